Background: an optimization exercise with open tools, aiming at small area, a short achievable clock period and few clock cycles per item. Do not read the settings as production practice.
In this exercise RTL edits were held to simulation tests only and were not proved equivalent to the original.
The runs stand in the order in which they began. Some may have run side by side, so a run need not build on the results above it, and the first need not be the original design.
The series may have gaps, and a smaller design here may also do less where the tests do not look.
Power and IR drop assume default switching activity.

==> flow/design.v <==
module fe_inv (
    input  wire         clk,
    input  wire         rst,
    input  wire         start,
    input  wire [259:0] a,
    output wire         ready,
    output wire         done,
    output wire [1:0]   fault,
    output wire [259:0] result
);
    localparam [259:0] L    = 260'h1000000000000000000000000000000014def9dea2f79cd65812631a5cf5d3ed;
    localparam [252:0] LL   = L[252:0];
    localparam [253:0] NEGL = 254'h2fffffffffffffffffffffffffffffffeb2106215d086329a7ed9ce5a30a2c13;
    reg         a_busy;
    reg  [1:0]  a_fault;
    reg  [253:0] nu;      
    reg  [252:0] v;
    reg  [252:0] r, s;    
    reg  [8:0]  k;
    reg         b_busy;
    reg  [1:0]  b_fault;
    reg  [252:0] x;
    reg  [8:0]  kb;
    wire b_done = b_busy & (kb == 9'd0);
    wire b_free = ~b_busy | b_done;
    wire gcd_end = (&nu) & (v == 253'd1);
    wire a_fin   = a_busy & ((a_fault != 2'd0) | gcd_end);
    wire hand    = a_fin & b_free;
    assign ready  = ~a_busy | hand;
    assign done   = b_done;
    assign fault  = b_fault;
    assign result = {7'd0, x};
    wire accept = start & ready;
    wire [1:0] a_fcode = (a >= L) ? 2'd2 : (a == 260'd0) ? 2'd1 : 2'd0;
    wire u_even = ~nu[0];
    wire v_even = ~v[0];
    wire [253:0] d = (u_even ? 254'd0 : {1'b0, v}) + (v_even ? 254'd0 : nu);
    wire         neg = d[253];           
    wire [2:0]   j = d[1] ? 3'd1 : d[2] ? 3'd2 : d[3] ? 3'd3 : 3'd4;
    wire [257:0] dx = {{4{d[253]}}, d} >> j;
    wire [253:0] ds = dx[253:0];
    wire [252:0] rs = (v_even ? 253'd0 : r) + (u_even ? 253'd0 : s);
    wire [252:0] r_sh = r << j;
    wire [252:0] s_sh = s << j;
    wire [3:0] jb   = (kb >= 9'd3) ? 4'd3 : {2'd0, kb[1:0]};
    wire [2:0] q3   = (3'd0 - x[2:0]) * 3'd5;    
    wire [2:0] q    = (jb == 4'd3) ? q3 : (jb == 4'd2) ? {1'b0, q3[1:0]} : {2'd0, q3[0]};
    reg  [255:0] qL;
    always @(*) begin
        case (q)
            3'd0: qL = 256'h0;
            3'd1: qL = 256'h1000000000000000000000000000000014def9dea2f79cd65812631a5cf5d3ed;
            3'd2: qL = 256'h2000000000000000000000000000000029bdf3bd45ef39acb024c634b9eba7da;
            3'd3: qL = 256'h300000000000000000000000000000003e9ced9be8e6d6830837294f16e17bc7;
            3'd4: qL = 256'h40000000000000000000000000000000537be77a8bde735960498c6973d74fb4;
            3'd5: qL = 256'h50000000000000000000000000000000685ae1592ed6102fb85bef83d0cd23a1;
            3'd6: qL = 256'h600000000000000000000000000000007d39db37d1cdad06106e529e2dc2f78e;
            default: qL = 256'h700000000000000000000000000000009218d51674c549dc6880b5b88ab8cb7b;
        endcase
    end
    wire [255:0] xs = {3'd0, x} + qL;
    wire [252:0] xh = (jb == 4'd3) ? xs[255:3] : (jb == 4'd2) ? xs[254:2] : xs[253:1];
    always @(posedge clk) begin
        if (rst) begin
            a_busy <= 1'b0;
            b_busy <= 1'b0;
        end else begin
            if (accept) begin
                a_busy  <= 1'b1;
                a_fault <= a_fcode;
                nu      <= NEGL;
                v       <= a[252:0];
                r       <= 253'd0;
                s       <= 253'd1;
                k       <= 9'd0;
            end else if (hand) begin
                a_busy <= 1'b0;
            end else if (a_busy & ~a_fin) begin
                k <= k + {6'd0, j};
                if (neg) begin
                    nu <= ds;
                    r  <= rs;
                    s  <= s_sh;
                end else begin
                    v  <= ds[252:0];
                    s  <= rs;
                    r  <= r_sh;
                end
            end
            if (hand) begin
                b_busy  <= 1'b1;
                b_fault <= a_fault;
                x       <= s;
                kb      <= (a_fault != 2'd0) ? 9'd0 : k;
            end else if (b_done) begin
                b_busy <= 1'b0;
            end else if (b_busy) begin
                x  <= xh;
                kb <= kb - {5'd0, jb};
            end
        end
    end
endmodule
==> flow/run.sh <==
#!/bin/bash
# synth_recipe.tcl (not shown) runs the flow's synth.tcl, then flattens the netlist and writes it again
# the make line also repeats each setting of config.mk as NAME=value (left out here)
make -C /OpenROAD-flow-scripts/flow DESIGN_CONFIG=/design/flow/config.mk WORK_HOME=/design/flow/orfs CLKGATE_MAP_FILE= SYNTH_SCRIPT=/design/flow/synth_recipe.tcl finish
==> flow/config.mk <==
export PLATFORM = sky130hd
export DESIGN_NAME = fe_inv
export DESIGN_NICKNAME = fe_inv
export VERILOG_FILES = /design/flow/design.v
export SDC_FILE = /design/flow/constraint.sdc
export NUM_CORES = 4
export LEC_CHECK = 0
export CAP_MARGIN = 20
export CORE_MARGIN = 2
export CORE_UTILIZATION = 30
export SLEW_MARGIN = 20
==> flow/constraint.sdc <==
create_clock -name core_clock -period 9.0 [get_ports {clk}]
set_input_delay 1.8000 -clock core_clock [delete_from_list [all_inputs] [get_ports {clk}]]
set_output_delay 1.8000 -clock core_clock [all_outputs]
set_load 0.01 [all_outputs]
==> results of run 1 <==
-- cells by family (layout without fill, tap and decap cells) --
family	Yosys count	in the layout	share of synthesized area, %
simple gates	7294	7294	25.8
compound gates	5677	5677	27.0
buf+inv	1614	1401	4.39
flops	1290	1290	27.9
xor+xnor	777	777	4.92
fa+ha+maj	651	651	5.85
mux	451	451	4.18
other cells	1	32	0.00270
-- placed cells by master (no fill, tap or decap), drive strengths merged, types with 78 or more instances in the layout --
master,netlist,routed
edfxtp,1288,1288
xor2,336,336
nor4bb,85,85
and2,1064,1064
o22ai,78,78
nand2,2291,2291
a221oi,118,118
nor2,1457,1457
a21oi,1572,1572
inv,236,246
mux4,101,101
ha,627,627
o21ai,957,957
o311a,218,218
mux2i,330,330
a31oi,284,284
a21o,388,388
o221ai,99,99
a21boi,81,81
clkdlybuf4s50,0,519
nor4,200,200
clkbuf,1252,219
o21bai,173,173
and3,469,469
a211oi,783,783
xnor2,439,439
nand4,516,516
o31ai,90,90
o211ai,112,112
o21a,267,267
nand3,573,573
nor3,270,270
buf,125,327
-- worst max-delay path by stage --
stage,cells after the start,endpoint,from
floorplan,6,k[0],start
global placement,17,v[60],v[0]
detailed placement,25,x[165],kb[2]
CTS,25,x[165],kb[2]
global route,28,x[108],kb[5]
finish,25,x[165],kb[2]
-- synthesized netlist by cell type (all sizes together), types with 284 or more instances --
library cell / number / share of area (%)
o21ai: 957 / 3.4
and2: 1064 / 4.8
and3: 469 / 2.1
xor2: 336 / 2.1
a21oi: 1572 / 5.7
a21o: 388 / 2.1
a211oi: 783 / 4.2
nor2: 1457 / 3.9
edfxtp: 1288 / 28
nand2: 2291 / 6.2
ha: 627 / 5.6
nand4: 516 / 2.3
nand3: 573 / 2.1
clkbuf: 1252 / 3.4
xnor2: 439 / 2.8
mux2i: 330 / 2.4
a31oi: 284 / 1.3
-- stage by stage --
stage | power, mW | worst slack [ns] | instances
4_1_cts | 54.1 | 0.774 | 23700
6_report | 55.2 | 0.510 | 23700
2_1_floorplan | 33.0 | -1.52 | 17800
3_5_place_dp | 46.8 | 0.845 | 23400
5_1_grt | 57.6 | 0.263 | 23700
3_3_place_gp | 46.9 | 0.536 | 23400
-- routing by layer --
metal,GRT usage (%),vias up
met3,5.10,1340
met1,38.0,73100
li1,-,66300
met5,0,-
met2,44.7,7567
met4,16.4,10
-- flip-flops by register name (all words and copies together) (netlist names) --
register  flops
nu          254
r           253
s           253
v           253
x           253
k             9
kb            9
a_fault       2
b_fault       2
a_busy        1
b_busy        1
-- power groups by stage --
stage | combinational (mW) | clock, mW | sequential (mW)
after CTS | 37.2 | 7.23 | 9.64
after global routing | 40.5 | 7.43 | 9.69
after global placement | 37.1 | 0 | 9.77
after floorplan | 23.8 | 0 | 9.14
final | 38.4 | 7.17 | 9.70
after detailed placement | 37.0 | 0 | 9.74
-- cell type report --
| class | count | area [um2] |
|---|---|---|
| antenna | 25 | 62.6 |
| clock buffer | 219 | 4590 |
| clock inverter | 99 | 972 |
| fill | 48900 | 305000 |
| inverter | 237 | 916 |
| multi-input combinational | 14900 | 94500 |
| sequential | 1290 | 38700 |
| tap | 6149 | 7690 |
| timing repair buffer | 846 | 8450 |
-- worst max-delay path: cells and delay by family, from the launching register on --
kind | cells | cell delay, ns
and+or+nand+nor | 12 | 3.86
AOI/OAI and AO/OA | 8 | 2.24
adders and majority gates | 2 | 0.81
buffers and inverters | 2 | 0.47
DFF | 1 | 0.46
xor gates and xnor gates | 1 | 0.32
==> flow_metrics.py, run 1 <==
metrics = {
    "setup_path": {
        "crit_path_max_fanout": 13,
        "r2r_start": "kb[2]",
        "path_class": "flop to flop",
        "cp_data_required_time_ns": 9.61,
        "slowest_stage": "nor4bb_1",
        "crit_arrival_ns": 9.10,
        "endpoint_kind": "flop",
        "slowest_delay_ns": 0.74,
        "regToRegSetupSlack_ns": 0.51,
        "r2r_end": "x[165]",
        "r2r_cells": 25,
        "startpoint_type": "flop",
    },
    "floorplan": {
        "coreArea_um2": 460000,
        "die_x_um": 685,
        "rows": 249,
        "pin_count": 527,
        "dieArea_um2": 469000,
        "initial_core_util_pct": 30.2,
        "die_h_um": 685,
    },
    "flow_run": {
        "drv_cap": 0,
    },
    "worst_hold_path": {
        "hold_depth": 0,
        "hp-class": "flop to flop",
        "min_to": "b_fault[1]",
        "hp-start": "a_fault[1]",
    },
    "clock_tree": {
        "ctsHtreeMaxLevel": 4,
        "holdBufCountCts": 0,
        "cts_resized": 0,
        "cts_tree": "done",
        "cts-root-buf": "clkbuf_16",
        "clk_latency_ns": 0.98,
        "clk_pin_slew_worst_paths_ns": 0.06,
        "cts.sinks": 1290,
        "cts_buffer_depth": 4,
        "cts_setup_buffers": 0,
        "cts_made_buffers": 175,
    },
    "pwr": {
        "clkPwrFrac_pct": 13.0,
        "vdd_drop_max_v": 0.000343,
        "p_sw_mw": 29.9,
        "combPwrFrac_pct": 69.5,
        "p_per_area_nw_per_um2": 354,
        "leakage_nw": 56.8,
        "swShare_pct": 54.1,
        "intPower_mw": 25.4,
        "seq_power_share_pct": 17.6,
    },
    "yosys": {
        "syn_inst": 17800,
        "async_flop_share_pct": 0,
        "seq_area_frac_synth_pct": 27.9,
        "avgSynthCellArea_um2": 7.83,
        "synth_cell_type_count": 112,
        "synth_flop_cell": "edfxtp_1",
        "synth_edf_count": 1288,
        "ys_ff_latch": 1290,
        "synth_area_um2": 139000,
        "yosysWarnings": 1,
    },
    "detailed_routing": {
        "vias": 148000,
        "highest_layer": "met5",
        "final_antenna_net_count": 0,
        "drt-total-wl_mm": 715,
        "drc_errors": 0,
        "met3WireLength_mm": 60.9,
        "drt-initial-drc-count": 19200,
        "routedWlPerCell_um": 30.1,
        "wl_met1_mm": 293,
        "via_per_inst": 6.25,
        "drt_pre_antenna_iters": 10,
        "wl_met2_mm": 313,
    },
    "cells_and_area": {
        "final_util_pct": 33.9,
        "area_delta_synth_final_pct": 12.2,
        "drive_gt1_share_pct": 5.13,
        "design_area_um2": 156000,
        "nets": 18300,
    },
    "sta": {
        "worst_pin_slew_ns": 1.25,
        "hold_ws_ns": 0.480,
        "slew_headroom_pct": 16.3,
        "min_period_ns": 8.49,
        "setup_viol": 0,
        "hold_violations": 0,
        "slew_viol_final": 0,
        "fmax_ghz": 0.118,
        "rsz0062_at_grt": "false",
        "min_period_over_period_pct": 94.3,
        "tns_ns": 0,
        "skew_ns": 0.117,
    },
    "global_routing": {
        "grt.overflow.total": 0,
        "grt_pass1_wl_mm": 1020,
        "antenna_found_initial": 38,
        "grt_usage_pct": 28.9,
        "grt_pass1_vias": 139000,
        "grt_max_degree": 203,
    },
    "placement": {
        "placed_area_um2": 150000,
        "gp_congestion": 1.07,
        "numPortBuffers": 519,
        "dpl.hpwl_mm": 558,
    },
    "run_status": {
        "run_status": "timing/DRC/antenna clean",
    },
}
Testbench counts, summed over its fixed seeds: cycles 62,058, items 320.
==> run 2: changes to the inputs <==
--- a/flow/design.v
+++ b/flow/design.v
@@ -22,5 +22,7 @@
     reg  [252:0] x;
     reg  [8:0]  kb;
-    wire b_done = b_busy & (kb == 9'd0);
+    reg         kb_ge3;   
+    reg         kb_zero;  
+    wire b_done = b_busy & kb_zero;
     wire b_free = ~b_busy | b_done;
     wire gcd_end = (&nu) & (v == 253'd1);
@@ -37,11 +39,12 @@
     wire [253:0] d = (u_even ? 254'd0 : {1'b0, v}) + (v_even ? 254'd0 : nu);
     wire         neg = d[253];           
-    wire [2:0]   j = d[1] ? 3'd1 : d[2] ? 3'd2 : d[3] ? 3'd3 : 3'd4;
-    wire [257:0] dx = {{4{d[253]}}, d} >> j;
-    wire [253:0] ds = dx[253:0];
+    wire [1:0]   jm = d[1] ? 2'd0 : d[2] ? 2'd1 : d[3] ? 2'd2 : 2'd3;
+    wire [256:0] dy = {{4{d[253]}}, d[253:1]} >> jm;
+    wire [253:0] ds = dy[253:0];
     wire [252:0] rs = (v_even ? 253'd0 : r) + (u_even ? 253'd0 : s);
-    wire [252:0] r_sh = r << j;
-    wire [252:0] s_sh = s << j;
-    wire [3:0] jb   = (kb >= 9'd3) ? 4'd3 : {2'd0, kb[1:0]};
+    wire [252:0] r_sh = {r[251:0], 1'b0} << jm;
+    wire [252:0] s_sh = {s[251:0], 1'b0} << jm;
+    wire [3:0] jb   = kb_ge3 ? 4'd3 : {2'd0, kb[1:0]};
+    wire [8:0] kb_n = kb - {5'd0, jb};
     wire [2:0] q3   = (3'd0 - x[2:0]) * 3'd5;    
     wire [2:0] q    = (jb == 4'd3) ? q3 : (jb == 4'd2) ? {1'b0, q3[1:0]} : {2'd0, q3[0]};
@@ -77,5 +80,5 @@
                 a_busy <= 1'b0;
             end else if (a_busy & ~a_fin) begin
-                k <= k + {6'd0, j};
+                k <= k + {7'd0, jm} + 9'd1;
                 if (neg) begin
                     nu <= ds;
@@ -93,9 +96,13 @@
                 x       <= s;
                 kb      <= (a_fault != 2'd0) ? 9'd0 : k;
+                kb_ge3  <= (a_fault == 2'd0) & (k >= 9'd3);
+                kb_zero <= (a_fault != 2'd0) | (k == 9'd0);
             end else if (b_done) begin
                 b_busy <= 1'b0;
             end else if (b_busy) begin
                 x  <= xh;
-                kb <= kb - {5'd0, jb};
+                kb      <= kb_n;
+                kb_ge3  <= (kb_n >= 9'd3);
+                kb_zero <= (kb_n == 9'd0);
             end
         end
--- a/flow/config.mk
+++ b/flow/config.mk
@@ -9,3 +9,4 @@
 export CORE_MARGIN = 2
 export CORE_UTILIZATION = 30
+export SETUP_SLACK_MARGIN = 3
 export SLEW_MARGIN = 20
==> run 2 against run 1 <==
Combinational power decreased by 59%; worst setup slack improved by 2.3 ns; sequential cell count increased by 2; via count increased by 0.52%; sequential power decreased by 15%; core utilization increased by 1.5 points.
==> flow_metrics.py, run 2 <==
metrics = {
    "run_status": {
        "run_status": "timing/DRC/antenna clean",
    },
    "placement": {
        "numPortBuffers": 519,
        "pre_cts_ws_ns": 0.350,
        "placed_area_um2": 146000,
        "dpl.hpwl_mm": 550,
        "place_inst": 23400,
        "gp_congestion": 1.12,
    },
    "sta": {
        "fmax_ghz": 0.162,
        "rsz0062_at_grt": "true",
        "setup_ws_ns": 2.84,
        "tns_ns": 0,
        "skew_ns": 0.0706,
        "worst_pin_slew_ns": 1.32,
        "slew_viol_final": 0,
        "hold_violations": 0,
        "min_period_ns": 6.16,
        "min_period_over_period_pct": 68.4,
        "hold_ws_ns": 0.450,
        "setup_viol": 0,
        "slew_headroom_pct": 11.2,
    },
    "clock_tree": {
        "ctsHtreeMaxLevel": 4,
        "cts_tree": "done",
        "clk_latency_ns": 0.95,
        "cts_buffer_depth": 4,
        "holdBufCountCts": 0,
        "clk_pin_slew_worst_paths_ns": 0.06,
        "cts_made_buffers": 165,
        "cts.sinks": 1292,
        "cts-root-buf": "clkbuf_16",
    },
    "cells_and_area": {
        "area_delta_synth_final_pct": 17.2,
        "regMostFlops": "nu",
        "design_area_um2": 158000,
        "final_util_pct": 35.4,
        "mostFrequentLayoutCells": "nand2_1, a21oi_1, edfxtp_1",
        "stdcell_count": 23900,
        "nets": 18800,
        "drive_gt1_share_pct": 8.71,
        "largest_register_ffs": 254,
        "final_common_cell": "nand2_1",
    },
    "yosys": {
        "yosysMostFrequentCell": "nand2_1",
        "synth_flop_cell": "edfxtp_1",
        "seq_area_frac_synth_pct": 28.8,
        "synth_top_cell_area_share_pct": 28.8,
        "synth_area_leaders": "edfxtp_1, nand2_1, a21oi_1, ha_1, and2_1",
        "yosysWarnings": 1,
        "synth_area_um2": 135000,
        "ys_ff_latch": 1292,
        "avgSynthCellArea_um2": 7.53,
        "async_flop_share_pct": 0,
        "syn_inst": 17900,
        "synth_top_area_cell": "edfxtp_1",
        "synth_commonest_cells": "nand2_1, a21oi_1, edfxtp_1, nor2_1, o21ai_0",
        "synth_cell_type_count": 110,
        "synth_edf_count": 1290,
    },
    "pwr": {
        "clkPwrFrac_pct": 22.8,
        "p_sw_mw": 14.2,
        "swShare_pct": 45.8,
        "combPwrFrac_pct": 50.6,
        "total_power_mw": 31.0,
        "intPower_mw": 16.8,
        "p_per_area_nw_per_um2": 196,
        "seq_power_share_pct": 26.6,
        "vdd_drop_max_v": 0.000148,
        "leakage_nw": 57.9,
    },
    "global_routing": {
        "grt.overflow.total": 0,
        "grt_pass1_vias": 136000,
        "antenna_found_initial": 53,
        "grt_max_degree": 167,
        "grt_usage_pct": 29.6,
        "grt_pass1_wl_mm": 997,
    },
    "floorplan": {
        "rows": 245,
        "coreArea_um2": 446000,
        "die_h_um": 674,
        "die_x_um": 674,
        "pin_count": 527,
        "initial_core_util_pct": 30.2,
        "dieArea_um2": 454000,
    },
    "detailed_routing": {
        "drc_errors": 0,
        "vias": 149000,
        "drt-initial-drc-count": 21200,
        "via_per_inst": 6.23,
        "drt_pre_antenna_iters": 6,
        "final_antenna_net_count": 0,
        "drt-total-wl_mm": 719,
        "routedWlPerCell_um": 30.0,
    },
    "worst_hold_path": {
        "hp-class": "flop to flop",
    },
    "setup_path": {
        "endpoint_kind": "flop",
        "crit_path_max_fanout": 61,
        "regToRegSetupSlack_ns": 2.84,
        "cp_data_required_time_ns": 9.67,
        "path_class": "flop to flop",
        "crit_arrival_ns": 6.82,
        "startpoint_type": "flop",
    },
    "flow_run": {
        "drv_cap": 0,
    },
}
==> run 2: cell count changes in the layout (fill, tap and decap cells not counted), sizes merged, moves of 112 or more <==
cell | previous run | this run
nor2 | 1457 | 1250
buf | 327 | 500
a211oi | 783 | 303
o21a | 267 | 155
nand3 | 573 | 931
and3 | 469 | 148
nand2 | 2291 | 3063
o21ai | 957 | 1158
o311a | 218 | 26
a31oi | 284 | 127
a21oi | 1572 | 1850
==> run 2: path summary, 6_finish.rpt <==
kind,start,end,cells past startpoint
setup / recovery,v[0],s[128],19
hold / removal,a_fault[1],b_fault[1],0
hold reg to reg,a_fault[1],b_fault[1],0
setup reg to reg,v[0],s[128],19
==> run 2: final cells by class <==
cell class	instances	area, um2
fill	47000	288000
multi-input combinational	15100	94000
sequential	1292	38800
timing repair buffer	1043	10800
tap	5928	7420
clock buffer	205	4340
inverter	301	1170
clock inverter	91	1020
antenna	30	75.1
==> run 2: what timing repair did <==
action,CTS,global route
gates resized for setup,442,442
gates cloned,10,15
setup buffers,125,70
endpoints found under the setup margin,2079,1298
pin swaps,90,91
==> run 2: per-layer routing <==
| layer | GRT usage, % | vias up | share of wire, % |
|---|---|---|---|
| li1 | - | 65700 | - |
| met1 | 40.7 | 72700 | 41 |
| met2 | 42.3 | 9157 | 40 |
| met3 | 7.37 | 1516 | 12 |
| met4 | 15.9 | 24 | 6.5 |
| met5 | 0.340 | - | 0.10 |
==> run 2: critical path, cell delays in order, from the launching register on <==
cell and delay, ns:
edfxtp_1 0.42, buf_4 0.18, buf_16 0.17, buf_4 0.31
and2_1 0.17, ha_1 0.42, nand2_1 0.12, nor2_1 0.76
nand2_1 0.19, a21oi_1 0.47, o21ai_0 0.18, o221ai_1 0.50
a21oi_1 0.27, or2_2 0.35, o21ai_1 0.36, a21oi_1 0.20
o21bai_1 0.20, xnor2_1 0.23, a21oi_1 0.23, nor2_1 0.06
==> run 2: cells by family after synthesis <==
family / count (synthesis) / share of synthesized area, %
muxes: 372 / 2.84
xor gates and xnor gates: 768 / 5.03
AOI/OAI and AO/OA: 5248 / 24.3
buffers and inverters: 1527 / 4.34
other: 1 / 0.00279
adders and majority gates: 648 / 6.02
DFF: 1292 / 28.8
and+or+nand+nor: 8012 / 28.6
==> run 2: power groups by stage <==
| stage | clock [mW] | combinational [mW] | sequential [mW] |
|---|---|---|---|
| after global routing | 7.29 | 16.6 | 8.24 |
| final | 7.05 | 15.7 | 8.24 |
| after CTS | 7.11 | 14.8 | 8.18 |
| after detailed placement | 0 | 14.2 | 8.29 |
| after floorplan | 0 | 9.49 | 7.97 |
| after global placement | 0 | 14.2 | 8.29 |
Testbench counts for the RTL of run 2, summed over its fixed seeds: cycles 62,058, items 320.
==> run 3: changes to the inputs <==
==> flow/design.v (replaced) <==
module fe_inv (
    input  wire         clk,
    input  wire         rst,
    input  wire         start,
    input  wire [259:0] a,
    output wire         ready,
    output wire         done,
    output wire [1:0]   fault,
    output wire [259:0] result
);
    localparam [259:0] L    = 260'h1000000000000000000000000000000014def9dea2f79cd65812631a5cf5d3ed;
    localparam [252:0] LL   = L[252:0];
    localparam [253:0] NEGL = 254'h2fffffffffffffffffffffffffffffffeb2106215d086329a7ed9ce5a30a2c13;
    reg         a_busy;
    reg  [1:0]  a_fault;
    reg  [253:0] nu;      
    reg  [252:0] v;
    reg  [252:0] r, s;    
    reg  [8:0]  k;
    reg         b_busy;
    reg  [1:0]  b_fault;
    reg  [252:0] x;
    reg  [8:0]  kb;
    reg         kb_ge2;   
    reg         kb_zero;  
    wire b_done = b_busy & kb_zero;
    wire b_free = ~b_busy | b_done;
    wire gcd_end = (&nu) & (v == 253'd1);
    wire a_fin   = a_busy & ((a_fault != 2'd0) | gcd_end);
    wire hand    = a_fin & b_free;
    assign ready  = ~a_busy | hand;
    assign done   = b_done;
    assign fault  = b_fault;
    assign result = {7'd0, x};
    wire accept = start & ready;
    wire [1:0] a_fcode = (a >= L) ? 2'd2 : (a == 260'd0) ? 2'd1 : 2'd0;
    wire u_even = ~nu[0];
    wire v_even = ~v[0];
    wire [253:0] d = {1'b0, v} + nu;
    wire [253:0] src = u_even ? nu : v_even ? {1'b0, v} : d;
    wire         neg = u_even | (~v_even & d[253]);    
    wire [1:0]   jm = src[1] ? 2'd0 : src[2] ? 2'd1 : src[3] ? 2'd2 : 2'd3;
    wire [256:0] dy = {{4{src[253]}}, src[253:1]} >> jm;
    wire [253:0] ds = dy[253:0];
    wire [252:0] rs = (v_even ? 253'd0 : r) + (u_even ? 253'd0 : s);
    wire [252:0] r_sh = {r[251:0], 1'b0} << jm;
    wire [252:0] s_sh = {s[251:0], 1'b0} << jm;
    wire [1:0] jb   = kb_ge2 ? 2'd2 : {1'b0, kb[0]};
    wire [8:0] kb_n = kb - {7'd0, jb};
    wire [1:0] q2   = 2'd0 - x[1:0];                 
    wire [1:0] q    = kb_ge2 ? q2 : {1'b0, q2[0]};
    reg  [254:0] qL;
    always @(*) begin
        case (q)
            2'd0: qL = 255'h0;
            2'd1: qL = 255'h1000000000000000000000000000000014def9dea2f79cd65812631a5cf5d3ed;
            2'd2: qL = 255'h2000000000000000000000000000000029bdf3bd45ef39acb024c634b9eba7da;
            default: qL = 255'h300000000000000000000000000000003e9ced9be8e6d6830837294f16e17bc7;
        endcase
    end
    wire [254:0] xs = {2'd0, x} + qL;
    wire [252:0] xh = kb_ge2 ? xs[254:2] : xs[253:1];
    wire step = a_busy & ~a_fin;
    always @(posedge clk) begin
        if (rst) begin
            a_busy <= 1'b0;
            b_busy <= 1'b0;
        end else begin
            if (accept)
                a_busy <= 1'b1;
            else if (hand)
                a_busy <= 1'b0;
            if (hand)
                b_busy <= 1'b1;
            else if (b_done)
                b_busy <= 1'b0;
        end
    end
    always @(posedge clk) begin
        if (accept) begin
            a_fault <= a_fcode;
            nu      <= NEGL;
            v       <= a[252:0];
            s       <= 253'd1;
            k       <= 9'd0;
        end else if (step) begin
            k <= k + {7'd0, jm} + 9'd1;
            if (neg) begin
                nu <= ds;
                s  <= s_sh;
            end else begin
                v  <= ds[252:0];
                s  <= rs;
            end
        end
        r <= accept ? 253'd0 : neg ? rs : r_sh;
    end
    always @(posedge clk) begin
        x <= hand ? s : xh;
        if (hand) begin
            b_fault <= a_fault;
            kb      <= (a_fault != 2'd0) ? 9'd0 : k;
            kb_ge2  <= (a_fault == 2'd0) & (k >= 9'd2);
            kb_zero <= (a_fault != 2'd0) | (k == 9'd0);
        end else if (b_busy & ~b_done) begin
            kb      <= kb_n;
            kb_ge2  <= (kb_n >= 9'd2);
            kb_zero <= (kb_n == 9'd0);
        end
    end
endmodule
==> run 3 against run 2 <==
Still clean on timing, DRC and antenna; sequential share of layout area decreased by 4.6 points; first-iteration DRC count decreased by 26%; via count decreased by 5.1%; total power increased by 9.4%; combinational power increased by 17%; die area decreased by 7.4%; critical path type is now flop to output pin; largest power group unchanged.
==> flow_metrics.py, run 3 <==
metrics = {
    "setup_path": {
        "startpoint_type": "flop",
        "regToRegSetupSlack_ns": 3.08,
        "cp_data_required_time_ns": 7.20,
        "crit_arrival_ns": 4.14,
        "r2r_cells": 21,
        "r2r_end": "s[238]",
        "crit_path_max_fanout": 4,
        "startpoint": "nu[127]",
        "r2r_start": "v[0]",
        "path_class": "flop to output pin",
        "endpoint_kind": "output pin",
        "endpoint": "ready",
    },
    "floorplan": {
        "coreArea_um2": 413000,
        "initial_core_util_pct": 30.1,
        "die_h_um": 648,
        "pin_count": 527,
        "rows": 236,
        "dieArea_um2": 420000,
        "die_x_um": 648,
    },
    "sta": {
        "rsz0062_at_grt": "true",
        "slew_headroom_pct": 9.26,
        "slew_viol_final": 0,
        "hold_violations": 0,
        "skew_ns": 0.0812,
        "fmax_ghz": 0.168,
        "setup_viol": 0,
        "min_period_over_period_pct": 66.0,
        "min_period_ns": 5.94,
        "tns_ns": 0,
        "worst_pin_slew_ns": 1.36,
    },
    "clock_tree": {
        "cts_tree": "done",
        "holdBufCountCts": 0,
        "cts-root-buf": "clkbuf_16",
        "clk_pin_slew_worst_paths_ns": 0.07,
        "cts_made_buffers": 169,
        "cts_buffer_depth": 4,
        "ctsHtreeMaxLevel": 4,
        "cts.sinks": 1292,
        "clk_latency_ns": 0.92,
    },
    "cells_and_area": {
        "area_delta_synth_final_pct": 14.9,
        "regMostFlops": "nu",
        "largest_register_ffs": 254,
        "fillCellCount": 44700,
        "drive_gt1_share_pct": 5.97,
        "final_common_cell": "nand2_1",
        "multi_input_area_um2": 92000,
        "mostFrequentLayoutCells": "nand2_1, a21oi_1, nor2_1",
        "nets": 18900,
        "seqCellArea_um2": 28600,
    },
    "yosys": {
        "synth_top_cell_area_share_pct": 16.5,
        "avgSynthCellArea_um2": 6.82,
        "synth_fa_ha_area_share_pct": 6.34,
        "synth-simple-area-share_pct": 29.3,
        "yosysWarnings": 1,
        "seq_area_frac_synth_pct": 22.9,
        "synth_top_area_cell": "dfxtp_1",
        "muxShareOfSynthArea_pct": 5.51,
        "synthXorXnorAreaFrac_pct": 5.25,
        "synth_comb_area_leader": "simple AND/OR/NAND/NOR gates",
        "synth_flop_cell": "dfxtp_1",
        "synth_area_um2": 125000,
        "yosysMostFrequentCell": "nand2_1",
        "synth_commonest_cells": "nand2_1, a21oi_1, nor2_1, o21ai_0, clkbuf_1",
        "synth_edf_count": 268,
        "syn_inst": 18300,
        "synth_compound_area_share_pct": 25.8,
        "synth_area_leaders": "dfxtp_1, nand2_1, a21oi_1, edfxtp_1, ha_1",
        "synth_cell_type_count": 119,
        "async_flop_share_pct": 0,
        "ys_ff_latch": 1292,
    },
    "detailed_routing": {
        "final_antenna_net_count": 0,
        "vias": 141000,
        "drt-total-wl_mm": 644,
        "drt_pre_antenna_iters": 10,
        "routedWlPerCell_um": 27.3,
        "via_per_inst": 5.99,
        "drt-initial-drc-count": 15600,
        "drc_errors": 0,
    },
    "global_routing": {
        "antenna_found_initial": 44,
        "grt_max_degree": 222,
        "grt_pass1_vias": 132000,
        "grt_pass1_wl_mm": 925,
        "grt_usage_pct": 29.1,
        "grt.overflow.total": 0,
    },
    "placement": {
        "dpl.hpwl_mm": 482,
        "numPortBuffers": 519,
        "gp_congestion": 1.01,
    },
    "flow_run": {
        "drv_cap": 0,
    },
    "pwr": {
        "total_power_mw": 33.9,
        "p_per_area_nw_per_um2": 237,
        "leakage_nw": 55.1,
        "vdd_drop_max_v": 0.000177,
    },
    "worst_hold_path": {
        "hp-class": "flop to flop",
        "hp-start": "a_fault[0]",
    },
    "run_status": {
        "run_status": "timing/DRC/antenna clean",
    },
}
==> run 3: cell types whose count changed in the layout (fill, tap and decap cells not counted), sizes merged, moves of 216 or more <==
cell	change
dfxtp	+1022
edfxtp	-1022
and2	-545
nor2	+466
mux2i	+320
nand2	+252
a21oi	+216
==> run 3: how the worst min path moves through the flow <==
stage                 end  cells after the start
6_report       b_fault[0]                      0
5_1_grt        b_fault[1]                      0
4_1_cts        b_fault[1]                      0
3_5_place_dp   b_fault[1]                      0
3_3_place_gp   b_fault[0]                      0
2_1_floorplan  b_fault[1]                      0
==> run 3: layout make-up <==
| cell class | instances | area share (%) |
|---|---|---|
| Multi-Input combinational cell | 15400 | 64.3 |
| Sequential cell | 1292 | 20.0 |
| Timing Repair Buffer | 836 | 6.32 |
| Tap cell | 5474 | 4.79 |
| Clock buffer | 229 | 3.36 |
| Inverter | 247 | 0.684 |
| Clock inverter | 78 | 0.512 |
| Antenna cell | 21 | 0.0367 |
==> run 3: cells by family after synthesis <==
logic type | count (synthesis)
xor+xnor | 746
flops | 1292
simple gates | 8058
other cells | 1
compound gates | 5315
fa+ha+maj | 629
mux | 679
buf+inv | 1547
==> run 3: routing by layer <==
metal / vias to the layer above / GRT usage, % / part of all wire, %
li1: 65300 / - / -
met1: 68100 / 38.3 / 42
met2: 6783 / 45.9 / 44
met3: 1227 / 4.21 / 8.2
met4: 20 / 15.4 / 6.2
met5: - / 0 / 0.027
==> run 3: what timing repair did <==
| action | 4_1_cts | 5_1_grt |
|---|---|---|
| gates cloned | 24 | 3 |
| pin swaps | 55 | 47 |
| endpoints found under the setup margin | 1421 | 1093 |
| gates resized for setup | 237 | 222 |
| endpoints found under the hold margin | 0 | 0 |
| setup buffers | 71 | 38 |
==> run 3: metrics by stage <==
stage	instance area [um2]	util [%]	setup slack, ns	std cells	hold WS (ns)
finish	143000	34.6	3.06	23600	0.477
global route	143000	34.6	2.91	23600	0.486
floorplan	125000	-	3.04	18300	0.427
CTS	142000	34.3	2.95	23600	0.480
detailed placement	134000	32.4	1.33	23200	0.461
global placement	134000	32.4	1.35	23200	0.453
==> run 3: worst max-delay path, stage by stage (launching register included) <==
cell	delay [ns]
dfxtp_2	0.41
nand4_1	0.41
nor4_4	0.54
nand4_1	0.45
or4_4	0.66
o21a_4	0.29
o21ai_4	0.27
clkbuf_2	0.19
==> run 3: where the power goes <==
part | total (mW) | internal (mW) | switching, mW | leakage (nW)
clock | 7.11 | 4.00 | 3.11 | 2.73
combinational | 18.4 | 6.72 | 11.7 | 41.3
sequential | 8.31 | 6.89 | 1.42 | 11.0
Testbench counts for the RTL of run 3, summed over its fixed seeds: cycles 62,574, items 320.
==> run 4: changes to the inputs <==
--- a/flow/design.v
+++ b/flow/design.v
@@ -29,5 +29,5 @@
     wire a_fin   = a_busy & ((a_fault != 2'd0) | gcd_end);
     wire hand    = a_fin & b_free;
-    assign ready  = ~a_busy | hand;
+    assign ready  = ~a_busy;
     assign done   = b_done;
     assign fault  = b_fault;
--- a/flow/config.mk
+++ b/flow/config.mk
@@ -8,5 +8,6 @@
 export CAP_MARGIN = 20
 export CORE_MARGIN = 2
-export CORE_UTILIZATION = 30
-export SETUP_SLACK_MARGIN = 3
+export CORE_UTILIZATION = 40
+export SETUP_SLACK_MARGIN = 4
 export SLEW_MARGIN = 20
+export TNS_END_PERCENT = 20
==> run 4 against run 3 <==
Hold slack is essentially flat; total power rose by 22%; count of clock-buffer cells in the layout is 6 higher; now fails the layout checks on max-slew violations; critical path depth grew 15; largest power group unchanged; register-to-register slack better by 0.44 ns; cell count shrank 2.7%; first-iteration DRC count is 22% higher; die area down 23%; critical endpoint is now x[207]; sequential cell count did not move; combinational power grew 37%; routed wire length grew 7.4%; synthesized area rose by 2.7%.
==> flow_metrics.py, run 4 <==
metrics = {
    "placement": {
        "dpl.hpwl_mm": 504,
        "pre_cts_ws_ns": 1.60,
        "numPortBuffers": 519,
        "gp_congestion": 1.07,
        "place_inst": 22100,
        "placed_area_um2": 136000,
    },
    "floorplan": {
        "die_h_um": 569,
        "rows": 207,
        "initial_core_util_pct": 40.2,
        "pin_count": 527,
        "dieArea_um2": 324000,
        "coreArea_um2": 318000,
        "die_x_um": 569,
    },
    "sta": {
        "worst_pin_slew_ns": 1.53,
        "tns_ns": 0,
        "hold_violations": 0,
        "min_period_over_period_pct": 60.8,
        "skew_ns": 0.0645,
        "fmax_ghz": 0.183,
        "slew_headroom_pct": -1.75,
        "setup_viol": 0,
        "slew_viol_final": 53,
        "rsz0062_at_grt": "true",
        "hold_ws_ns": 0.477,
        "min_period_ns": 5.48,
        "setup_ws_ns": 3.52,
    },
    "clock_tree": {
        "holdBufCountCts": 0,
        "ctsHtreeMaxLevel": 4,
        "cts_made_buffers": 171,
        "clk_pin_slew_worst_paths_ns": 0.06,
        "cts_buffer_depth": 4,
        "clk_latency_ns": 0.93,
        "cts-root-buf": "clkbuf_16",
        "cts.sinks": 1292,
        "cts_tree": "done",
    },
    "run_status": {
        "run_status": "complete, but fails checks",
        "check.faults": "max-slew violations",
    },
    "setup_path": {
        "crit_arrival_ns": 6.30,
        "regToRegSetupSlack_ns": 3.52,
        "slowest_stage": "or4b_4",
        "endpoint_kind": "flop",
        "worst_path_most_repeated_cell": "buf_12",
        "startpoint_type": "flop",
        "slowest_delay_ns": 0.57,
        "crit_path_max_fanout": 6,
        "crit_family": "compound AO/OA/AOI/OAI gates",
        "cp_data_required_time_ns": 9.83,
        "crit_chain": "buf_12 > buf_12 > mux2_4 > buf_6 > ha_4 > o21ai_2 > o2bb2ai_2 > a31oi_4 > a41oi_4 > o21ai_1 > a221o_2 > a31oi_4 > buf_6 > or4_4 > a31o_4 > a2111oi_4 > buf_12 > o2111ai_4 > or4b_4 > xor2_2 > mux2_4 > a21oi_2",
        "path_class": "flop to flop",
        "cp_num_buf_inv": 5,
    },
    "cells_and_area": {
        "drive_gt1_share_pct": 12.6,
        "mostFrequentLayoutCells": "nand2_1, a21oi_1, nor2_1",
        "nets": 19500,
        "largest_register_ffs": 254,
        "final_common_cell": "nand2_1",
        "design_area_um2": 155000,
        "regMostFlops": "nu",
        "area_delta_synth_final_pct": 21.3,
        "stdcell_count": 23000,
        "final_util_pct": 48.8,
        "fillCellCount": 32400,
    },
    "yosys": {
        "avgSynthCellArea_um2": 6.89,
        "synth_comb_area_leader": "simple AND/OR/NAND/NOR gates",
        "yosysWarnings": 1,
        "synth_cell_type_count": 104,
        "yosysMostFrequentCell": "nand2_1",
        "synth_top_cell_area_share_pct": 16.0,
        "muxShareOfSynthArea_pct": 6.87,
        "seq_area_frac_synth_pct": 22.3,
        "synth_compound_area_share_pct": 27.4,
        "synthXorXnorAreaFrac_pct": 4.70,
        "ys_ff_latch": 1292,
        "synth_flop_cell": "dfxtp_1",
        "async_flop_share_pct": 0,
        "syn_inst": 18600,
        "synth_edf_count": 268,
        "synth_area_leaders": "dfxtp_1, nand2_1, a21oi_1, edfxtp_1, ha_1",
        "synth_area_um2": 128000,
        "synth_fa_ha_area_share_pct": 6.17,
        "synth_commonest_cells": "nand2_1, a21oi_1, nor2_1, o21ai_0, clkbuf_1",
        "synth-simple-area-share_pct": 27.7,
        "synth_top_area_cell": "dfxtp_1",
    },
    "pwr": {
        "leakage_nw": 60.2,
        "vdd_drop_max_v": 0.000268,
        "p_per_area_nw_per_um2": 266,
        "total_power_mw": 41.3,
    },
    "global_routing": {
        "grt_usage_pct": 39.4,
        "grt_pass1_vias": 137000,
        "grt.overflow.total": 0,
        "antenna_found_initial": 55,
        "grt_pass1_wl_mm": 966,
        "grt_max_degree": 208,
    },
    "detailed_routing": {
        "drt-initial-drc-count": 19100,
        "drt-total-wl_mm": 692,
        "vias": 151000,
        "drc_errors": 0,
        "via_per_inst": 6.58,
        "routedWlPerCell_um": 30.1,
        "drt_pre_antenna_iters": 6,
        "final_antenna_net_count": 0,
    },
    "flow_run": {
        "drv_cap": 0,
    },
    "worst_hold_path": {
        "hp-class": "flop to flop",
    },
}
[run 4: kinds of logic after synthesis]
group | after synthesis
compound gates | 5713
xor+xnor | 686
fa+ha+maj | 629
buf+inv | 1606
flops | 1292
mux | 865
other cells | 1
simple gates | 7766
[run 4: layer usage]
| layer | up-vias | global-route usage [%] | wire (um) | share of wire [%] |
|---|---|---|---|---|
| met4 | 36 | 22.0 | 47800 | 6.9 |
| met1 | 72900 | 52.1 | 280000 | 40 |
| li1 | 67700 | - | - | - |
| met3 | 1804 | 8.03 | 71400 | 10 |
| met5 | - | 0 | 402 | 0.058 |
| met2 | 8813 | 59.6 | 292000 | 42 |
[run 4: power by group]
group | leakage, nW | switching, mW | internal [mW]
clock | 2.73 | 3.11 | 4.05
combinational | 46.5 | 15.8 | 9.43
sequential | 11.0 | 1.68 | 7.26
total | 60.2 | 20.6 | 20.7
[run 4: worst paths after layout]
kind / startpoint / to / cells past startpoint
worst max-delay path: kb_ge2 / x[207] / 22
worst min-delay path: a_fault[1] / b_fault[1] / 0
worst max register to register: kb_ge2 / x[207] / 22
worst min register to register: a_fault[1] / b_fault[1] / 0
[run 4: layout make-up]
| type | instances | area, um2 | share of cell area, % |
|---|---|---|---|
| multi-input cells | 15700 | 102000 | 65.7 |
| flip-flops and latches | 1292 | 28600 | 18.4 |
| inverters | 277 | 1140 | 0.738 |
| well taps | 4180 | 5230 | 3.37 |
| repair inverters | 2 | 20.0 | 0.0129 |
| clock buffers | 235 | 4840 | 3.12 |
| diodes | 17 | 42.5 | 0.0274 |
| repair buffers | 1221 | 12600 | 8.14 |
| clock inverters | 76 | 793 | 0.511 |
[run 4: worst reg2reg max path: cells and delay by family (launching register included)]
family,cells,cell delay (ns)
compound gates,11,2.02
xor+xnor,1,0.18
fa+ha+maj,1,0.26
buf+inv,5,0.80
flops,1,0.41
mux,2,0.68
simple gates,2,1.05
[run 4: what timing repair did]
action / in CTS / in global routing
gates resized for setup: 476 / 1425
gates cloned: 33 / 30
setup endpoints to repair: 1468 / 1361
pin swaps: 80 / 412
setup buffers: 128 / 352
Testbench counts for the RTL of run 4, summed over its fixed seeds: cycles 62,871, items 320.
==> run 5: changes to the inputs <==
--- a/flow/design.v
+++ b/flow/design.v
@@ -29,5 +29,5 @@
     wire a_fin   = a_busy & ((a_fault != 2'd0) | gcd_end);
     wire hand    = a_fin & b_free;
-    assign ready  = ~a_busy;
+    assign ready  = ~a_busy | hand;
     assign done   = b_done;
     assign fault  = b_fault;
--- a/flow/config.mk
+++ b/flow/config.mk
@@ -9,5 +9,4 @@
 export CORE_MARGIN = 2
 export CORE_UTILIZATION = 40
-export SETUP_SLACK_MARGIN = 4
+export SETUP_SLACK_MARGIN = 3
 export SLEW_MARGIN = 20
-export TNS_END_PERCENT = 20
==> run 5 against run 4 <==
Now clean on timing, DRC and antenna; maximum frequency decreased by 10%; die area shrank 2.6%; largest cell class unchanged; sequential cell count unchanged.
==> flow_metrics.py, run 5 <==
metrics = {
    "run_status": {
        "run_status": "timing/DRC/antenna clean",
    },
    "setup_path": {
        "crit_arrival_ns": 4.30,
        "crit_path_max_fanout": 3,
        "startpoint_type": "flop",
        "path_class": "flop to output pin",
        "cp_data_required_time_ns": 7.20,
        "endpoint_kind": "output pin",
    },
    "yosys": {
        "synth_area_leaders": "dfxtp_1, nand2_1, a21oi_1, edfxtp_1, ha_1",
        "async_flop_share_pct": 0,
        "seq_area_frac_synth_pct": 22.9,
        "synth_flop_cell": "dfxtp_1",
        "avgSynthCellArea_um2": 6.82,
        "synth_edf_count": 268,
        "synth_top_cell_area_share_pct": 16.5,
        "synth_area_um2": 125000,
        "synth_commonest_cells": "nand2_1, a21oi_1, nor2_1, o21ai_0, clkbuf_1",
        "synth_cell_type_count": 119,
        "yosysMostFrequentCell": "nand2_1",
        "syn_inst": 18300,
        "synth_top_area_cell": "dfxtp_1",
        "ys_ff_latch": 1292,
        "yosysWarnings": 1,
    },
    "clock_tree": {
        "cts_buffer_depth": 4,
        "clk_pin_slew_worst_paths_ns": 0.06,
        "cts_made_buffers": 169,
        "cts-root-buf": "clkbuf_16",
        "cts_tree": "done",
        "cts.sinks": 1292,
        "clk_latency_ns": 0.91,
        "ctsHtreeMaxLevel": 4,
    },
    "pwr": {
        "leakage_nw": 54.7,
        "vdd_drop_max_v": 0.000280,
        "p_per_area_nw_per_um2": 236,
    },
    "placement": {
        "pre_cts_ws_ns": 1.59,
        "gp_congestion": 1.12,
        "dpl.hpwl_mm": 444,
        "numPortBuffers": 519,
    },
    "sta": {
        "setup_ws_ns": 2.90,
        "setup_viol": 0,
        "tns_ns": 0,
        "slew_headroom_pct": 14.6,
        "min_period_over_period_pct": 67.8,
        "min_period_ns": 6.10,
        "skew_ns": 0.0712,
        "rsz0062_at_grt": "true",
        "worst_pin_slew_ns": 1.27,
        "slew_viol_final": 0,
        "hold_violations": 0,
        "fmax_ghz": 0.164,
    },
    "cells_and_area": {
        "nets": 18800,
        "final_common_cell": "nand2_1",
        "area_delta_synth_final_pct": 13.3,
        "drive_gt1_share_pct": 5.74,
        "fillCellCount": 32300,
        "mostFrequentLayoutCells": "nand2_1, a21oi_1, nor2_1",
        "regMostFlops": "nu",
        "final_util_pct": 45.6,
        "largest_register_ffs": 254,
    },
    "global_routing": {
        "antenna_found_initial": 41,
        "grt_max_degree": 209,
        "grt_pass1_vias": 128000,
        "grt_pass1_wl_mm": 855,
        "grt.overflow.total": 0,
        "grt_usage_pct": 35.0,
    },
    "detailed_routing": {
        "drt-total-wl_mm": 589,
        "routedWlPerCell_um": 26.5,
        "drt_pre_antenna_iters": 8,
        "via_per_inst": 6.37,
        "vias": 141000,
        "drc_errors": 0,
        "drt-initial-drc-count": 16800,
        "final_antenna_net_count": 0,
    },
    "flow_run": {
        "drv_cap": 0,
    },
    "floorplan": {
        "initial_core_util_pct": 40.2,
        "die_x_um": 562,
        "pin_count": 527,
        "die_h_um": 562,
        "rows": 204,
        "dieArea_um2": 316000,
        "coreArea_um2": 309000,
    },
    "worst_hold_path": {
        "hp-class": "flop to flop",
    },
}
## run 5: cell types whose count changed after synthesis, moves of 103 or more
cell      change
buf_2       +109
a211oi_1    -143
nand3_1     +272
clkbuf_1    -151
nor2_1      +103
mux2i_1     -139
## run 5: logic make-up after synthesis
| kind of cell | count (synthesis) | synth area share, % |
|---|---|---|
| compound gates | 5315 | 25.8 |
| other cells | 1 | 0.00301 |
| fa+ha+maj | 629 | 6.34 |
| buf+inv | 1547 | 4.83 |
| xor+xnor | 746 | 5.25 |
| mux | 679 | 5.51 |
| flops | 1292 | 22.9 |
| simple gates | 8058 | 29.3 |
## run 5: through the flow
step	power [mW]	cells	hold WS [ns]	instance area [um2]
2_1_floorplan	19.4	18300	0.427	125000
3_3_place_gp	25.2	21800	0.457	132000
3_5_place_dp	25.1	21800	0.461	132000
4_1_cts	32.5	22100	0.475	139000
5_1_grt	35.0	22200	0.496	141000
6_report	33.2	22200	0.474	141000
## run 5: repair_timing
item                       4_1_cts  5_1_grt
setup endpoints to repair     1508     1070
hold buffers                     0        0
cloned                           9       13
hold endpoints to repair         0        0
setup buffers                   40       46
pin swaps                       26       58
resized for setup              156      308
## run 5: metal layers
layer  track usage (%)  up-vias  share of wire (%)
met5                 0        -              0.043
met4              16.0       36                5.3
met3              6.42     1281                 10
met2              52.5     7572                 42
met1              48.3    67400                 42
li1                  -    65100                  -
## run 5: worst paths after layout
path / endpoint / cells after the start / slack (ns) / from
setup / recovery: ready / 7 / 2.90 / v[223]
hold / removal: b_fault[0] / 0 / 0.47 / a_fault[0]
setup reg to reg: v[204] / 16 / 3.03 / v[34]
hold reg to reg: b_fault[0] / 0 / 0.47 / a_fault[0]
## run 5: worst max-delay path: stages, from the launching register on
cell           delay (ns)
edfxtp_1             0.44
nor4_2               0.66
nand4_1              0.39
nor4_2               0.69
nand4_1              0.34
o21a_4               0.40
o21ai_4              0.20
dlygate4sd2_1        0.30
## run 5: cell type report
class                           instances  area (um2)  share of cell area [%]
Clock inverter                         63         771                   0.547
Clock buffer                          239        4860                    3.45
Tap cell                             4120        5150                    3.66
Sequential cell                      1292       28600                    20.3
Timing Repair Buffer                  797        8450                    5.99
Antenna cell                            8        20.0                  0.0142
Inverter                              247         973                   0.690
Multi-Input combinational cell      15400       92200                    65.4
## run 5: power breakdown
group | total (mW) | switching [mW] | internal, mW
registers | 8.11 | 1.22 | 6.89
clock network | 7.14 | 2.96 | 4.17
logic | 18.0 | 11.3 | 6.64
total | 33.2 | 15.5 | 17.7
Testbench counts for the RTL of run 5, summed over its fixed seeds: cycles 62,574, items 320.
==> run 6: changes to the inputs <==
--- a/flow/config.mk
+++ b/flow/config.mk
@@ -8,5 +8,5 @@
 export CAP_MARGIN = 20
 export CORE_MARGIN = 2
-export CORE_UTILIZATION = 40
-export SETUP_SLACK_MARGIN = 3
+export CORE_UTILIZATION = 30
+export SETUP_SLACK_MARGIN = 3.5
 export SLEW_MARGIN = 20
==> run 6 against run 5 <==
Sequential cell count unchanged; the layout now fails its checks (max-capacitance violations); global-route usage down 6.0 points; largest cell class unchanged; count of clock-buffer cells in the layout down 21; largest power group unchanged.
==> flow_metrics.py, run 6 <==
metrics = {
    "yosys": {
        "ys_ff_latch": 1292,
        "synth_commonest_cells": "nand2_1, a21oi_1, nor2_1, o21ai_0, clkbuf_1",
        "synth_flop_cell": "dfxtp_1",
        "syn_inst": 18300,
        "synth_area_leaders": "dfxtp_1, nand2_1, a21oi_1, edfxtp_1, ha_1",
        "avgSynthCellArea_um2": 6.82,
        "synth_top_cell_area_share_pct": 16.5,
        "seq_area_frac_synth_pct": 22.9,
        "yosysMostFrequentCell": "nand2_1",
        "synthXorXnorAreaFrac_pct": 5.25,
        "async_flop_share_pct": 0,
        "synth_top_area_cell": "dfxtp_1",
        "muxShareOfSynthArea_pct": 5.51,
        "synth-simple-area-share_pct": 29.3,
        "synth_fa_ha_area_share_pct": 6.34,
        "synth_edf_count": 268,
        "synth_cell_type_count": 119,
        "synth_comb_area_leader": "simple AND/OR/NAND/NOR gates",
        "synth_area_um2": 125000,
        "synth_compound_area_share_pct": 25.8,
        "yosysWarnings": 1,
    },
    "global_routing": {
        "grt_usage_pct": 29.0,
        "grt_max_degree": 181,
        "grt_pass1_vias": 133000,
        "grt_util_met3_pct": 4.72,
        "met2_usage_pct": 44.9,
        "grt_pass1_wl_mm": 923,
        "grt.busiest_layer": "met2",
        "grt.overflow.total": 0,
        "met1_usage_pct": 38.2,
        "antenna_found_initial": 43,
    },
    "pwr": {
        "leakage_nw": 58.4,
        "p_per_area_nw_per_um2": 233,
        "vdd_drop_max_v": 0.000274,
        "seq_power_share_pct": 23.5,
        "p_sw_mw": 16.8,
        "total_power_mw": 35.5,
        "combPwrFrac_pct": 56.4,
        "clkPwrFrac_pct": 20.1,
        "intPower_mw": 18.6,
        "swShare_pct": 47.5,
    },
    "sta": {
        "min_period_over_period_pct": 64.7,
        "min_period_ns": 5.82,
        "slew_viol_final": 3,
        "hold_violations": 0,
        "setup_viol": 0,
        "worst_pin_slew_ns": 1.54,
        "skew_ns": 0.109,
        "rsz0062_at_grt": "true",
        "tns_ns": 0,
        "fmax_ghz": 0.172,
        "slew_headroom_pct": -3.24,
    },
    "clock_tree": {
        "cts.sinks": 1292,
        "ctsHtreeMaxLevel": 4,
        "clk_latency_ns": 0.96,
        "cts-root-buf": "clkbuf_16",
        "holdBufCountCts": 0,
        "cts_buffer_depth": 4,
        "cts_tree": "done",
        "cts_made_buffers": 169,
        "clk_pin_slew_worst_paths_ns": 0.06,
    },
    "placement": {
        "gp_congestion": 1.03,
        "place_inst": 23200,
        "placed_area_um2": 134000,
        "dpl.hpwl_mm": 480,
        "numPortBuffers": 519,
    },
    "floorplan": {
        "coreArea_um2": 413000,
        "initial_core_util_pct": 30.1,
        "die_x_um": 648,
        "die_h_um": 648,
        "rows": 236,
        "pin_count": 527,
        "dieArea_um2": 420000,
    },
    "setup_path": {
        "crit_arrival_ns": 4.02,
        "endpoint_kind": "output pin",
        "regToRegSetupSlack_ns": 3.31,
        "r2r_cells": 23,
        "r2r_start": "kb_ge2",
        "startpoint": "nu[185]",
        "crit_path_max_fanout": 4,
        "endpoint": "ready",
        "path_class": "flop to output pin",
        "cp_data_required_time_ns": 7.20,
        "r2r_end": "x[227]",
        "startpoint_type": "flop",
    },
    "cells_and_area": {
        "drive_gt1_share_pct": 11.3,
        "final_util_pct": 36.9,
        "seqCellArea_um2": 28600,
        "fillCellCount": 43800,
        "largest_register_ffs": 254,
        "regMostFlops": "nu",
        "nets": 19300,
        "stdcell_count": 24000,
        "multi_input_area_um2": 97000,
        "area_delta_synth_final_pct": 22.4,
        "mostFrequentLayoutCells": "nand2_1, a21oi_1, nor2_1",
        "final_common_cell": "nand2_1",
        "design_area_um2": 152000,
    },
    "detailed_routing": {
        "via_per_inst": 6.03,
        "vias": 145000,
        "drt_pre_antenna_iters": 7,
        "drt-initial-drc-count": 16700,
        "drc_errors": 0,
        "routedWlPerCell_um": 27.6,
        "final_antenna_net_count": 0,
        "drt-total-wl_mm": 663,
    },
    "worst_hold_path": {
        "hp-start": "a_fault[0]",
        "hp-class": "flop to flop",
    },
    "flow_run": {
        "drv_cap": 1,
    },
    "run_status": {
        "check.faults": "max-capacitance violations",
        "run_status": "complete, but fails checks",
    },
}
-- run 6: cell counts after synthesis --
Identical to the previous run, type by type.
-- run 6: critical path, stage by stage, from the launching register on --
cell     delay [ns]
dfxtp_2        0.47
nand4_1        0.44
nor4_4         0.41
nand4_1        0.43
or4_4          0.65
o21a_4         0.31
o21ai_4        0.28
buf_6          0.15
-- run 6: area by class of cell --
cell class,instances,share of cell area (%)
Sequential cell,1292,18.8
Clock buffer,218,3.03
Inverter,247,0.648
Multi-Input combinational cell,15400,63.6
Tap cell,5474,4.50
Antenna cell,16,0.0263
Clock inverter,80,0.576
Timing Repair Buffer,1227,8.82
-- run 6: per-layer routing --
| layer | share of wire, % | wire length [um] | vias to the layer above |
|---|---|---|---|
| met5 | 0.015 | 102 | - |
| li1 | - | - | 66200 |
| met2 | 43 | 285000 | 7538 |
| met1 | 41 | 273000 | 69600 |
| met3 | 9.1 | 60600 | 1446 |
| met4 | 6.8 | 44800 | 16 |
-- run 6: cell families (layout without fill, tap and decap cells) --
group | count (synthesis) | after routing
flops | 1292 | 1292
mux | 679 | 680
other cells | 1 | 23
xor+xnor | 746 | 746
compound gates | 5315 | 5317
buf+inv | 1547 | 1772
simple gates | 8058 | 8063
fa+ha+maj | 629 | 629
-- run 6: stage by stage --
stage,hold WS (ns),setup slack (ns)
after floorplan,0.427,3.48
after global placement,0.453,1.28
after detailed placement,0.460,1.31
after CTS,0.460,3.13
after global routing,0.478,3.19
final,0.456,3.18
-- run 6: worst min-delay path by stage --
stage,depth (start not counted),endpoint
after floorplan,0,b_fault[1]
final,0,b_fault[0]
after global placement,0,b_fault[1]
after global routing,0,b_fault[1]
after detailed placement,0,b_fault[0]
after CTS,0,b_fault[0]
-- run 6: what timing repair did --
item,in CTS,in global routing
setup buffers,196,229
resized for setup,757,825
setup endpoints to repair,1469,1246
pin swaps,164,364
gates cloned,35,54
-- run 6: power by group through the flow --
stage	combinational, mW	sequential (mW)	clock (mW)
2_1_floorplan	11.8	7.70	0
3_3_place_gp	17.4	8.36	0
3_5_place_dp	17.4	8.33	0
4_1_cts	18.6	8.28	7.20
5_1_grt	21.4	8.35	7.40
6_report	20.0	8.33	7.12
==> run 7: changes to the inputs <==
--- a/flow/design.v
+++ b/flow/design.v
@@ -20,7 +20,6 @@
     reg         b_busy;
     reg  [1:0]  b_fault;
-    reg  [252:0] x;
+    reg  [253:0] x;       
     reg  [8:0]  kb;
-    reg         kb_ge2;   
     reg         kb_zero;  
     wire b_done = b_busy & kb_zero;
@@ -32,5 +31,5 @@
     assign done   = b_done;
     assign fault  = b_fault;
-    assign result = {7'd0, x};
+    assign result = {7'd0, x[252:0]};
     wire accept = start & ready;
     wire [1:0] a_fcode = (a >= L) ? 2'd2 : (a == 260'd0) ? 2'd1 : 2'd0;
@@ -43,22 +42,20 @@
     wire [256:0] dy = {{4{src[253]}}, src[253:1]} >> jm;
     wire [253:0] ds = dy[253:0];
-    wire [252:0] rs = (v_even ? 253'd0 : r) + (u_even ? 253'd0 : s);
+    wire [252:0] rs = r + s;
     wire [252:0] r_sh = {r[251:0], 1'b0} << jm;
     wire [252:0] s_sh = {s[251:0], 1'b0} << jm;
-    wire [1:0] jb   = kb_ge2 ? 2'd2 : {1'b0, kb[0]};
-    wire [8:0] kb_n = kb - {7'd0, jb};
-    wire [1:0] q2   = 2'd0 - x[1:0];                 
-    wire [1:0] q    = kb_ge2 ? q2 : {1'b0, q2[0]};
-    reg  [254:0] qL;
+    wire [1:0] q = 2'd0 - x[1:0];
+    reg  [255:0] qL;
     always @(*) begin
         case (q)
-            2'd0: qL = 255'h0;
-            2'd1: qL = 255'h1000000000000000000000000000000014def9dea2f79cd65812631a5cf5d3ed;
-            2'd2: qL = 255'h2000000000000000000000000000000029bdf3bd45ef39acb024c634b9eba7da;
-            default: qL = 255'h300000000000000000000000000000003e9ced9be8e6d6830837294f16e17bc7;
+            2'd0: qL = 256'h0;
+            2'd1: qL = 256'h1000000000000000000000000000000014def9dea2f79cd65812631a5cf5d3ed;
+            2'd2: qL = 256'h2000000000000000000000000000000029bdf3bd45ef39acb024c634b9eba7da;
+            default: qL = 256'h300000000000000000000000000000003e9ced9be8e6d6830837294f16e17bc7;
         endcase
     end
-    wire [254:0] xs = {2'd0, x} + qL;
-    wire [252:0] xh = kb_ge2 ? xs[254:2] : xs[253:1];
+    wire [255:0] xs = {2'd0, x} + qL;
+    wire [253:0] xh = xs[255:2];
+    wire [8:0]   kb_n = kb - 9'd2;
     wire step = a_busy & ~a_fin;
     always @(posedge clk) begin
@@ -91,19 +88,17 @@
             end else begin
                 v  <= ds[252:0];
-                s  <= rs;
+                s  <= v_even ? s : rs;
             end
         end
-        r <= accept ? 253'd0 : neg ? rs : r_sh;
+        r <= accept ? 253'd0 : neg ? (u_even ? r : rs) : r_sh;
     end
     always @(posedge clk) begin
-        x <= hand ? s : xh;
+        x <= hand ? (k[0] ? {s, 1'b0} : {1'b0, s}) : xh;
         if (hand) begin
             b_fault <= a_fault;
-            kb      <= (a_fault != 2'd0) ? 9'd0 : k;
-            kb_ge2  <= (a_fault == 2'd0) & (k >= 9'd2);
+            kb      <= (a_fault != 2'd0) ? 9'd0 : k + {8'd0, k[0]};
             kb_zero <= (a_fault != 2'd0) | (k == 9'd0);
         end else if (b_busy & ~b_done) begin
             kb      <= kb_n;
-            kb_ge2  <= (kb_n >= 9'd2);
             kb_zero <= (kb_n == 9'd0);
         end
--- a/flow/config.mk
+++ b/flow/config.mk
@@ -9,4 +9,4 @@
 export CORE_MARGIN = 2
 export CORE_UTILIZATION = 30
-export SETUP_SLACK_MARGIN = 3.5
+export SETUP_SLACK_MARGIN = 3
 export SLEW_MARGIN = 20
==> run 7 against run 6 <==
Now clean on timing, DRC and antenna; cell count shrank 1.6%; synthesized cell count grew 1.4%; first-iteration DRC count grew 1.0%; clock skew grew 0.013 ns; die area grew 1.1%; hold slack gained 0.039 ns; sequential cell count shrank 1; count of clock-buffer cells in the layout grew 13; core utilization shrank 3.0 points; non-clock buffer count shrank 460; largest power group unchanged.
==> flow_metrics.py, run 7 <==
metrics = {
    "run_status": {
        "run_status": "timing/DRC/antenna clean",
    },
    "worst_hold_path": {
        "hold_depth": 2,
        "min_to": "r[174]",
        "hp-class": "flop to flop",
        "hp-start": "r[174]",
    },
    "pwr": {
        "vdd_drop_max_v": 0.000207,
        "leakage_nw": 53.2,
        "total_power_mw": 35.6,
        "p_per_area_nw_per_um2": 252,
    },
    "clock_tree": {
        "cts_tree": "done",
        "cts_buffer_depth": 4,
        "clk_pin_slew_worst_paths_ns": 0.07,
        "cts.sinks": 1291,
        "cts_made_buffers": 176,
        "holdBufCountCts": 0,
        "cts-root-buf": "clkbuf_16",
        "clk_latency_ns": 0.96,
        "ctsHtreeMaxLevel": 4,
    },
    "sta": {
        "min_period_ns": 6.00,
        "slew_headroom_pct": 11.0,
        "fmax_ghz": 0.167,
        "setup_viol": 0,
        "worst_pin_slew_ns": 1.34,
        "slew_viol_final": 0,
        "skew_ns": 0.123,
        "rsz0062_at_grt": "true",
        "hold_violations": 0,
        "hold_ws_ns": 0.495,
        "min_period_over_period_pct": 66.7,
        "tns_ns": 0,
    },
    "detailed_routing": {
        "drt_pre_antenna_iters": 8,
        "final_antenna_net_count": 0,
        "vias": 143000,
        "drt-initial-drc-count": 16900,
        "drc_errors": 0,
        "routedWlPerCell_um": 26.4,
        "via_per_inst": 6.04,
        "drt-total-wl_mm": 622,
    },
    "global_routing": {
        "grt.overflow.total": 0,
        "grt_max_degree": 185,
        "antenna_found_initial": 38,
        "met1_usage_pct": 38.0,
        "grt_pass1_wl_mm": 898,
        "met2_usage_pct": 41.7,
        "grt.busiest_layer": "met2",
        "grt_usage_pct": 27.6,
        "grt_util_met3_pct": 4.73,
        "grt_pass1_vias": 131000,
    },
    "setup_path": {
        "r2r_start": "v[25]",
        "path_class": "flop to flop",
        "endpoint_kind": "flop",
        "cp_data_required_time_ns": 9.64,
        "r2r_end": "v[215]",
        "crit_path_max_fanout": 8,
        "crit_arrival_ns": 6.64,
        "startpoint_type": "flop",
        "r2r_cells": 19,
        "regToRegSetupSlack_ns": 3.00,
    },
    "yosys": {
        "async_flop_share_pct": 0,
        "synth_cell_type_count": 114,
        "yosysMostFrequentCell": "nand2_1",
        "synth_commonest_cells": "nand2_1, a21oi_1, nor2_1, o21ai_0, nand3_1",
        "ys_ff_latch": 1291,
        "synth_top_cell_area_share_pct": 16.3,
        "synth_flop_cell": "dfxtp_1",
        "yosysWarnings": 1,
        "synth_area_um2": 126000,
        "avgSynthCellArea_um2": 6.80,
        "synth_top_area_cell": "dfxtp_1",
        "synth_edf_count": 266,
        "synth_area_leaders": "dfxtp_1, nand2_1, a21oi_1, edfxtp_1, ha_1",
        "syn_inst": 18500,
        "seq_area_frac_synth_pct": 22.7,
    },
    "cells_and_area": {
        "reg.largest.list": "nu (254), x (254)",
        "nets": 18800,
        "drive_gt1_share_pct": 5.02,
        "multi_input_area_um2": 91000,
        "area_delta_synth_final_pct": 12.4,
        "final_common_cell": "nand2_1",
        "final_util_pct": 33.9,
        "seqCellArea_um2": 28500,
        "mostFrequentLayoutCells": "nand2_1, a21oi_1, nor2_1",
        "fillCellCount": 45100,
    },
    "floorplan": {
        "initial_core_util_pct": 30.2,
        "dieArea_um2": 425000,
        "die_x_um": 652,
        "coreArea_um2": 417000,
        "rows": 237,
        "die_h_um": 652,
        "pin_count": 527,
    },
    "placement": {
        "dpl.hpwl_mm": 474,
        "gp_congestion": 1.05,
        "numPortBuffers": 519,
    },
    "flow_run": {
        "drv_cap": 0,
    },
}
==> run 7: kinds of logic (layout without fill, tap and decap cells) <==
family / Yosys count / after routing / share of synthesized area [%]
and+or+nand+nor: 7867 / 7872 / 27.9
AOI/OAI and AO/OA: 5618 / 5618 / 26.9
buffers and inverters: 1756 / 1320 / 6.14
DFF: 1291 / 1291 / 22.7
xor gates and xnor gates: 743 / 743 / 5.17
adders and majority gates: 636 / 636 / 6.34
muxes: 605 / 605 / 4.86
other: 1 / 26 / 0.00298
==> run 7: what timing repair did <==
item | in CTS | in global routing
setup buffers | 21 | 37
endpoints found under the hold margin | 0 | 0
cloned | 7 | 5
gates resized for setup | 148 | 116
endpoints found under the setup margin | 1066 | 996
pin swaps | 31 | 35
==> run 7: worst max path at each step <==
stage	from	endpoint	slack, ns	cells past startpoint
global route	nu[124]	ready	2.90	8
CTS	nu[36]	v[204]	2.93	18
floorplan	v[77]	v[0]	3.11	18
global placement	a[206]	a_fault[0]	0.83	7
finish	v[25]	v[215]	3.00	19
detailed placement	x[1]	x[250]	1.72	24
==> run 7: worst max-delay path, stage by stage (launching register included) <==
cell and delay (ns):
edfxtp_1 0.42, ha_1 0.48, a21oi_1 0.11, o21ai_0 0.51, a21oi_1 0.18, o31ai_1 0.58
o21ai_0 0.30, a31oi_2 0.49, a31oi_1 0.16, buf_4 0.21, o211ai_1 0.79, a21oi_1 0.30
xor2_1 0.27, nand2_1 0.07, o21ai_0 0.11, a21oi_1 0.14, nand2_1 0.09, o21ai_0 0.08
o21ai_0 0.34, o21ai_0 0.13
==> run 7: cell type report <==
cell class                      instances  share of cell area, %
Sequential cell                      1291                   20.2
Tap cell                             5497                   4.86
Antenna cell                           19                 0.0336
Clock buffer                          231                   3.47
Timing Repair Buffer                  767                   5.59
Clock inverter                         93                  0.894
Inverter                              229                  0.638
Multi-Input combinational cell      15500                   64.3
==> run 7: metrics by stage <==
step / cells / setup slack, ns / area (um2)
after detailed placement: 23200 / 1.72 / 133000
after global routing: 23600 / 2.90 / 141000
after CTS: 23500 / 2.93 / 140000
after global placement: 23200 / 0.826 / 133000
final: 23600 / 3.00 / 141000
after floorplan: 18500 / 3.11 / 126000
==> run 7: power by group <==
| group | internal, mW | switching [mW] | total [mW] |
|---|---|---|---|
| Clock | 4.51 | 3.24 | 7.76 |
| Sequential | 6.93 | 1.21 | 8.14 |
| Combinational | 7.20 | 12.5 | 19.7 |
| Total | 18.6 | 17.0 | 35.6 |
==> run 7: metal layers <==
| layer | wire (um) | up-vias |
|---|---|---|
| met5 | 244 | - |
| met4 | 32800 | 36 |
| met3 | 52800 | 1083 |
| met2 | 263000 | 6587 |
| met1 | 273000 | 68800 |
| li1 | - | 66200 |
Testbench counts for the RTL of run 7, summed over its fixed seeds: cycles 62,574, items 320.
==> run 8: changes to the inputs <==
--- a/flow/config.mk
+++ b/flow/config.mk
@@ -8,5 +8,5 @@
 export CAP_MARGIN = 20
 export CORE_MARGIN = 2
-export CORE_UTILIZATION = 30
+export CORE_UTILIZATION = 40
 export SETUP_SLACK_MARGIN = 3
 export SLEW_MARGIN = 20
==> run 8 against run 7 <==
Synthesized area did not move; non-clock buffer count fell by 27; sequential power rose by 0.6%; critical path depth fell by 12; global-route usage rose by 8.2 points; cell count fell by 5.9%; first-iteration DRC count rose by 3.5%; count of clock-buffer cells in the layout rose by 7; synthesized cell count did not move; via count fell by 0.21%; sequential cell count did not move.
==> flow_metrics.py, run 8 <==
metrics = {
    "sta": {
        "hold_violations": 0,
        "tns_ns": 0,
        "slew_headroom_pct": 18.3,
        "setup_viol": 0,
        "rsz0062_at_grt": "true",
        "min_period_ns": 6.03,
        "slew_viol_final": 0,
        "fmax_ghz": 0.166,
        "skew_ns": 0.0813,
        "worst_pin_slew_ns": 1.22,
        "min_period_over_period_pct": 66.9,
    },
    "setup_path": {
        "crit_path_max_fanout": 4,
        "path_class": "flop to output pin",
        "endpoint": "ready",
        "cp_data_required_time_ns": 7.20,
        "crit_arrival_ns": 4.23,
        "startpoint": "nu[187]",
        "r2r_start": "s[2]",
        "endpoint_kind": "output pin",
        "r2r_end": "r[174]",
        "startpoint_type": "flop",
        "r2r_cells": 18,
        "regToRegSetupSlack_ns": 3.05,
    },
    "detailed_routing": {
        "routedWlPerCell_um": 27.1,
        "drt-initial-drc-count": 17500,
        "drc_errors": 0,
        "via_per_inst": 6.41,
        "final_antenna_net_count": 0,
        "drt_pre_antenna_iters": 6,
        "drt-total-wl_mm": 601,
        "vias": 142000,
    },
    "cells_and_area": {
        "final_util_pct": 44.4,
        "area_delta_synth_final_pct": 10.2,
        "design_area_um2": 139000,
        "final_common_cell": "nand2_1",
        "mostFrequentLayoutCells": "nand2_1, a21oi_1, nor2_1",
        "nets": 18800,
        "drive_gt1_share_pct": 4.57,
        "reg.largest.list": "nu (254), x (254)",
    },
    "yosys": {
        "synth-simple-area-share_pct": 27.9,
        "synth_commonest_cells": "nand2_1, a21oi_1, nor2_1, o21ai_0, nand3_1",
        "synth_flop_cell": "dfxtp_1",
        "synth_top_cell_area_share_pct": 16.3,
        "syn_inst": 18500,
        "synth_cell_type_count": 114,
        "synth_top_area_cell": "dfxtp_1",
        "synthXorXnorAreaFrac_pct": 5.17,
        "async_flop_share_pct": 0,
        "synth_compound_area_share_pct": 26.9,
        "synth_comb_area_leader": "simple AND/OR/NAND/NOR gates",
        "synth_edf_count": 266,
        "seq_area_frac_synth_pct": 22.7,
        "synth_area_um2": 126000,
        "yosysWarnings": 1,
        "ys_ff_latch": 1291,
        "synth_fa_ha_area_share_pct": 6.34,
        "muxShareOfSynthArea_pct": 4.86,
        "avgSynthCellArea_um2": 6.80,
        "yosysMostFrequentCell": "nand2_1",
        "synth_area_leaders": "dfxtp_1, nand2_1, a21oi_1, edfxtp_1, ha_1",
    },
    "floorplan": {
        "dieArea_um2": 319000,
        "coreArea_um2": 312000,
        "initial_core_util_pct": 40.3,
        "die_h_um": 565,
        "rows": 205,
        "pin_count": 527,
        "die_x_um": 565,
    },
    "clock_tree": {
        "clk_latency_ns": 0.91,
        "cts-root-buf": "clkbuf_16",
        "cts_tree": "done",
        "cts_made_buffers": 171,
        "ctsHtreeMaxLevel": 4,
        "clk_pin_slew_worst_paths_ns": 0.06,
        "cts_buffer_depth": 4,
        "holdBufCountCts": 0,
        "cts.sinks": 1291,
    },
    "global_routing": {
        "grt_usage_pct": 35.8,
        "grt_max_degree": 176,
        "antenna_found_initial": 27,
        "grt_pass1_wl_mm": 876,
        "grt.overflow.total": 0,
        "grt_pass1_vias": 130000,
    },
    "run_status": {
        "run_status": "timing/DRC/antenna clean",
    },
    "placement": {
        "gp_congestion": 1.08,
        "placed_area_um2": 131000,
        "dpl.hpwl_mm": 456,
        "numPortBuffers": 519,
    },
    "pwr": {
        "vdd_drop_max_v": 0.000262,
        "p_per_area_nw_per_um2": 253,
        "leakage_nw": 52.7,
    },
    "flow_run": {
        "drv_cap": 0,
    },
    "worst_hold_path": {
        "hp-class": "flop to flop",
    },
}
## run 8: through the flow
step / hold WS [ns] / power [mW] / setup WS, ns / cells
2_1_floorplan: 0.427 / 21.2 / 3.11 / 18500
3_3_place_gp: 0.438 / 27.1 / 1.76 / 21800
3_5_place_dp: 0.438 / 26.9 / 1.66 / 21800
4_1_cts: 0.456 / 34.5 / 2.82 / 22200
5_1_grt: 0.473 / 37.1 / 2.88 / 22200
6_report: 0.453 / 35.0 / 2.97 / 22200
## run 8: where the power goes
| group | switching (mW) | leakage (nW) | internal, mW |
|---|---|---|---|
| registers | 1.27 | 11.0 | 6.93 |
| logic | 12.5 | 38.9 | 7.08 |
| clock network | 3.07 | 2.82 | 4.24 |
| total | 16.8 | 52.7 | 18.2 |
## run 8: cell type report
type	count	area, um2
diodes	16	40.0
inverters	229	897
flip-flops and latches	1291	28500
multi-input cells	15500	90700
well taps	4140	5180
repair buffers	740	7510
clock buffers	238	4960
clock inverters	77	862
fillers	33000	174000
## run 8: metal layers
metal	up-vias	track usage [%]	part of all wire [%]
li1	66100	-	-
met1	68100	49.2	43
met2	6901	54.1	43
met3	1339	6.85	9.1
met4	12	15.3	4.9
met5	-	0	0.013
## run 8: critical path, cell delays in order, from the launching register on
cell     delay, ns
dfxtp_2       0.41
nand4_1       0.45
nor4_4        0.53
nand4_1       0.52
or4_1         0.59
o21a_2        0.32
o21ai_4       0.32
buf_4         0.20
## run 8: repair_timing
| item | in CTS | in global routing |
|---|---|---|
| gates resized for setup | 95 | 101 |
| pin swaps | 12 | 25 |
| setup buffers | 11 | 30 |
| setup endpoints to repair | 1353 | 1059 |
| cloned | 6 | 3 |
## run 8: worst min-delay path by stage
stage,startpoint,to,cells after the start
global route,a_fault[1],b_fault[1],0
global placement,a_fault[1],b_fault[1],0
finish,a_fault[1],b_fault[1],0
detailed placement,a_fault[1],b_fault[1],0
floorplan,a_fault[1],b_fault[1],0
CTS,a_fault[1],b_fault[1],0
## run 8: cell families (layout without fill, tap and decap cells)
family / Yosys count / count (layout)
XOR/XNOR: 743 / 743
buffers and inverters: 1756 / 1284
adder cells (fa/ha/maj): 636 / 636
AND/OR/NAND/NOR: 7867 / 7872
AO/OA/AOI/OAI: 5618 / 5618
flip-flops: 1291 / 1291
other: 1 / 23
multiplexers: 605 / 605
==> run 9: changes to the inputs <==
--- a/flow/config.mk
+++ b/flow/config.mk
@@ -8,5 +8,5 @@
 export CAP_MARGIN = 20
 export CORE_MARGIN = 2
-export CORE_UTILIZATION = 40
+export CORE_UTILIZATION = 45
 export SETUP_SLACK_MARGIN = 3
 export SLEW_MARGIN = 20
==> run 9 against run 8 <==
Synthesized area unchanged; sequential power down 0.6%; sequential cell count unchanged; count of clock-buffer cells in the layout up 1; total power up 0.42%; combinational power about the same; register-to-register slack worse by 0.06 ns; first-iteration DRC count down 3.6%; critical path type unchanged; largest power group unchanged.
==> flow_metrics.py, run 9 <==
metrics = {
    "run_status": {
        "run_status": "timing/DRC/antenna clean",
    },
    "worst_hold_path": {
        "hp-class": "flop to flop",
        "hold_depth": 2,
        "hp-start": "nu[15]",
        "min_to": "nu[15]",
    },
    "cells_and_area": {
        "nets": 18800,
        "final_common_cell": "nand2_1",
        "design_area_um2": 139000,
        "area_delta_synth_final_pct": 10.1,
        "final_util_pct": 49.7,
        "drive_gt1_share_pct": 4.85,
        "mostFrequentLayoutCells": "nand2_1, a21oi_1, nor2_1",
        "reg.largest.list": "nu (254), x (254)",
    },
    "pwr": {
        "p_per_area_nw_per_um2": 254,
        "clkPwrFrac_pct": 20.5,
        "intPower_mw": 18.3,
        "leakage_nw": 52.9,
        "p_sw_mw": 16.9,
        "total_power_mw": 35.2,
        "swShare_pct": 48.0,
        "combPwrFrac_pct": 56.4,
        "seq_power_share_pct": 23.1,
        "vdd_drop_max_v": 0.000309,
    },
    "setup_path": {
        "slowest_stage": "nor4_4",
        "path_class": "flop to output pin",
        "cp_data_required_time_ns": 7.20,
        "crit_family": "simple AND/OR/NAND/NOR gates",
        "crit_path_max_fanout": 4,
        "crit_arrival_ns": 4.29,
        "r2r_end": "v[222]",
        "slowest_delay_ns": 0.77,
        "regToRegSetupSlack_ns": 2.99,
        "startpoint_type": "flop",
        "cp_num_buf_inv": 2,
        "worst_path_most_repeated_cell": "nand4_1",
        "r2r_cells": 18,
        "r2r_start": "v[117]",
        "startpoint": "v[222]",
        "crit_chain": "nor4_2 > nand4_1 > nor4_4 > nand4_1 > o21a_2 > o21ai_1 > buf_4 > clkdlybuf4s15_2",
        "endpoint_kind": "output pin",
    },
    "detailed_routing": {
        "vias": 144000,
        "drt-total-wl_mm": 613,
        "drt-initial-drc-count": 16900,
        "via_per_inst": 6.59,
        "drt_pre_antenna_iters": 7,
        "routedWlPerCell_um": 28.1,
        "final_antenna_net_count": 0,
        "drc_errors": 0,
    },
    "clock_tree": {
        "cts_made_buffers": 170,
        "ctsHtreeMaxLevel": 4,
        "cts_tree": "done",
        "clk_pin_slew_worst_paths_ns": 0.06,
        "cts-root-buf": "clkbuf_16",
        "cts.sinks": 1291,
        "cts_buffer_depth": 4,
        "clk_latency_ns": 0.91,
    },
    "yosys": {
        "synth_cell_type_count": 114,
        "seq_area_frac_synth_pct": 22.7,
        "avgSynthCellArea_um2": 6.80,
        "synth_flop_cell": "dfxtp_1",
        "synth_top_area_cell": "dfxtp_1",
        "yosysWarnings": 1,
        "async_flop_share_pct": 0,
        "synth_top_cell_area_share_pct": 16.3,
        "synth_commonest_cells": "nand2_1, a21oi_1, nor2_1, o21ai_0, nand3_1",
        "ys_ff_latch": 1291,
        "synth_edf_count": 266,
        "synth_area_leaders": "dfxtp_1, nand2_1, a21oi_1, edfxtp_1, ha_1",
        "yosysMostFrequentCell": "nand2_1",
        "synth_area_um2": 126000,
        "syn_inst": 18500,
    },
    "sta": {
        "rsz0062_at_grt": "true",
        "worst_pin_slew_ns": 1.38,
        "setup_ws_ns": 2.91,
        "min_period_ns": 6.09,
        "hold_violations": 0,
        "slew_viol_final": 0,
        "tns_ns": 0,
        "slew_headroom_pct": 7.97,
        "min_period_over_period_pct": 67.6,
        "fmax_ghz": 0.164,
        "setup_viol": 0,
        "skew_ns": 0.0687,
    },
    "placement": {
        "placed_area_um2": 131000,
        "gp_congestion": 1.05,
        "numPortBuffers": 519,
        "dpl.hpwl_mm": 471,
        "pre_cts_ws_ns": 1.33,
    },
    "floorplan": {
        "die_h_um": 533,
        "pin_count": 527,
        "die_x_um": 533,
        "coreArea_um2": 279000,
        "initial_core_util_pct": 45.1,
        "dieArea_um2": 284000,
        "rows": 194,
    },
    "global_routing": {
        "grt_max_degree": 196,
        "grt_usage_pct": 40.9,
        "grt_pass1_wl_mm": 893,
        "antenna_found_initial": 35,
        "grt.overflow.total": 0,
        "grt_pass1_vias": 132000,
    },
    "flow_run": {
        "drv_cap": 0,
    },
}
## run 9: cell counts after synthesis
Identical to the previous run, type by type.
## run 9: power groups by stage
| stage | Combinational [mW] | Sequential (mW) | Clock, mW |
|---|---|---|---|
| global placement | 18.8 | 8.23 | 0 |
| floorplan | 13.6 | 7.58 | 0 |
| CTS | 19.1 | 8.07 | 7.27 |
| detailed placement | 18.8 | 8.18 | 0 |
| global route | 21.4 | 8.18 | 7.47 |
| finish | 19.8 | 8.14 | 7.21 |
## run 9: timing repair
action	in CTS	in global routing
gates cloned	7	2
pin swaps	16	36
hold endpoints to repair	0	0
hold buffers	0	0
gates resized for setup	139	122
setup buffers	13	25
setup endpoints to repair	1233	844
## run 9: layout make-up
type	instances	area, um2
tap	3724	4660
clock inverter	66	766
antenna	23	57.6
sequential	1291	28500
multi-input combinational	15500	91100
fill	28800	140000
timing repair buffer	749	7630
inverter	229	901
clock buffer	239	4940
## run 9: cells by family after synthesis
| family | Yosys count | share of synthesized area (%) |
|---|---|---|
| buffers and inverters | 1756 | 6.14 |
| flip-flops | 1291 | 22.7 |
| adder cells (fa/ha/maj) | 636 | 6.34 |
| other | 1 | 0.00298 |
| AO/OA/AOI/OAI | 5618 | 26.9 |
| multiplexers | 605 | 4.86 |
| AND/OR/NAND/NOR | 7867 | 27.9 |
| XOR/XNOR | 743 | 5.17 |
## run 9: routing by layer
| layer | vias up | global-route usage, % | part of all wire [%] |
|---|---|---|---|
| met5 | - | 0 | 0.035 |
| met2 | 7498 | 62.3 | 43 |
| met1 | 68800 | 55.7 | 42 |
| met3 | 1310 | 8.00 | 9.7 |
| met4 | 18 | 18.5 | 5.2 |
| li1 | 66100 | - | - |
## run 9: worst max path at each step
| stage | to | slack, ns | cells past startpoint |
|---|---|---|---|
| floorplan | v[0] | 3.11 | 18 |
| global placement | x[206] | 1.41 | 21 |
| detailed placement | x[206] | 1.33 | 21 |
| CTS | x[247] | 2.99 | 23 |
| global route | x[217] | 2.94 | 24 |
| finish | ready | 2.91 | 8 |
## run 9: metrics by stage
stage	instances	hold WS (ns)
final	21800	0.494
after global routing	21800	0.512
after CTS	21800	0.505
after detailed placement	21400	0.496
after global placement	21400	0.488
after floorplan	18500	0.427
## run 9: worst reg2reg max path, delay by kind of cell (launching register included)
family                     cells  cell delay [ns]
xor gates and xnor gates       1             0.31
DFF                            1             0.50
and+or+nand+nor                3             0.70
adders and majority gates      1             0.46
AOI/OAI and AO/OA             13             3.77
==> run 10: changes to the inputs <==
--- a/flow/config.mk
+++ b/flow/config.mk
@@ -8,5 +8,5 @@
 export CAP_MARGIN = 20
 export CORE_MARGIN = 2
-export CORE_UTILIZATION = 45
-export SETUP_SLACK_MARGIN = 3
+export CORE_UTILIZATION = 40
+export SETUP_SLACK_MARGIN = 2.75
 export SLEW_MARGIN = 20
==> run 10 against run 9 <==
Maximum frequency shrank 2.6%; critical path depth is 1 lower; largest cell class unchanged; clock power rose by 1%; non-clock buffer count shrank 29; hold slack got worse by 0.039 ns; largest power group unchanged; cell count rose by 1.7%; total power down 0.68%; still clean; core utilization is 5.5 points lower; clock skew grew 0.014 ns; register-to-register slack got worse by 0.23 ns; routed wire length down 2.4%; combinational power is 2% lower.
==> flow_metrics.py, run 10 <==
metrics = {
    "placement": {
        "place_inst": 21800,
        "placed_area_um2": 131000,
        "pre_cts_ws_ns": 1.66,
        "dpl.hpwl_mm": 456,
        "numPortBuffers": 519,
        "gp_congestion": 1.08,
    },
    "sta": {
        "skew_ns": 0.0830,
        "setup_ws_ns": 2.75,
        "fmax_ghz": 0.160,
        "hold_violations": 0,
        "setup_viol": 0,
        "min_period_over_period_pct": 69.5,
        "worst_pin_slew_ns": 1.21,
        "min_period_ns": 6.25,
        "rsz0062_at_grt": "true",
        "tns_ns": 0,
        "slew_headroom_pct": 18.3,
        "slew_viol_final": 0,
        "hold_ws_ns": 0.454,
    },
    "cells_and_area": {
        "stdcell_count": 22200,
        "reg.largest.list": "nu (254), x (254)",
        "drive_gt1_share_pct": 4.21,
        "nets": 18800,
        "design_area_um2": 138000,
        "seqCellArea_um2": 28500,
        "mostFrequentLayoutCells": "nand2_1, a21oi_1, nor2_1",
        "final_util_pct": 44.2,
        "area_delta_synth_final_pct": 9.77,
        "multi_input_area_um2": 90400,
        "fillCellCount": 33000,
        "final_common_cell": "nand2_1",
    },
    "setup_path": {
        "r2r_start": "s[2]",
        "crit_chain": "nand4_1 > nor4_1 > nand4_1 > or4_1 > o21a_2 > o21ai_4 > dlymetal6s2s_1",
        "crit_arrival_ns": 4.45,
        "cp_num_buf_inv": 1,
        "r2r_end": "r[229]",
        "path_class": "flop to output pin",
        "slowest_stage": "nor4_1",
        "endpoint_kind": "output pin",
        "crit_family": "simple AND/OR/NAND/NOR gates",
        "startpoint": "nu[136]",
        "startpoint_type": "flop",
        "regToRegSetupSlack_ns": 2.76,
        "crit_cells": 7,
        "crit_path_max_fanout": 4,
        "r2r_cells": 18,
        "slowest_delay_ns": 0.76,
        "cp_data_required_time_ns": 7.20,
        "worst_path_most_repeated_cell": "nand4_1",
    },
    "yosys": {
        "synth_top_area_cell": "dfxtp_1",
        "seq_area_frac_synth_pct": 22.7,
        "syn_inst": 18500,
        "synth_area_leaders": "dfxtp_1, nand2_1, a21oi_1, edfxtp_1, ha_1",
        "avgSynthCellArea_um2": 6.80,
        "yosysWarnings": 1,
        "synth_commonest_cells": "nand2_1, a21oi_1, nor2_1, o21ai_0, nand3_1",
        "synth_flop_cell": "dfxtp_1",
        "yosysMostFrequentCell": "nand2_1",
        "synth_top_cell_area_share_pct": 16.3,
        "synth_area_um2": 126000,
        "synth_cell_type_count": 114,
        "async_flop_share_pct": 0,
        "synth_edf_count": 266,
        "ys_ff_latch": 1291,
    },
    "pwr": {
        "total_power_mw": 35.0,
        "vdd_drop_max_v": 0.000262,
        "p_per_area_nw_per_um2": 253,
        "leakage_nw": 52.5,
    },
    "floorplan": {
        "coreArea_um2": 312000,
        "die_h_um": 565,
        "pin_count": 527,
        "initial_core_util_pct": 40.3,
        "die_x_um": 565,
        "rows": 205,
        "dieArea_um2": 319000,
    },
    "flow_run": {
        "drv_cap": 0,
    },
    "worst_hold_path": {
        "hold_depth": 0,
        "hp-class": "flop to flop",
        "hp-start": "a_fault[1]",
        "min_to": "b_fault[1]",
    },
    "detailed_routing": {
        "drt_pre_antenna_iters": 10,
        "routedWlPerCell_um": 27.0,
        "drc_errors": 0,
        "via_per_inst": 6.40,
        "drt-initial-drc-count": 17100,
        "final_antenna_net_count": 0,
        "vias": 142000,
        "drt-total-wl_mm": 599,
    },
    "global_routing": {
        "grt_usage_pct": 35.6,
        "grt.overflow.total": 0,
        "grt_pass1_vias": 130000,
        "antenna_found_initial": 30,
        "grt_pass1_wl_mm": 873,
        "grt_max_degree": 176,
    },
    "clock_tree": {
        "holdBufCountCts": 0,
        "clk_pin_slew_worst_paths_ns": 0.06,
        "cts-root-buf": "clkbuf_16",
        "cts_tree": "done",
        "ctsHtreeMaxLevel": 4,
        "clk_latency_ns": 0.91,
        "cts_buffer_depth": 4,
        "cts_made_buffers": 171,
        "cts.sinks": 1291,
    },
    "run_status": {
        "run_status": "timing/DRC/antenna clean",
    },
}
[run 10: power by group]
group / switching, mW / internal [mW]
sequential: 1.26 / 6.93
clock: 3.07 / 4.24
combinational: 12.4 / 7.02
total: 16.8 / 18.2
[run 10: worst max-delay path by stage]
| stage | end | slack [ns] |
|---|---|---|
| final | ready | 2.75 |
| after detailed placement | x[238] | 1.66 |
| after global routing | r[229] | 2.71 |
| after CTS | ready | 2.53 |
| after global placement | x[239] | 1.76 |
| after floorplan | v[0] | 3.11 |
[run 10: final cells by class]
class                           count  area share [%]
Timing Repair Buffer              720            5.29
Inverter                          229           0.649
Clock buffer                      238            3.59
Clock inverter                     77           0.624
Multi-Input combinational cell  15500            65.4
Tap cell                         4140            3.75
Antenna cell                       11          0.0199
Sequential cell                  1291            20.6
[run 10: routing by layer]
metal  GRT usage, %  wire (um)  vias to the layer above
met5              0        163                        -
met4           15.1      28400                       24
met3           6.71      54700                     1262
met2           53.9     255000                     6965
met1           49.0     260000                    67800
li1               -          -                    66000
[run 10: cell families (layout without fill, tap and decap cells)]
family	Yosys count	after routing	share of synthesized area, %
DFF	1291	1291	22.7
adders and majority gates	636	636	6.34
buffers and inverters	1756	1264	6.14
other	1	18	0.00298
muxes	605	605	4.86
xor gates and xnor gates	743	743	5.17
and+or+nand+nor	7867	7869	27.9
AOI/OAI and AO/OA	5618	5618	26.9
[run 10: repair_timing]
action,4_1_cts,5_1_grt
setup buffers,2,20
endpoints found under the setup margin,1165,823
pin swaps,6,17
cloned,3,2
hold endpoints to repair,0,0
resized for setup,57,67

afterwards: timing with drivers on the ports:
How much do the figures lean on ideal ports? The routed layouts below were timed once more, with nothing changed but the port constraints. Step 1: set_driving_cell puts a clkbuf_16 on clk and a buf_2 on each other input, an assumption about the parent block. Step 2 times the ports against the registers' clock, not the clock port: input delays grow and output delays shrink by t, the midpoint of the rising clock arrivals with the driver on. Three values: no drivers, after step 1, after step 2; two values: the first two.
| run | t (ns) | setup slack, ns | worst data-port slew with drivers (ns) |
|---|---|---|---|
| run 1 | 1.054 | 0.510 / 0.510 / 0.510 | 0.28 |
| run 2 | 1.021 | 2.844 / 2.844 / 2.844 | 0.25 |
| run 3 | 1.004 | 3.061 / 2.938 / 3.077 | 0.20 |
| run 4 | 1.010 | 3.524 / 3.524 / 3.026 | 0.14 |
| run 5 | 0.988 | 2.897 / 2.778 / 2.720 | 0.19 |
| run 6 | 1.026 | 3.178 / 3.053 / 3.255 | 0.23 |
| run 7 | 1.011 | 3.001 / 2.890 / 2.383 | 0.18 |
| run 8 | 0.974 | 2.975 / 2.868 / 2.530 | 0.19 |
| run 9 | 0.996 | 2.913 / 2.791 / 2.139 | 0.15 |
| run 10 | 0.973 | 2.749 / 2.641 / 2.498 | 0.20 |
The setup slack of run 9, which loses most, moves by -0.122 ns with the drivers and by -0.774 ns with both steps.
